Source: an optimization exercise on an open RTL-to-GDS flow (aim: small area and a short achievable clock period). Production flows keep margins and buffers that such runs may drop. At most, simulation tests tie the RTL to the original design; equivalence was not proved. Order is by start time. A run may have started before the one above it ended, and the first run may already hold edits. The series may have gaps, and a smaller design here may also do less where the tests do not look. No functional check of the RTL was part of run 5.

==> flow/design.v <==
module rdt_timeout_ctrl (
    input  wire        clk,
    input  wire        rst,
    input  wire        op_valid,
    input  wire [1:0]  op,
    input  wire [63:0] op_rtt,
    input  wire [63:0] now,
    input  wire [63:0] start,
    output wire [63:0] rto,
    output wire [3:0]  count,
    output wire        expired
);
    localparam [1:0] OP_INIT      = 2'd0;
    localparam [1:0] OP_RECORD    = 2'd1;
    localparam [1:0] OP_RECOMPUTE = 2'd2;
    localparam [1:0] OP_BACKOFF   = 2'd3;
    localparam [63:0] RTO_INIT     = 64'd300;    
    localparam        DEPTH        = 10;
    localparam        MEDIAN_INDEX = 5;
    reg [63:0] rto_q;
    reg [3:0]  count_q;
    reg [63:0] samp [0:DEPTH-1];
    reg [DEPTH*DEPTH-1:0] ord;    
    wire full   = (count_q == DEPTH);
    wire record = !rst && op_valid && (op == OP_RECORD);
    reg [3:0]  rank [0:DEPTH-1];
    reg [63:0] median;
    integer i, j;
    always @* begin
        median = 64'd0;
        for (i = 0; i < DEPTH; i = i + 1) begin
            rank[i] = 4'd0;
            for (j = 0; j < DEPTH; j = j + 1) begin
                if (j < i && ord[j*DEPTH+i])
                    rank[i] = rank[i] + 4'd1;
                else if (j > i && !ord[i*DEPTH+j])
                    rank[i] = rank[i] + 4'd1;
            end
            if (rank[i] == MEDIAN_INDEX)
                median = median | samp[i];
        end
    end
    wire [63:0] rto_recomputed = (median << 2) + median;
    always @(posedge clk) begin
        if (rst) begin
            rto_q   <= RTO_INIT;
            count_q <= 4'd0;
        end else if (op_valid) begin
            case (op)
                OP_INIT: begin
                    rto_q   <= RTO_INIT;
                    count_q <= 4'd0;
                end
                OP_RECORD: begin
                    if (!full)
                        count_q <= count_q + 4'd1;
                end
                OP_RECOMPUTE: begin
                    if (full)
                        rto_q <= rto_recomputed;
                end
                OP_BACKOFF: begin
                    rto_q <= rto_q << 1;
                end
            endcase
        end
    end
    integer k, m;
    always @(posedge clk) begin
        if (record) begin
            for (k = 0; k < DEPTH - 1; k = k + 1) begin
                samp[k] <= samp[k+1];
                for (m = k + 1; m < DEPTH - 1; m = m + 1)
                    ord[k*DEPTH+m] <= ord[(k+1)*DEPTH+m+1];
                ord[k*DEPTH+DEPTH-1] <= (samp[k+1] <= op_rtt);
            end
            samp[DEPTH-1] <= op_rtt;
        end
    end
    wire [63:0] cs_s = now ^ ~start ^ ~rto_q;
    wire [63:0] cs_c = (now & ~start) | (now & ~rto_q) | (~start & ~rto_q);
    wire [64:0] cs_t = {1'b0, cs_s} + {1'b0, cs_c[62:0], 1'b1};
    assign rto     = rto_q;
    assign count   = count_q;
    assign expired = cs_c[63] & cs_t[64];
endmodule
==> flow/run.sh <==
#!/bin/bash
# synth_recipe.tcl (not shown) runs the flow's synth.tcl, then flattens the netlist and writes it again
# the make line also repeats each setting of config.mk as NAME=value (left out here)
make -C /OpenROAD-flow-scripts/flow DESIGN_CONFIG=/design/flow/config.mk WORK_HOME=/design/flow/orfs CLKGATE_MAP_FILE= SYNTH_SCRIPT=/design/flow/synth_recipe.tcl finish
==> flow/config.mk <==
export PLATFORM = sky130hd
export DESIGN_NAME = rdt_timeout_ctrl
export DESIGN_NICKNAME = rdt_timeout_ctrl
export VERILOG_FILES = /design/flow/design.v
export SDC_FILE = /design/flow/constraint.sdc
export NUM_CORES = 4
export LEC_CHECK = 0
export CAP_MARGIN = 20
export CORE_MARGIN = 2
export CORE_UTILIZATION = 30
export SLEW_MARGIN = 20
==> flow/constraint.sdc <==
create_clock -name core_clock -period 15.0 [get_ports {clk}]
set_input_delay 3.0000 -clock core_clock [delete_from_list [all_inputs] [get_ports {clk}]]
set_output_delay 3.0000 -clock core_clock [all_outputs]
set_load 0.01 [all_outputs]
==> metrics.md, run 1 <==
| Metric | Value |
|---|---|
| Row cnt | approximately 150 |
| Max cap viols | 0 |
| I/O pin cnt | 266 |
| CTS root buf | clkbuf_16 |
| Post-cts hold buffer count | 0 |
| Leading register cell type out of synthesis | edfxtp_1 |
| Hold/Removal Path Class | flip-flop to flip-flop |
| Yosys synthesis warning count | 3 |
| Clock skew | a little under 50 ps |
| Clk latency of the worst-skew pair | about 700 ps |
| Synth cell types | 90 |
| Final Hold Viols | 0 |
| Number of gates resized after CTS | 0 |
| Fin crit share | 0.731 |
| Post-synthesis sequential area ratio | 0.423 |
| Area growth syn-to-layout | 16.0% |
| Worst slew pin tran | roughly 1200 ps |
| DP HPWL | between 100,000 and 150,000 um |
| Slowest cell on the critical path | a2111oi_0 |
| Share of cells above drive strength 1 | 0.0494 |
| Yosys reg bits | approximately 750 |
| Post-route cell area | roughly 60,000 um^2 |
| CP Launch Point | ord[3] |
| Placer Congestion | between 0.8 and 0.9 |
| Outcome | finished clean |
| Post-CTS setup buffer count | 0 |
| Antenna violations before repair | 15 |
| IO buf count | ~270 |
| Leading cell types in the layout, fill and taps excluded | ha_1 (784), edfxtp_1 (685), inv_1 (293) |
| Die ar. | 176,000 um^2 |
| Setup crit end kind | flip-flop |
| Die height | roughly 420 um |
| Critical path type | flip-flop to flip-flop |
| Most used cell, CP | ha_1 |
| RR Startpoint | ord[3] |
| Routed Antenna Nets | 0 |
| WP data required | 15,570 ps |
| DRC | 0 |
| Post-synth EDFFs | 685 |
| TritonCTS buffer count | between 80 and 90 |
| Clock buffer depth | 3 |
| Global route total overflow | 0 |
| Dpl cell area | between 50,000 and 60,000 um^2 |
| Achievable Freq | just over 90 MHz |
| Initial Util | 0.302 |
| Die extent in x | between 400 and 500 um |
| CTS tree | done |
| Overall routing resource usage | 0.184 |
| # clock sinks | between 700 and 800 |
| Clk slew on worst S/H paths | 60 ps |
| Max-slew violations | 0 |
| Worst-path fanout max | 38 |
| Largest net degree at the start of global routing | between 150 and 200 |
| FF-to-FF End | rto_q[62] |
| Wire per inst | approximately 23 um |
| RSZ-0062 raised after global routing | no |
| Routed vias/inst | about 5.5 |
| Crit path DAT | between 10,000 and 15,000 ps |
| Layout net count | ~5,900 |
| Cell count after synthesis | between 4,000 and 5,000 |
| Critical path endpoint | rto_q[62] |
| First-pass DRT Iterations | 6 |
| DRT iter0 DRCs | about 4,200 |
| Htree depth | 3 |
| Startpoint types | flip-flop |
| Final setup vio count | 0 |
| Vias in the first global route | around 39,000 |
| Setup TNS | 0 ps |
| Fillers | around 17,000 |
| Total Routed Length | ~170,000 um |
| R2r worst-path depth | 41 |
| R2R setup slack | just over 4000 ps |
| Most common cell after layout, fill and taps aside | ha_1 |
| Worst slew margin relative to its limit | 0.175 |
| Async SR Flop Fraction | 0 |
| Syn nets | ~5,600 |
| Worst hold start | samp[4][43] |
| Mean Syn Cell Area | 11.3 um^2 |
| Via count | approximately 40,000 |
| Util after Layout | 0.350 |
| Syn Std Cell Area | between 50,000 and 60,000 um^2 |
| Core Area | 172,000 um^2 |
| Tmin final | roughly 11,000 ps |
| First-pass GRT wire length | about 250,000 um |
| Crit path largest cell delay | around 640 ps |
[worst max-delay path: cells and delay by family, from the launching register on]
kind,cells,cell delay [ps]
AOI/OAI and AO/OA,12,3830
adders and majority gates,8,2520
and+or+nand+nor,14,2160
buffers and inverters,4,890
muxes,2,530
DFF,1,500
xor gates and xnor gates,1,300
[cells by family after synthesis]
family	after synthesis	synth area share
mux	19	0.00394
fa+ha+maj	851	0.215
xor+xnor	215	0.0456
flops	753	0.423
simple gates	1003	0.105
compound gates	1277	0.173
buf+inv	453	0.0333
[per-stage QoR]
step / hold WS, ps / worst slack [ps] / std cells
after floorplan: 421 / 754 / 4571
after global placement: 458 / 4230 / 7021
after detailed placement: 468 / 4130 / 7021
after CTS: 473 / 4060 / 7183
after global routing: 490 / 3270 / 7184
final: 476 / 4040 / 7187
[flip-flops by register name, indices dropped and copies added (netlist names)]
register  cells
count_q       4
ord          45
rto_q        64
samp        640
[cell usage after synthesis (all sizes together) (9+ instances only)]
cell type	instances	area (um^2)
dfxtp	68	1360
clkbuf	132	497
a221o	66	661
a31oi	28	175
or2	19	119
xnor2	133	1230
o21ai	186	931
fa	65	1300
a2111oi	9	97.6
nor2b	137	857
nand4	241	1510
nor3	39	200
buf	27	126
o21bai	14	105
o31ai	10	80.1
and3	20	125
nand2b	103	644
nor2	109	409
inv	293	1100
o311ai	9	78.8
a222oi	68	681
o211ai	17	128
o22ai	9	56.3
mux2	11	124
xnor3	21	473
a221oi	64	561
nand3	52	260
and2	14	87.6
edfxtp	685	20600
a21oi	265	1330
a22oi	130	976
a311oi	9	78.8
xor2	55	512
o21a	59	443
nand2	206	773
ha	786	9830
a211oi	66	500
nand3b	9	67.6
a21o	204	1530
a211o	10	87.6
nor4	19	125
[metal layers]
metal  vias up  wire length, um  track usage
li1      18300                -            -
met1     19400            75600        0.262
met2      1545            72500        0.282
met3       231            13600       0.0352
met4        14             4980       0.0543
met5         -               94            0
[worst min-delay path by stage]
stage,to,slack (ps),cells past startpoint
final,samp[3][43],480,0
after global routing,samp[7][55],490,0
after CTS,samp[5][55],470,0
after detailed placement,samp[5][39],470,0
after global placement,samp[5][44],460,0
after floorplan,ord[14],420,0
[area by class of cell]
cell class / instances / area, um^2 / area share
multi-input cells: 3365 / 28200 / 0.469
flip-flops and latches: 753 / 21900 / 0.365
repair buffers: 300 / 2930 / 0.0488
well taps: 2310 / 2890 / 0.0481
clock buffers: 100 / 2300 / 0.0383
inverters: 294 / 1100 / 0.0184
clock inverters: 62 / 723 / 0.0120
diodes: 3 / 7.51 / 0.000125
Power of run 1 is not shown: the default activity estimate is doubtful for this run.
==> run 2: changes to the inputs <==
--- a/flow/design.v
+++ b/flow/design.v
@@ -23,22 +23,50 @@
     reg [DEPTH*DEPTH-1:0] ord;    
     wire full   = (count_q == DEPTH);
     wire record = !rst && op_valid && (op == OP_RECORD);
-    reg [3:0]  rank [0:DEPTH-1];
-    reg [63:0] median;
-    integer i, j;
+    reg [DEPTH*DEPTH-1:0] ord_sh;
+    reg [DEPTH-1:0]       sel_q;
+    reg [8:0]             prec;
+    reg [DEPTH-1:0]       sel_d;
+    reg [63:0]            median;
+    integer i, j, n;
+    function [3:0] ones9;
+        input [8:0] v;
+        reg [1:0] s0, s1, s2;
+        reg [1:0] t0;
+        reg [2:0] t1;
+        begin
+            s0 = v[0] + v[1] + v[2];
+            s1 = v[3] + v[4] + v[5];
+            s2 = v[6] + v[7] + v[8];
+            t0 = s0[0] + s1[0] + s2[0];
+            t1 = s0[1] + s1[1] + s2[1] + t0[1];
+            ones9 = {t1, 1'b0} + {3'b000, t0[0]};
+        end
+    endfunction
     always @* begin
+        ord_sh = ord;
+        for (i = 0; i < DEPTH - 1; i = i + 1) begin
+            for (j = i + 1; j < DEPTH - 1; j = j + 1)
+                ord_sh[i*DEPTH+j] = ord[(i+1)*DEPTH+j+1];
+            ord_sh[i*DEPTH+DEPTH-1] = (samp[i+1] <= op_rtt);
+        end
+        for (i = 0; i < DEPTH; i = i + 1) begin
+            n = 0;
+            for (j = 0; j < DEPTH; j = j + 1) begin
+                if (j < i) begin
+                    prec[n] = ord_sh[j*DEPTH+i];
+                    n = n + 1;
+                end else if (j > i) begin
+                    prec[n] = !ord_sh[i*DEPTH+j];
+                    n = n + 1;
+                end
+            end
+            sel_d[i] = record ? (ones9(prec) == MEDIAN_INDEX) : sel_q[i];
+        end
         median = 64'd0;
-        for (i = 0; i < DEPTH; i = i + 1) begin
-            rank[i] = 4'd0;
-            for (j = 0; j < DEPTH; j = j + 1) begin
-                if (j < i && ord[j*DEPTH+i])
-                    rank[i] = rank[i] + 4'd1;
-                else if (j > i && !ord[i*DEPTH+j])
-                    rank[i] = rank[i] + 4'd1;
-            end
-            if (rank[i] == MEDIAN_INDEX)
+        for (i = 0; i < DEPTH; i = i + 1)
+            if (sel_q[i])
                 median = median | samp[i];
-        end
     end
     wire [63:0] rto_recomputed = (median << 2) + median;
     always @(posedge clk) begin
@@ -65,18 +93,17 @@
             endcase
         end
     end
-    integer k, m;
+    integer k;
     always @(posedge clk) begin
         if (record) begin
-            for (k = 0; k < DEPTH - 1; k = k + 1) begin
+            for (k = 0; k < DEPTH - 1; k = k + 1)
                 samp[k] <= samp[k+1];
-                for (m = k + 1; m < DEPTH - 1; m = m + 1)
-                    ord[k*DEPTH+m] <= ord[(k+1)*DEPTH+m+1];
-                ord[k*DEPTH+DEPTH-1] <= (samp[k+1] <= op_rtt);
-            end
             samp[DEPTH-1] <= op_rtt;
+            ord <= ord_sh;
         end
     end
+    always @(posedge clk)
+        sel_q <= sel_d;
     wire [63:0] cs_s = now ^ ~start ^ ~rto_q;
     wire [63:0] cs_c = (now & ~start) | (now & ~rto_q) | (~start & ~rto_q);
     wire [64:0] cs_t = {1'b0, cs_s} + {1'b0, cs_c[62:0], 1'b1};
==> run 2 against run 1 <==
Non-clock buffer count unchanged. Hold slack got worse by 16 ps. Sequential share of layout area increased by 2.7 points. Fmax increased by 11%. Synthesized area decreased by 7.3%. Routed wire length decreased by 7.4%. Synthesized cell count decreased by 11%. Core utilization increased by 0.26 points. Global-route usage increased by 0.070 points. Critical path type is now input port to primary output. Largest cell class unchanged.
==> metrics.md, run 2 <==
| Metric | Value |
|---|---|
| Share of cells above drive strength 1 | 0.0436 (-0.00581) |
| Routed vias/inst | 5.53 (+0.76%) |
| Syn Std Cell Area | 48,000 um^2 (-7.3%) |
| Worst hold start | ord[78] |
| Row cnt | 146 (-3.9%) |
| Worst-path fanout max | 1 (-97%) |
| Worst slew margin relative to its limit | 0.264 (+0.0891) |
| Area growth syn-to-layout | 16.6% |
| Number of gates resized after CTS | 0 (unchanged) |
| Hold/Removal Path Class | flip-flop to flip-flop |
| R2R setup slack | 9170 ps (+5130 ps) |
| WHS Path Cells | 0 (unchanged) |
| DP HPWL | 118,000 um (-7.8%) |
| Post-synthesis sequential area ratio | 0.457 (+0.0338) |
| Setup crit end kind | primary output |
| Slowest cell on the critical path | clkdlybuf4s50_1 |
| Crit path largest cell delay | 500 ps (-140 ps) |
| Async SR Flop Fraction | 0 (unchanged) |
| Crit path DAT | 6840 ps (-4690 ps) |
| Fin crit share | 0.656 (-0.0745) |
| Max-slew violations | 0 (unchanged) |
| Leading register cell type out of synthesis | edfxtp_1 |
| WHS Endpoint | ord[67] |
| Achievable Freq | 102 MHz (+11%) |
| Tmin final | 9840 ps (-1120 ps) |
| First-pass DRT Iterations | 5 (-1) |
| Overall routing resource usage | 0.185 (+0.000702) |
| Startpoint types | input port |
| Met1 Use GR | 0.250 (-0.0126) |
| First-pass GRT wire length | 230,000 um (-6.9%) |
| Via count | 35,700 (-9.6%) |
| Outcome | finished clean |
| Htree depth | 3 (unchanged) |
| Worst path bufs/invs | 3 (-1) |
| Yosys top cell by area | edfxtp_1 |
| Most common cell after layout, fill and taps aside | ha_1 |
| Yosys reg bits | 754 (+0.13%) |
| Wire per inst | 23.9 um (+3.2%) |
| Leading cell types in the layout, fill and taps excluded | ha_1 (714), edfxtp_1 (686), inv_1 (301) |
| Antenna violations before repair | 20 (+5) |
| Clk slew on worst S/H paths | 60 ps (about the same) |
| Final setup vio count | 0 (unchanged) |
| I/O pin cnt | 266 (unchanged) |
| Max cap viols | 0 (unchanged) |
| RSZ-0062 raised after global routing | no |
| Mean Syn Cell Area | 11.8 um^2 (+4.4%) |
| Synth cell types | 76 (-16%) |
| Global route total overflow | 0 (unchanged) |
| Main area contributors after synthesis | edfxtp_1 (43%), ha_1 (19%), fa_1 (4.8%), a21o_1 (3.5%), a22oi_1 (3.1%) |
| Most flops, register | samp |
| TritonCTS buffer count | 84 (-4.5%) |
| WP data required | 12,000 ps (-3570 ps) |
| Setup TNS | 0 ps (unchanged) |
| Layout net count | 5,336 (-8.8%) |
| Cell count after synthesis | 4,061 (-11%) |
| Met2 GRT Util | 0.305 (+0.0227) |
| Critical path type | input port to primary output |
| Most frequent cell after synthesis | ha_1 |
| Clock skew | 22.6 ps (-26.0 ps) |
| DRT iter0 DRCs | 3,523 (-16%) |
| Clock buffer depth | 3 (unchanged) |
| Largest net degree at the start of global routing | 169 (-11%) |
| FF-to-FF End | rto_q[48] |
| Crit-path cells | clkdlybuf4s50_1 > inv_1 > fa_1 > ha_1 > a21o_1 > a21o_1 > a21oi_1 > o21ai_0 > a21oi_1 > o21ai_0 > a31oi_1 > o21ai_0 > a21oi_1 > o41ai_1 > clkdlybuf4s50_1 |
| Vias in the first global route | 36,200 (-6.3%) |
| Syn nets | 5,089 (-9.4%) |
| Placer Congestion | 0.885 (-1.6%) |
| Die ar. | 163,000 um^2 (-7.2%) |
| Clk latency of the worst-skew pair | 690 ps (-30 ps) |
| Most instantiated cells after synthesis | ha_1 (716), edfxtp_1 (686), inv_1 (301), a21oi_1 (239), a21o_1 (224) |
| Post-synth top area share | 0.429 (+0.0317) |
| # clock sinks | 754 (+0.13%) |
| Initial Util | 0.303 (+0.000668) |
| Die extent in x | 404 um (-3.7%) |
| Met3 Use GR | 0.0305 (-0.00464) |
| Yosys synthesis warning count | 2 (-1) |
| Max FFs per register | 640 (unchanged) |
| Fillers | 15,400 (-8.6%) |
| Post-CTS setup buffer count | 0 (unchanged) |
| Grt peak-use layer | met2 |
| Die height | 404 um (-3.7%) |
| CTS root buf | clkbuf_16 |
| Routed Antenna Nets | 0 (unchanged) |
| Worst slew pin tran | 1100 ps (-137 ps) |
| Core Area | 159,000 um^2 (-7.5%) |
| CTS tree | done |
| Top delay family on crit path | compound AO/OA/AOI/OAI gates |
| Final Hold Viols | 0 (unchanged) |
| Post-cts hold buffer count | 0 (unchanged) |
| IO buf count | 265 (unchanged) |
| Total Routed Length | 154,000 um (-7.4%) |
| Top flop regs | samp x640, rto_q x64, ord x36 |
| R2r worst-path depth | 14 (-66%) |
| DRC | 0 (unchanged) |
| RR Startpoint | sel_q[2] |
| Post-synth EDFFs | 686 (+0.15%) |
run 2: cell count changes in the layout (fill, tap and decap cells not counted), moves of 42 or more:
cell / delta
a22oi_1: +66
nand2_1: -63
a222oi_1: -68
a22o_1: +66
nor2b_1: -72
ha_1: -70
nand2b_1: -56
a221o_1: -61
fa_1: +50
xnor2_1: -92
o21ai_0: -42
a221oi_1: +60
run 2: metal layers:
| layer | up-vias | part of all wire |
|---|---|---|
| met5 | - | 0.00091 |
| met4 | 26 | 0.025 |
| met3 | 231 | 0.067 |
| met2 | 1214 | 0.47 |
| met1 | 17800 | 0.44 |
| li1 | 16400 | - |
run 2: area by class of cell:
cell class                 instances  area (um^2)  area share
tap                             2072         2590      0.0463
clock inverter                    55          704      0.0126
sequential                       754        22000       0.392
multi-input combinational       2867        24400       0.436
timing repair buffer             300         2940      0.0524
clock buffer                     100         2260      0.0403
inverter                         301         1130      0.0202
antenna                            2         5.00   0.0000893
run 2: worst register-to-register path, cell delays in order, from the launching register on:
cell       delay (ps)
edfxtp_1          710
buf_4             560
a221oi_1          450
nand4_1           520
ha_1              610
a21oi_1           250
nand2b_1          120
a2111oi_0         560
o21bai_1          280
a22o_1            320
a21oi_1           360
o31ai_4           190
a21oi_1           210
mux2_2            370
a221oi_1          220
run 2: per-stage QoR:
step           setup WS, ps  hold WS [ps]  utilization  cells  area [um^2]
6_report               5160           460        0.353   6451        56000
2_1_floorplan           951           426            -   4061        48000
5_1_grt                4980           482        0.353   6449        56000
4_1_cts                5030           461        0.353   6449        56000
3_3_place_gp           5000           434        0.334   6294        53000
3_5_place_dp           5050           442        0.334   6294        53100
run 2: cells by family after synthesis:
group	Yosys count	share of synthesized area
flip-flops	754	0.457
buffers and inverters	440	0.0349
AND/OR/NAND/NOR	748	0.0832
XOR/XNOR	66	0.0120
AO/OA/AOI/OAI	1219	0.178
multiplexers	3	0.000651
adder cells (fa/ha/maj)	831	0.234
run 2: worst max-delay path by stage:
stage                   end  slack [ps]  depth (start not counted)      from
floorplan           ord[12]         950                          3       rst
global route        expired        4980                         15  start[1]
finish              expired        5160                         15  start[1]
CTS                 expired        5030                         15  start[1]
global placement    expired        5000                         15  start[1]
detailed placement  expired        5050                         15  start[1]
Power of run 2 is not shown: the default activity estimate is doubtful for this run.
==> run 3: changes to the inputs <==
--- a/flow/design.v
+++ b/flow/design.v
@@ -19,7 +19,7 @@
     localparam        MEDIAN_INDEX = 5;
     reg [63:0] rto_q;
     reg [3:0]  count_q;
-    reg [63:0] samp [0:DEPTH-1];
+    reg [63:0] samp_n [0:DEPTH-1];   
     reg [DEPTH*DEPTH-1:0] ord;    
     wire full   = (count_q == DEPTH);
     wire record = !rst && op_valid && (op == OP_RECORD);
@@ -27,7 +27,7 @@
     reg [DEPTH-1:0]       sel_q;
     reg [8:0]             prec;
     reg [DEPTH-1:0]       sel_d;
-    reg [63:0]            median;
+    reg [63:0]            median_n, median;
     integer i, j, n;
     function [3:0] ones9;
         input [8:0] v;
@@ -43,12 +43,24 @@
             ones9 = {t1, 1'b0} + {3'b000, t0[0]};
         end
     endfunction
+    function le_rtt;
+        input [63:0] sn;
+        input [63:0] v;
+        integer b;
+        reg c;
+        begin
+            c = 1'b1;
+            for (b = 0; b < 64; b = b + 1)
+                c = (v[b] & sn[b]) | (v[b] & c) | (sn[b] & c);
+            le_rtt = c;
+        end
+    endfunction
     always @* begin
         ord_sh = ord;
         for (i = 0; i < DEPTH - 1; i = i + 1) begin
             for (j = i + 1; j < DEPTH - 1; j = j + 1)
                 ord_sh[i*DEPTH+j] = ord[(i+1)*DEPTH+j+1];
-            ord_sh[i*DEPTH+DEPTH-1] = (samp[i+1] <= op_rtt);
+            ord_sh[i*DEPTH+DEPTH-1] = le_rtt(samp_n[i+1], op_rtt);
         end
         for (i = 0; i < DEPTH; i = i + 1) begin
             n = 0;
@@ -63,10 +75,11 @@
             end
             sel_d[i] = record ? (ones9(prec) == MEDIAN_INDEX) : sel_q[i];
         end
-        median = 64'd0;
+        median_n = 64'd0;
         for (i = 0; i < DEPTH; i = i + 1)
             if (sel_q[i])
-                median = median | samp[i];
+                median_n = median_n | samp_n[i];
+        median = ~median_n;
     end
     wire [63:0] rto_recomputed = (median << 2) + median;
     always @(posedge clk) begin
@@ -97,8 +110,8 @@
     always @(posedge clk) begin
         if (record) begin
             for (k = 0; k < DEPTH - 1; k = k + 1)
-                samp[k] <= samp[k+1];
-            samp[DEPTH-1] <= op_rtt;
+                samp_n[k] <= samp_n[k+1];
+            samp_n[DEPTH-1] <= ~op_rtt;
             ord <= ord_sh;
         end
     end
==> run 3 against run 2 <==
First-iteration DRC count grew 14%. Sequential share of layout area grew 4.5 points. Non-clock buffer count shrank 5. Clock skew grew 5.4 ps. Highest routed layer unchanged. Register-to-register slack gained 220 ps. Routed wire length shrank 7.4%. Cell count shrank 7.7%. Count of clock-buffer cells in the layout shrank 3. Global-route usage grew 0.25 points. Design area shrank 10%. Sequential cell count is the same. Die area shrank 9.9%.
==> metrics.md, run 3 <==
| Metric | Value |
|---|---|
| First-pass GRT wire length | 214,000 um (-7.0%) |
| TritonCTS buffer count | 81 (-3.6%) |
| Achievable Freq | 101 MHz (-0.45%) |
| Die height | 384 um (-5.1%) |
| Hold/Removal Path Class | flip-flop to flip-flop |
| Routed vias/inst | 5.81 (+4.9%) |
| Most common cell after layout, fill and taps aside | edfxtp_1 |
| Worst slew pin tran | 1090 ps (-12.3 ps) |
| Row cnt | 139 (-4.8%) |
| Leading cell types in the layout, fill and taps excluded | edfxtp_1 (686), inv_1 (264), clkdlybuf4s50_1 (264) |
| Non-filler cells, final | 5,956 (-7.7%) |
| Post-synth top area share | 0.477 (+0.0477) |
| Via count | 34,600 (-3.1%) |
| Final setup vio count | 0 (unchanged) |
| I/O pin cnt | 266 (unchanged) |
| Synth cell types | 90 (+18%) |
| First-pass DRT Iterations | 6 (+1) |
| Crit-path cells | clkdlybuf4s50_1 > inv_1 > fa_1 > ha_1 > nand4_1 > nor3_1 > nand3_1 > or3_1 > or4_1 > a31o_2 > a21oi_1 > clkdlybuf4s50_1 |
| Yosys reg bits | 754 (unchanged) |
| Crit path DAT | 6890 ps (+50 ps) |
| Total Routed Length | 143,000 um (-7.4%) |
| Yosys top cell by area | edfxtp_1 |
| Startpoint types | input port |
| Htree depth | 3 (unchanged) |
| Initial Util | 0.302 (-0.000939) |
| Main area contributors after synthesis | edfxtp_1 (48%), fa_1 (5.3%), a221oi_1 (4.3%), ha_1 (4.1%), a22o_1 (3.8%) |
| Clk latency of the worst-skew pair | 690 ps (about the same) |
| Leading register cell type out of synthesis | edfxtp_1 |
| Adder-cell share of the synthesized area | 0.105 (-0.130) |
| Outcome | finished clean |
| Placed Cells | 5,806 (-7.8%) |
| Clock buffer depth | 3 (unchanged) |
| Simple-gate portion of the synthesized area | 0.0859 (+0.00273) |
| Post-synthesis mux area share | 0.00104 (+0.000391) |
| DRC | 0 (unchanged) |
| Crit path largest cell delay | 580 ps (+80 ps) |
| Layout net count | 4,438 (-17%) |
| Async SR Flop Fraction | 0 (unchanged) |
| Final Hold Viols | 0 (unchanged) |
| Setup crit end kind | primary output |
| Worst-path fanout max | 3 (+2) |
| Yosys synthesis warning count | 2 (unchanged) |
| Area growth syn-to-layout | 16.1% |
| Most frequent cell after synthesis | edfxtp_1 |
| RSZ-0062 raised after global routing | no |
| Global route total overflow | 0 (unchanged) |
| Worst slew margin relative to its limit | 0.274 (+0.0101) |
| Top flop regs | samp_n x640, rto_q x64, ord x36 |
| Wire per inst | 24.0 um (+0.25%) |
| Most used cell, CP | clkdlybuf4s50_1 |
| Antenna violations before repair | 14 (-30%) |
| DRT iter0 DRCs | 4,007 (+14%) |
| Vias in the first global route | 33,900 (-6.3%) |
| # clock sinks | 754 (unchanged) |
| Post-synthesis sequential area ratio | 0.508 (+0.0508) |
| CTS root buf | clkbuf_16 |
| Max FFs per register | 640 (unchanged) |
| Post-cts hold buffer count | 0 (unchanged) |
| Clock skew | 28.0 ps (+5.38 ps) |
| Fin crit share | 0.659 (+0.00294) |
| Die extent in x | 384 um (-5.1%) |
| Overall routing resource usage | 0.188 (+0.00245) |
| Critical path type | input port to primary output |
| Tmin final | 9890 ps (+44.1 ps) |
| Mean Syn Cell Area | 11.2 um^2 (-5.3%) |
| DP HPWL | 103,000 um (-13%) |
| Post-synth EDFFs | 686 (unchanged) |
| CTS tree | done |
| Largest net degree at the start of global routing | 183 (+8.3%) |
| Post-synthesis compound-gate area fraction | 0.243 (+0.0655) |
| Top delay family on crit path | simple AND/OR/NAND/NOR gates |
| Clk slew on worst S/H paths | 60 ps (about the same) |
| Worst path bufs/invs | 3 (unchanged) |
| Xor/xnor share of the synthesized area | 0.0115 (-0.000486) |
| IO buf count | 265 (unchanged) |
| Die ar. | 147,000 um^2 (-9.9%) |
| Placer Congestion | 0.916 (+3.5%) |
| Post-CTS setup buffer count | 0 (unchanged) |
| Max-slew violations | 0 (unchanged) |
| Share of cells above drive strength 1 | 0.0509 (+0.00725) |
| WP data required | 12,000 ps (about the same) |
| Most instantiated cells after synthesis | edfxtp_1 (686), inv_1 (264), a221oi_1 (210), nand2_1 (204), a21oi_1 (202) |
| Most flops, register | samp_n |
| Number of gates resized after CTS | 0 (unchanged) |
| Cell count after synthesis | 3,860 (-4.9%) |
| Core Area | 143,000 um^2 (-9.7%) |
| Routed Antenna Nets | 0 (unchanged) |
| Setup TNS | 0 ps (unchanged) |
| Max cap viols | 0 (unchanged) |
| Syn Std Cell Area | 43,200 um^2 (-10%) |
| Combinational family with the most area after synthesis | compound AO/OA/AOI/OAI gates |
| Slowest cell on the critical path | clkdlybuf4s50_1 |
| Syn nets | 4,312 (-15%) |
[run 3: cell type report]
| type | count | area (um^2) |
|---|---|---|
| clock buffer | 97 | 2130 |
| clock inverter | 48 | 482 |
| tap | 1903 | 2380 |
| inverter | 269 | 1010 |
| timing repair buffer | 295 | 2910 |
| multi-input combinational | 2585 | 19300 |
| antenna | 5 | 12.5 |
| fill | 14200 | 93100 |
| sequential | 754 | 22000 |
[run 3: per-stage QoR]
step	instance area, um^2	setup WS, ps	utilization	hold WS [ps]
global placement	47600	5090	0.332	433
CTS	50200	5040	0.350	454
detailed placement	47600	5060	0.332	439
global route	50200	4870	0.350	464
finish	50200	5110	0.350	454
floorplan	43200	754	-	426
[run 3: logic make-up after synthesis]
logic type | Yosys count
adder cells (fa/ha/maj) | 302
multiplexers | 4
buffers and inverters | 521
flip-flops | 754
AND/OR/NAND/NOR | 769
AO/OA/AOI/OAI | 1453
XOR/XNOR | 57
[run 3: path summary, 6_finish.rpt]
path / slack (ps) / endpoint / from / cells past startpoint
worst max register to register: 9390 / sel_q[8] / samp_n[9][17] / 15
worst min-delay path: 450 / ord[34] / ord[45] / 0
worst max-delay path: 5110 / expired / start[57] / 12
worst min register to register: 450 / ord[34] / ord[45] / 0
[run 3: layer usage]
metal	vias up	part of all wire	GRT usage
met1	17100	0.43	0.264
met4	16	0.024	0.0505
li1	15500	-	-
met3	232	0.094	0.0378
met5	-	0.00058	0
met2	1712	0.45	0.293
Power of run 3 is not shown: the default activity estimate is doubtful for this run.
==> run 4: changes to the inputs <==
--- a/flow/config.mk
+++ b/flow/config.mk
@@ -7,5 +7,7 @@
 export LEC_CHECK = 0
 export CAP_MARGIN = 20
 export CORE_MARGIN = 2
-export CORE_UTILIZATION = 30
+export CORE_UTILIZATION = 50
+export CTS_BUF_LIST = sky130_fd_sc_hd__clkbuf_4 sky130_fd_sc_hd__clkbuf_8
+export SETUP_SLACK_MARGIN = 5
 export SLEW_MARGIN = 20
==> run 4 against run 3 <==
Count of clock-buffer cells in the layout is 93 higher. Die area shrank 40%. Critical path depth grew 1. Cell count is 11% lower. Clock skew rose by 18 ps. Register-to-register slack better by 60 ps. Core utilization up 23 points. Sequential share of layout area grew 0.85 points. Highest routed layer unchanged.
==> metrics.md, run 4 <==
| Metric | Value |
|---|---|
| Outcome | finished clean |
| WP data required | 12,000 ps (about the same) |
| Achievable Freq | 103 MHz (+1.7%) |
| Final setup vio count | 0 (unchanged) |
| I/O pin cnt | 266 (unchanged) |
| Overall routing resource usage | 0.315 (+0.128) |
| Dpl cell area | 46,600 um^2 (-2.0%) |
| TritonCTS buffer count | 134 (+65%) |
| Post-synthesis sequential area ratio | 0.508 (unchanged) |
| Worst slack, placed | 5270 ps (+213 ps) |
| Worst path bufs/invs | 4 (+1) |
| Max-slew violations | 0 (unchanged) |
| IO buf count | 265 (unchanged) |
| First-pass DRT Iterations | 7 (+1) |
| Leading register cell type out of synthesis | edfxtp_1 |
| Max FFs per register | 640 (unchanged) |
| Via count | 35,600 (+2.9%) |
| Post-route cell area | 49,200 um^2 (-1.9%) |
| Worst slew pin tran | 1080 ps (-6.87 ps) |
| Setup crit end kind | primary output |
| Share of cells above drive strength 1 | 0.0737 (+0.0228) |
| Antenna violations before repair | 9 (-5) |
| Max cap viols | 0 (unchanged) |
| Clk slew on worst S/H paths | 60 ps (about the same) |
| Placer Congestion | 0.932 (+1.7%) |
| WL met3 | 17,100 um (+27%) |
| Startpoint types | input port |
| Number of gates resized after CTS | 0 (unchanged) |
| Clock skew | 45.6 ps (+17.6 ps) |
| Critical path type | input port to primary output |
| Most common cell after layout, fill and taps aside | edfxtp_1 |
| Top flop regs | samp_n x640, rto_q x64, ord x36 |
| Largest net degree at the start of global routing | 185 (+1.1%) |
| R2r worst-path depth | 15 (unchanged) |
| Crit path largest cell delay | 560 ps (-20 ps) |
| Global route total overflow | 0 (unchanged) |
| Most flops, register | samp_n |
| Yosys reg bits | 754 (unchanged) |
| Post-synth top area share | 0.477 (unchanged) |
| Worst slew margin relative to its limit | 0.278 (+0.00458) |
| Core Area | 85,400 um^2 (-40%) |
| Most frequent cell after synthesis | edfxtp_1 |
| Met1 WL | 60,300 um (-2.1%) |
| Die extent in x | 298 um (-22%) |
| Async SR Flop Fraction | 0 (unchanged) |
| Setup TNS | 0 ps (unchanged) |
| Row cnt | 107 (-23%) |
| Metal2 WL | 61,700 um (-4.2%) |
| Tmin final | 9720 ps (-161 ps) |
| CTS tree | done |
| Wire per inst | 27.0 um (+13%) |
| Hold/Removal Path Class | flip-flop to flip-flop |
| Clock buffer depth | 3 (unchanged) |
| Fin crit share | 0.648 (-0.0108) |
| Post-cts hold buffer count | 0 (unchanged) |
| Final Worst Setup Slack | 5280 ps (+161 ps) |
| Top delay family on crit path | simple AND/OR/NAND/NOR gates |
| Slowest cell on the critical path | clkdlybuf4s50_1 |
| WHS Path Cells | 0 (unchanged) |
| Total Routed Length | 143,000 um (about the same) |
| Htree depth | 4 (+1) |
| DRC | 0 (unchanged) |
| Area growth syn-to-layout | 13.9% |
| Crit-path cells | clkdlybuf4s50_1 > inv_1 > fa_1 > inv_1 > ha_1 > nand2_1 > nor3_1 > nand3_1 > or3_1 > or4_1 > a31o_2 > a21oi_1 > clkdlybuf4s50_1 |
| Cell count after synthesis | 3,860 (unchanged) |
| First-pass GRT wire length | 215,000 um (+0.51%) |
| Leading cell types in the layout, fill and taps excluded | edfxtp_1 (686), inv_1 (264), clkdlybuf4s50_1 (264) |
| Vias in the first global route | 34,100 (+0.45%) |
| Uppermost layer routed | met5 |
| RSZ-0062 raised after global routing | no |
| DRT iter0 DRCs | 4,843 (+21%) |
| Layout net count | 4,492 (+1.2%) |
| Post-CTS setup buffer count | 0 (unchanged) |
| CTS root buf | clkbuf_8 |
| Synth cell types | 90 (unchanged) |
| DP HPWL | 101,000 um (-1.9%) |
| # clock sinks | 754 (unchanged) |
| Yosys top cell by area | edfxtp_1 |
| Yosys synthesis warning count | 2 (unchanged) |
| Syn nets | 4,312 (unchanged) |
| Routed Antenna Nets | 0 (unchanged) |
| Worst-path fanout max | 3 (unchanged) |
| Most instantiated cells after synthesis | edfxtp_1 (686), inv_1 (264), a221oi_1 (210), nand2_1 (204), a21oi_1 (202) |
| WP depth | 13 (+1) |
| Syn Std Cell Area | 43,200 um^2 (unchanged) |
| Post-synth EDFFs | 686 (unchanged) |
| Crit path DAT | 6720 ps (-170 ps) |
| Initial Util | 0.506 (+0.204) |
| Main area contributors after synthesis | edfxtp_1 (48%), fa_1 (5.3%), a221oi_1 (4.3%), ha_1 (4.1%), a22o_1 (3.8%) |
| Die ar. | 88,800 um^2 (-40%) |
| Mean Syn Cell Area | 11.2 um^2 (unchanged) |
| Routed vias/inst | 6.73 (+16%) |
| Die height | 298 um (-22%) |
| Clk latency of the worst-skew pair | 820 ps (+130 ps) |
| Final Hold Viols | 0 (unchanged) |
[run 4: cell count changes in the layout (fill, tap and decap cells not counted), sizes merged]
cell      delta
buf          +1
bufinv       -6
clkbuf      +93
clkinv       +1
clkinvlp     +1
diode        +2
inv          +2
[run 4: worst paths after layout]
| check | slack (ps) | end | startpoint |
|---|---|---|---|
| setup reg to reg | 9450 | sel_q[8] | samp_n[9][12] |
| setup / recovery | 5280 | expired | now[63] |
| hold reg to reg | 460 | ord[35] | ord[46] |
| hold / removal | 460 | ord[35] | ord[46] |
[run 4: cell families after synthesis]
kind of cell             synth area share
buffers and inverters              0.0457
AO/OA/AOI/OAI                       0.243
adder cells (fa/ha/maj)             0.105
AND/OR/NAND/NOR                    0.0859
flip-flops                          0.508
XOR/XNOR                           0.0115
multiplexers                      0.00104
[run 4: metal layers]
metal	global-route usage	vias up
met1	0.459	17500
met2	0.455	2187
li1	-	15700
met3	0.0896	278
met4	0.0989	10
met5	0	-
[run 4: metrics by stage]
step | hold WS, ps | util | cells
detailed placement | 434 | 0.546 | 5048
global placement | 437 | 0.546 | 5048
CTS | 457 | 0.576 | 5284
floorplan | 426 | - | 3860
finish | 455 | 0.577 | 5291
global route | 479 | 0.577 | 5289
[run 4: worst register-to-register path, stage by stage, from the launching register on]
cell      delay [ps]
edfxtp_1         460
a222oi_1         580
nand4_1          330
a221oi_1         330
o21ai_0          240
a21oi_1          400
o21ai_0          220
a21oi_1          480
or3b_2           230
maj3_1           250
fa_1             480
fa_1             430
fa_1             440
ha_1             230
xnor2_1          140
nor3b_1           60
[run 4: cell type report]
| class | count | area [um^2] |
|---|---|---|
| diodes | 7 | 17.5 |
| clock buffers | 190 | 2320 |
| clock inverters | 46 | 280 |
| fillers | 7308 | 36200 |
| inverters | 269 | 1010 |
| multi-input cells | 2585 | 19300 |
| flip-flops and latches | 754 | 22000 |
| well taps | 1144 | 1430 |
| repair buffers | 296 | 2910 |
Power of run 4 is not shown: the default activity estimate is doubtful for this run.
==> run 5: changes to the inputs <==
--- a/flow/design.v
+++ b/flow/design.v
@@ -26,6 +26,8 @@
     reg [DEPTH*DEPTH-1:0] ord_sh;
     reg [DEPTH-1:0]       sel_q;
     reg [8:0]             prec;
+    reg [3:0]             n_prec;
+    reg [DEPTH-1:0]       rank5;
     reg [DEPTH-1:0]       sel_d;
     reg [63:0]            median_n, median;
     integer i, j, n;
@@ -62,9 +64,10 @@
                 ord_sh[i*DEPTH+j] = ord[(i+1)*DEPTH+j+1];
             ord_sh[i*DEPTH+DEPTH-1] = le_rtt(samp_n[i+1], op_rtt);
         end
-        for (i = 0; i < DEPTH; i = i + 1) begin
+        for (i = 0; i < DEPTH - 1; i = i + 1) begin
+            prec = 9'd0;
             n = 0;
-            for (j = 0; j < DEPTH; j = j + 1) begin
+            for (j = 0; j < DEPTH - 1; j = j + 1) begin
                 if (j < i) begin
                     prec[n] = ord_sh[j*DEPTH+i];
                     n = n + 1;
@@ -73,8 +76,12 @@
                     n = n + 1;
                 end
             end
-            sel_d[i] = record ? (ones9(prec) == MEDIAN_INDEX) : sel_q[i];
+            n_prec = ones9(prec);
+            rank5[i] = ord_sh[i*DEPTH+DEPTH-1] ? (n_prec == MEDIAN_INDEX)
+                                               : (n_prec == MEDIAN_INDEX - 1);
         end
+        rank5[DEPTH-1] = ~|rank5[DEPTH-2:0];
+        sel_d = record ? rank5 : sel_q;
         median_n = 64'd0;
         for (i = 0; i < DEPTH; i = i + 1)
             if (sel_q[i])
==> flow/flow/run.sh (new file) <==
#!/bin/bash
set -euo pipefail
bash standard.sh SETUP_SLACK_MARGIN=8 finish > standard_flow.log 2>&1
==> flow/standard.sh (new file) <==
#!/bin/bash
# synth_recipe.tcl (not shown) runs the flow's synth.tcl, then flattens the netlist and writes it again
# the make line also repeats each setting of config.mk as NAME=value (left out here)
make -C /OpenROAD-flow-scripts/flow DESIGN_CONFIG=/design/flow/config.mk WORK_HOME=/design/flow/orfs CLKGATE_MAP_FILE= SYNTH_SCRIPT=/design/flow/synth_recipe.tcl "${@:-finish}"
removed: flow/run.sh
==> run 5 against run 4 <==
Hold slack got worse by 4.0 ps. Global-route usage decreased by 0.28 points. Via count increased by 0.96%. Count of clock-buffer cells in the layout down 4. Sequential share of layout area is 0.50 points lower.
==> metrics.md, run 5 <==
| Metric | Value |
|---|---|
| RSZ-0062 raised after global routing | yes |
| Row cnt | 107 (unchanged) |
| Clk slew on worst S/H paths | 60 ps (about the same) |
| Worst slew pin tran | 1080 ps (-2.25 ps) |
| TritonCTS buffer count | 135 (+0.75%) |
| Max cap viols | 0 (unchanged) |
| Max-slew violations | 0 (unchanged) |
| Placer Congestion | 0.929 (-0.30%) |
| Leading register cell type out of synthesis | edfxtp_1 |
| Largest net degree at the start of global routing | 157 (-15%) |
| Core Area | 85,500 um^2 (+0.16%) |
| Die extent in x | 298 um (+0.11%) |
| DRC | 0 (unchanged) |
| Outcome | finished clean |
| Main area contributors after synthesis | edfxtp_1 (48%), fa_1 (4.7%), ha_1 (4.3%), a221oi_1 (4.1%), a22o_1 (3.2%) |
| Tmin final | 9150 ps (-571 ps) |
| Post-synth EDFFs | 686 (unchanged) |
| Leading cell types in the layout, fill and taps excluded | edfxtp_1 (686), inv_1 (254), a21oi_1 (224) |
| Non-filler cells, final | 5,338 (+0.89%) |
| Yosys synthesis warning count | 2 (unchanged) |
| Synth cell types | 89 (-1.1%) |
| Most frequent cell after synthesis | edfxtp_1 |
| Final Hold Viols | 0 (unchanged) |
| Critical path type | input port to primary output |
| Htree depth | 4 (unchanged) |
| Most flops, register | samp_n |
| Yosys reg bits | 754 (unchanged) |
| Cell count after synthesis | 3,878 (+0.47%) |
| Placed Cells | 5,089 (+0.81%) |
| Worst-path fanout max | 2 (-1) |
| DP HPWL | 101,000 um (about the same) |
| Total Routed Length | 142,000 um (-0.54%) |
| CTS tree | done |
| Most instantiated cells after synthesis | edfxtp_1 (686), inv_1 (264), a21oi_1 (230), o21ai_0 (210), a221oi_1 (204) |
| Via count | 35,900 (+0.96%) |
| Clk latency of the worst-skew pair | 820 ps (about the same) |
| DRT iter0 DRCs | 5,195 (+7.3%) |
| Util after Layout | 0.582 (+0.00558) |
| Achievable Freq | 109 MHz (+6.2%) |
| Crit path DAT | 6150 ps (-570 ps) |
| Async SR Flop Fraction | 0 (unchanged) |
| Post-synthesis sequential area ratio | 0.507 (-0.00116) |
| Dpl cell area | 46,900 um^2 (+0.49%) |
| Setup crit end kind | primary output |
| Area growth syn-to-layout | 14.9% |
| CTS root buf | clkbuf_8 |
| Overall routing resource usage | 0.313 (-0.00281) |
| Wire per inst | 26.6 um (-1.4%) |
| Post-synth top area share | 0.475 (-0.00109) |
| First-pass GRT wire length | 214,000 um (-0.41%) |
| # clock sinks | 754 (unchanged) |
| First-pass DRT Iterations | 6 (-1) |
| Max FFs per register | 640 (unchanged) |
| Yosys top cell by area | edfxtp_1 |
| Vias in the first global route | 34,700 (+1.9%) |
| Layout net count | 4,534 (+0.93%) |
| Global route total overflow | 0 (unchanged) |
| Routed Antenna Nets | 0 (unchanged) |
| Routed vias/inst | 6.73 (about the same) |
| Post-cts hold buffer count | 0 (unchanged) |
| Clock skew | 39.7 ps (-5.88 ps) |
| Top flop regs | samp_n x640, rto_q x64, ord x36 |
| IO buf count | 265 (unchanged) |
| I/O pin cnt | 266 (unchanged) |
| Die height | 298 um (+0.11%) |
| Mean Syn Cell Area | 11.2 um^2 (-0.24%) |
| Initial Util | 0.506 (about the same) |
| Die ar. | 89,000 um^2 (+0.22%) |
| Post-route cell area | 49,800 um^2 (+1.1%) |
| Worst slew margin relative to its limit | 0.280 (+0.00150) |
| Antenna violations before repair | 6 (-3) |
| Setup TNS | 0 ps (unchanged) |
| WP data required | 12,000 ps (about the same) |
| Final setup vio count | 0 (unchanged) |
| Hold/Removal Path Class | flip-flop to flip-flop |
| Share of cells above drive strength 1 | 0.0892 (+0.0156) |
| Startpoint types | input port |
| Most common cell after layout, fill and taps aside | edfxtp_1 |
| Syn nets | 4,324 (+0.28%) |
| Syn Std Cell Area | 43,300 um^2 (+0.23%) |
| Fin crit share | 0.610 (-0.0380) |
| Clock buffer depth | 3 (unchanged) |
==> run 5: cell count changes after synthesis, moves of 26 or more <==
cell	before	now
buf_2	9	58
o22ai_1	154	125
clkbuf_1	183	150
a211oi_1	54	80
a22o_1	188	157
a21oi_1	202	230
o21ai_0	181	210
nand2_1	204	140
==> run 5: critical path: stages <==
cell and delay (ps):
dlygate4sd2_1 240, fa_1 520, ha_4 210, a21o_1 160
a21oi_2 120, nor2b_1 60, o21ai_1 130, nand2b_1 90
a21oi_2 140, nor2b_1 60, o21ai_1 190, nand3b_1 110
a221o_1 380, a221o_1 350, nor3_1 140, o22ai_1 100
buf_2 150
==> run 5: cell families after synthesis <==
logic type,after synthesis,synth area share
flops,754,0.507
simple gates,725,0.0833
buf+inv,520,0.0469
compound gates,1529,0.252
mux,1,0.000231
fa+ha+maj,281,0.0969
xor+xnor,68,0.0137
==> run 5: repair_timing <==
item	4_1_cts	5_1_grt
pin swaps	33	43
setup endpoints to repair	4	4
setup buffers	4	2
gates resized for setup	70	62
==> run 5: layer usage <==
| metal | wire length (um) | GRT usage |
|---|---|---|
| met5 | 24 | 0 |
| met2 | 62700 | 0.466 |
| met1 | 60100 | 0.451 |
| met4 | 4070 | 0.102 |
| met3 | 15400 | 0.0733 |
==> run 5: worst paths after layout <==
check	from	end	slack (ps)	cells past startpoint
setup reg to reg	sel_q[7]	rto_q[55]	8730	17
hold / removal	ord[46]	ord[35]	450	0
hold reg to reg	ord[46]	ord[35]	450	0
setup / recovery	now[33]	expired	5850	17
==> run 5: cell type report <==
cell class / instances / area, um^2
tap: 1144 / 1430
antenna: 3 / 7.51
clock buffer: 186 / 2320
inverter: 267 / 1010
clock inverter: 54 / 339
sequential: 754 / 22000
multi-input combinational: 2604 / 19600
fill: 7155 / 35700
timing repair buffer: 326 / 3150
==> run 5: per-stage QoR <==
stage,setup WS [ps],hold WS [ps]
after floorplan,1040,426
after global placement,4920,437
after detailed placement,4950,437
after CTS,5700,451
after global routing,5750,472
final,5850,451
Power of run 5 is not shown: the default activity estimate is doubtful for this run.
==> run 6: changes to the inputs <==
--- a/flow/design.v
+++ b/flow/design.v
@@ -45,24 +45,19 @@
             ones9 = {t1, 1'b0} + {3'b000, t0[0]};
         end
     endfunction
-    function le_rtt;
-        input [63:0] sn;
-        input [63:0] v;
-        integer b;
-        reg c;
-        begin
-            c = 1'b1;
-            for (b = 0; b < 64; b = b + 1)
-                c = (v[b] & sn[b]) | (v[b] & c) | (sn[b] & c);
-            le_rtt = c;
+    wire [DEPTH-2:0] le_new;
+    genvar gc;
+    generate
+        for (gc = 0; gc < DEPTH - 1; gc = gc + 1) begin : g_cmp
+            rdt_le u_le (.sn(samp_n[gc+1]), .v(op_rtt), .le(le_new[gc]));
         end
-    endfunction
+    endgenerate
     always @* begin
         ord_sh = ord;
         for (i = 0; i < DEPTH - 1; i = i + 1) begin
             for (j = i + 1; j < DEPTH - 1; j = j + 1)
                 ord_sh[i*DEPTH+j] = ord[(i+1)*DEPTH+j+1];
-            ord_sh[i*DEPTH+DEPTH-1] = le_rtt(samp_n[i+1], op_rtt);
+            ord_sh[i*DEPTH+DEPTH-1] = le_new[i];
         end
         for (i = 0; i < DEPTH - 1; i = i + 1) begin
             prec = 9'd0;
@@ -124,10 +119,43 @@
     end
     always @(posedge clk)
         sel_q <= sel_d;
-    wire [63:0] cs_s = now ^ ~start ^ ~rto_q;
-    wire [63:0] cs_c = (now & ~start) | (now & ~rto_q) | (~start & ~rto_q);
-    wire [64:0] cs_t = {1'b0, cs_s} + {1'b0, cs_c[62:0], 1'b1};
+    rdt_expired u_expired (
+        .now(now), .start(start), .rto(rto_q), .expired(expired)
+    );
     assign rto     = rto_q;
     assign count   = count_q;
-    assign expired = cs_c[63] & cs_t[64];
 endmodule
+module rdt_expired (
+    input  wire [63:0] now,
+    input  wire [63:0] start,
+    input  wire [63:0] rto,
+    output wire        expired
+);
+    wire [63:0] cs_s  = now ^ start ^ rto;
+    wire [63:0] cs_c  = (rto & now & ~start) | (~rto & (now | ~start));
+    wire [63:0] cs_c1 = {cs_c[62:0], 1'b1};
+    reg  [63:0] pf_g, pf_p;
+    integer l, q;
+    always @* begin
+        pf_g = cs_s & cs_c1;
+        pf_p = cs_s | cs_c1;
+        for (l = 1; l < 64; l = l * 2)
+            for (q = 63; q >= l; q = q - 1) begin
+                pf_g[q] = pf_g[q] | (pf_p[q] & pf_g[q-l]);
+                pf_p[q] = pf_p[q] & pf_p[q-l];
+            end
+    end
+    assign expired = cs_c[63] & pf_g[63];
+endmodule
+module rdt_le (
+    input  wire [63:0] sn,
+    input  wire [63:0] v,
+    output reg         le
+);
+    integer b;
+    always @* begin
+        le = 1'b1;
+        for (b = 0; b < 64; b = b + 1)
+            le = (v[b] & sn[b]) | (v[b] & le) | (sn[b] & le);
+    end
+endmodule
==> flow/flow/run.sh (replaced) <==
#!/bin/bash
set -euo pipefail
bash standard.sh SETUP_SLACK_MARGIN=8 "BUFFER_PORTS_ARGS=-buffer_cell sky130_fd_sc_hd__buf_1" finish > standard_flow.log 2>&1
--- a/flow/config.mk
+++ b/flow/config.mk
@@ -8,6 +8,7 @@
 export CAP_MARGIN = 20
 export CORE_MARGIN = 2
 export CORE_UTILIZATION = 50
-export CTS_BUF_LIST = sky130_fd_sc_hd__clkbuf_4 sky130_fd_sc_hd__clkbuf_8
 export SETUP_SLACK_MARGIN = 5
 export SLEW_MARGIN = 20
+export SYNTH_HIERARCHICAL = 1
+export SYNTH_MINIMUM_KEEP_SIZE = 0
==> run 6 against run 5 <==
Die area rose by 1.6%. Sequential share of layout area rose by 0.49 points. Routed wire length rose by 2.3%. Critical path type unchanged.
==> metrics.md, run 6 <==
| Metric | Value |
|---|---|
| Outcome | finished clean |
| Dpl cell area | 46,500 um^2 (-0.82%) |
| CTS tree | done |
| Routed vias/inst | 6.72 (-0.13%) |
| Crit-path cells | buf_1 > inv_1 > fa_1 > inv_1 > a222oi_1 > nand2_1 > a221oi_2 > nand4_1 > o21ai_2 > a31o_1 > buf_2 |
| Final hold slack | 450 ps (-0.973 ps) |
| Row cnt | 108 (+0.93%) |
| Post-cts hold buffer count | 0 (unchanged) |
| Post-synth EDFFs | 686 (unchanged) |
| Share of cells above drive strength 1 | 0.0960 (+0.00680) |
| Most common cell after layout, fill and taps aside | edfxtp_1 |
| Async SR Flop Fraction | 0 (unchanged) |
| Fillers | 7,619 (+6.5%) |
| RSZ-0062 raised after global routing | yes |
| Most used cell, CP | inv_1 |
| DRT iter0 DRCs | 4,126 (-21%) |
| Final Hold Viols | 0 (unchanged) |
| Main area contributors after synthesis | edfxtp_1 (47%), fa_1 (4.6%), a221oi_1 (3.7%), a22oi_1 (3.5%), dfxtp_1 (3.1%) |
| Global route total overflow | 0 (unchanged) |
| Worst slew pin tran | 1110 ps (+28.0 ps) |
| WP data required | 12,000 ps (about the same) |
| Vias in the first global route | 34,500 (-0.48%) |
| I/O pin cnt | 266 (unchanged) |
| Max-slew violations | 0 (unchanged) |
| Placer Congestion | 0.925 (-0.40%) |
| Clk latency of the worst-skew pair | 670 ps (-150 ps) |
| Worst-path fanout max | 2 (unchanged) |
| Post-synth top area share | 0.468 (-0.00766) |
| # clock sinks | 754 (unchanged) |
| Total Routed Length | 145,000 um (+2.3%) |
| Clk slew on worst S/H paths | 60 ps (about the same) |
| Antenna violations before repair | 6 (unchanged) |
| Core Area | 87,000 um^2 (+1.7%) |
| Setup TNS | 0 ps (unchanged) |
| Register Area | 22,000 um^2 (unchanged) |
| Crit path DAT | 5120 ps (-1030 ps) |
| Clock skew | 27.2 ps (-12.5 ps) |
| Post-synthesis sequential area ratio | 0.499 (-0.00816) |
| CTS root buf | clkbuf_16 |
| Yosys reg bits | 754 (unchanged) |
| Tmin final | 8120 ps (-1040 ps) |
| R2R setup slack | 10,180 ps (+1450 ps) |
| Die height | 301 um (+0.80%) |
| Leading cell types in the layout, fill and taps excluded | edfxtp_1 (686), buf_1 (259), inv_1 (242) |
| Non-filler cells, final | 5,397 (+1.1%) |
| Max FFs per register | 640 (unchanged) |
| Most flops, register | samp_n |
| DRC | 0 (unchanged) |
| Layout net count | 4,563 (+0.64%) |
| Initial Util | 0.506 (about the same) |
| Largest net degree at the start of global routing | 179 (+14%) |
| Area growth syn-to-layout | 11.8% |
| Placed Cells | 5,237 (+2.9%) |
| Wire per inst | 27.0 um (+1.2%) |
| Hold/Removal Path Class | flip-flop to flip-flop |
| Clock buffer depth | 3 (unchanged) |
| Overall routing resource usage | 0.318 (+0.00510) |
| Post-route cell area | 49,200 um^2 (-1.1%) |
| Max cap viols | 0 (unchanged) |
| First-pass DRT Iterations | 6 (unchanged) |
| R2r worst-path depth | 17 (unchanged) |
| Startpoint types | input port |
| TritonCTS buffer count | 88 (-35%) |
| Critical path endpoint | expired |
| IO buf count | 265 (unchanged) |
| Multi-input combinational cell area | 20,700 um^2 (+5.9%) |
| DP HPWL | 105,000 um (+3.7%) |
| Fin crit share | 0.541 (-0.0692) |
| Final setup vio count | 0 (unchanged) |
| Cell count after synthesis | 3,891 (+0.34%) |
| Yosys top cell by area | edfxtp_1 |
| Top flop regs | samp_n x640, rto_q x64, ord x36 |
| Routed Antenna Nets | 0 (unchanged) |
| Syn nets | 4,274 (-1.2%) |
| RR Startpoint | sel_q[3] |
| Worst slew margin relative to its limit | 0.261 (-0.0187) |
| FF-to-FF End | rto_q[50] |
| Leading register cell type out of synthesis | edfxtp_1 |
| Slowest cell on the critical path | fa_1 |
| First-pass GRT wire length | 218,000 um (+2.0%) |
| Die ar. | 90,500 um^2 (+1.6%) |
| Via count | 36,300 (+0.98%) |
| Mean Syn Cell Area | 11.3 um^2 (+1.3%) |
| Die extent in x | 301 um (+0.80%) |
| CP Launch Point | start[31] |
| Most frequent cell after synthesis | edfxtp_1 |
| Synth cell types | 91 (+2.2%) |
| Yosys synthesis warning count | 11 (+9) |
| Syn Std Cell Area | 44,000 um^2 (+1.6%) |
| Achievable Freq | 123 MHz (+13%) |
| Critical path type | input port to primary output |
| Most instantiated cells after synthesis | edfxtp_1 (686), inv_1 (244), a21oi_1 (236), a22oi_1 (203), nor2_1 (191) |
| Htree depth | 3 (-1) |
| Crit path largest cell delay | 520 ps (about the same) |
| Setup crit end kind | primary output |
## run 6: cell count changes after synthesis, moves of 21 or more
| cell | change |
|---|---|
| a211oi_1 | -39 |
| a22oi_1 | +38 |
| and2_1 | +36 |
| buf_2 | -54 |
| clkbuf_1 | -48 |
| ha_1 | -63 |
| maj3_2 | +35 |
| nand4_1 | +39 |
| o211ai_1 | +21 |
| o21ai_0 | -98 |
| or2_1 | +28 |
## run 6: final cells by class
| class | instances | share of cell area |
|---|---|---|
| Sequential cell | 754 | 0.446 |
| Tap cell | 1155 | 0.0293 |
| Multi-Input combinational cell | 2762 | 0.421 |
| Antenna cell | 4 | 0.000203 |
| Clock inverter | 33 | 0.00630 |
| Clock buffer | 115 | 0.0476 |
| Inverter | 244 | 0.0186 |
| Timing Repair Buffer | 330 | 0.0308 |
## run 6: worst min-delay path by stage
stage	startpoint	endpoint	slack (ps)	cells past startpoint
finish	ord[56]	ord[45]	450	0
CTS	ord[56]	ord[45]	450	0
global route	ord[23]	ord[12]	470	0
detailed placement	ord[56]	ord[45]	430	0
floorplan	ord[23]	ord[12]	430	0
global placement	ord[56]	ord[45]	430	0
## run 6: repair_timing
item / in CTS / in global routing
setup buffers: 4 / 3
setup endpoints to repair: 1 / 1
pin swaps: 6 / 11
endpoints found under the hold margin: 0 / 0
resized for setup: 4 / 8
## run 6: Yosys stat by module (local to each module, per instance)
module | area [um^2] | times used | flops+latches
rdt_timeout_ctrl | 32200 | 1 | 754
rdt_expired | 2520 | 1 | 0
rdt_le | 1040 | 9 | 0
## run 6: logic make-up (layout without fill, tap and decap cells)
logic type	count (synthesis)	after routing	synth area share
AO/OA/AOI/OAI	1522	1522	0.258
AND/OR/NAND/NOR	913	913	0.110
flip-flops	754	754	0.499
buffers and inverters	375	722	0.0322
adder cells (fa/ha/maj)	255	255	0.0868
XOR/XNOR	72	72	0.0143
other	0	4	0
## run 6: critical path: cells and delay by family
kind	cells	cell delay (ps)
and+or+nand+nor	2	270
buffers and inverters	4	300
AOI/OAI and AO/OA	4	1030
adders and majority gates	1	520
## run 6: per-layer routing
layer  up-vias  GRT usage  wire length [um]
met5         -          0                24
met4         4      0.125              5830
met3       260     0.0543             11800
met2      1599      0.497             66800
met1     18100      0.442             61000
li1      16300          -                 -
## run 6: through the flow
step / utilization / setup slack, ps
floorplan: - / 1200
global placement: 0.534 / 6500
detailed placement: 0.534 / 6500
CTS: 0.565 / 6830
global route: 0.566 / 6680
finish: 0.566 / 6880
Power of run 6 is not shown: the default activity estimate is doubtful for this run.
==> run 7: changes to the inputs <==
--- a/flow/config.mk
+++ b/flow/config.mk
@@ -7,7 +7,7 @@
 export LEC_CHECK = 0
 export CAP_MARGIN = 20
 export CORE_MARGIN = 2
-export CORE_UTILIZATION = 50
+export CORE_UTILIZATION = 65
 export SETUP_SLACK_MARGIN = 5
 export SLEW_MARGIN = 20
 export SYNTH_HIERARCHICAL = 1
==> run 7 against run 6 <==
Critical path depth is the same. Fmax shrank 0.74%. Global-route usage grew 6.9 points. Routed wire length shrank 5.0%. Sequential share of layout area grew 0.30 points. Synthesized cell count is the same. Clock skew grew 17 ps. Largest cell class unchanged.
==> metrics.md, run 7 <==
| Metric | Value |
|---|---|
| Worst slew pin tran | 1090 ps (-18.8 ps) |
| Synth cell types | 91 (unchanged) |
| IO buf count | 265 (unchanged) |
| Post-cts hold buffer count | 0 (unchanged) |
| Setup TNS | 0 ps (unchanged) |
| Async SR Flop Fraction | 0 (unchanged) |
| Via count | 36,900 (+1.7%) |
| Post-synth EDFFs | 686 (unchanged) |
| DP HPWL | 97,400 um (-7.3%) |
| DRT iter0 DRCs | 5,146 (+25%) |
| Tmin final | 8180 ps (+60.6 ps) |
| Layout net count | 4,544 (-0.42%) |
| WP data required | 12,000 ps (about the same) |
| Most frequent cell after synthesis | edfxtp_1 |
| First-pass DRT Iterations | 8 (+2) |
| Adder-cell share of the synthesized area | 0.0868 (unchanged) |
| Max cap viols | 0 (unchanged) |
| Hold/Removal Path Class | flip-flop to flip-flop |
| Row cnt | 95 (-12%) |
| Worst-path fanout max | 3 (+1) |
| First-pass GRT wire length | 208,000 um (-4.8%) |
| DRC | 0 (unchanged) |
| Share of cells above drive strength 1 | 0.0932 (-0.00280) |
| Util after Layout | 0.729 (+0.163) |
| Top flop regs | samp_n x640, rto_q x64, ord x36 |
| Most flops, register | samp_n |
| Cell count after synthesis | 3,891 (unchanged) |
| Most instantiated cells after synthesis | edfxtp_1 (686), inv_1 (244), a21oi_1 (236), a22oi_1 (203), nor2_1 (191) |
| Yosys reg bits | 754 (unchanged) |
| R2R setup slack | 9390 ps (-790 ps) |
| Outcome | finished clean |
| Max-slew violations | 0 (unchanged) |
| Yosys synthesis warning count | 11 (unchanged) |
| CTS tree | done |
| Overall routing resource usage | 0.387 (+0.0694) |
| Area growth syn-to-layout | 11.1% |
| Worst slew margin relative to its limit | 0.274 (+0.0125) |
| Simple-gate portion of the synthesized area | 0.110 (unchanged) |
| Fin crit share | 0.545 (+0.00404) |
| Die height | 264 um (-12%) |
| I/O pin cnt | 266 (unchanged) |
| Crit path DAT | 5180 ps (+60 ps) |
| WHS Path Cells | 0 (unchanged) |
| RR Startpoint | sel_q[0] |
| CTS root buf | clkbuf_16 |
| Clock skew | 44.1 ps (+16.9 ps) |
| Wire per inst | 27.1 um (+0.51%) |
| Final setup vio count | 0 (unchanged) |
| Syn Std Cell Area | 44,000 um^2 (unchanged) |
| Core Area | 67,200 um^2 (-23%) |
| Setup crit end kind | primary output |
| WHS Endpoint | ord[45] |
| Vias in the first global route | 34,700 (+0.57%) |
| Htree depth | 3 (unchanged) |
| # clock sinks | 754 (unchanged) |
| Placer Congestion | 0.955 (+3.2%) |
| Die extent in x | 264 um (-12%) |
| Post-synthesis compound-gate area fraction | 0.258 (unchanged) |
| Final Hold Viols | 0 (unchanged) |
| RSZ-0062 raised after global routing | yes |
| Achievable Freq | 122 MHz (-0.74%) |
| R2r worst-path depth | 14 (-3) |
| Clk slew on worst S/H paths | 60 ps (about the same) |
| Antenna violations before repair | 3 (-3) |
| Total Routed Length | 138,000 um (-5.0%) |
| Die ar. | 69,800 um^2 (-23%) |
| Clk latency of the worst-skew pair | 660 ps (about the same) |
| Global route total overflow | 0 (unchanged) |
| TritonCTS buffer count | 82 (-6.8%) |
| Clock buffer depth | 3 (unchanged) |
| FF-to-FF End | rto_q[61] |
| Initial Util | 0.656 (+0.150) |
| Routed vias/inst | 7.24 (+7.7%) |
| Worst hold start | ord[56] |
| Post-synthesis sequential area ratio | 0.499 (unchanged) |
| Post-synth top area share | 0.468 (unchanged) |
| Max FFs per register | 640 (unchanged) |
| Critical path type | input port to primary output |
| Yosys top cell by area | edfxtp_1 |
| Xor/xnor share of the synthesized area | 0.0143 (unchanged) |
| Mean Syn Cell Area | 11.3 um^2 (unchanged) |
| Combinational family with the most area after synthesis | compound AO/OA/AOI/OAI gates |
| Post-synthesis mux area share | 0 (unchanged) |
| Syn nets | 4,274 (unchanged) |
| Leading cell types in the layout, fill and taps excluded | edfxtp_1 (686), buf_1 (259), inv_1 (242) |
| Routed Antenna Nets | 0 (unchanged) |
| Largest net degree at the start of global routing | 202 (+13%) |
| Main area contributors after synthesis | edfxtp_1 (47%), fa_1 (4.6%), a221oi_1 (3.7%), a22oi_1 (3.5%), dfxtp_1 (3.1%) |
| Most common cell after layout, fill and taps aside | edfxtp_1 |
| Leading register cell type out of synthesis | edfxtp_1 |
| Startpoint types | input port |
-- run 7: changes by cell type in the layout (fill, tap and decap cells not counted), sizes merged --
cell,before,now
clkbuf,120,109
inv,247,248
diode,4,1
clkinv,25,27
buf,325,313
clkinvlp,1,2
bufinv,4,11
-- run 7: worst max-delay path by stage --
stage | to | from | slack, ps
floorplan | ord[12] | rst | 1200
global placement | expired | now[0] | 6680
detailed placement | expired | now[0] | 6680
CTS | expired | now[27] | 6860
global route | expired | now[10] | 6750
finish | expired | now[10] | 6820
-- run 7: kinds of logic after synthesis --
kind of cell / Yosys count
compound gates: 1522
simple gates: 913
flops: 754
buf+inv: 375
fa+ha+maj: 255
xor+xnor: 72
-- run 7: metal layers --
metal  routed length [um]  global-route usage
met1                52600               0.532
met2                64500               0.605
met3                14500              0.0721
met5                   11                   0
met4                 6630               0.171
-- run 7: stage by stage --
| stage | hold slack (ps) | cells | setup WS [ps] | cell area, um^2 |
|---|---|---|---|---|
| final | 464 | 5100 | 6820 | 48900 |
| after detailed placement | 435 | 4946 | 6680 | 46100 |
| after floorplan | 426 | 3891 | 1200 | 44100 |
| after CTS | 459 | 5098 | 6860 | 48900 |
| after global placement | 433 | 4946 | 6680 | 46100 |
| after global routing | 469 | 5100 | 6750 | 48900 |
-- run 7: final cells by class --
class | count | area (um^2)
antenna | 1 | 2.50
clock buffer | 105 | 2180
clock inverter | 44 | 566
fill | 4735 | 18200
inverter | 244 | 918
multi-input combinational | 2762 | 20800
sequential | 754 | 22000
tap | 873 | 1090
timing repair buffer | 317 | 1450
-- run 7: modules after synthesis, one instance, submodules excluded --
module / cells inside / area [um^2] / flops+latches
rdt_expired: 294 / 2520 / 0
rdt_le: 151 / 1040 / 0
rdt_timeout_ctrl: 2238 / 32200 / 754
-- run 7: worst max-delay path, cell delays in order --
cell and delay, ps:
buf_1 90, inv_1 60, fa_1 460, o31ai_1 250, nand2_1 90, maj3_2 350, a31oi_2 200, a211oi_2 110
o21ai_2 230, a31o_1 190, buf_2 140
-- run 7: timing repair --
| action | 4_1_cts | 5_1_grt |
|---|---|---|
| setup buffers | 3 | 0 |
| endpoints found under the setup margin | 1 | 1 |
| resized for setup | 11 | 4 |
| pin swaps | 11 | 10 |
| cloned | 0 | 0 |
| endpoints found under the hold margin | 0 | 0 |
Power of run 7 is not shown: the default activity estimate is doubtful for this run.
==> run 8: changes to the inputs <==
--- a/flow/config.mk
+++ b/flow/config.mk
@@ -7,7 +7,10 @@
 export LEC_CHECK = 0
 export CAP_MARGIN = 20
 export CORE_MARGIN = 2
-export CORE_UTILIZATION = 65
+export CORE_UTILIZATION = 50
+export CTS_BUF_LIST = sky130_fd_sc_hd__clkbuf_16
+export CTS_CLUSTER_DIAMETER = 80
+export CTS_CLUSTER_SIZE = 24
 export SETUP_SLACK_MARGIN = 5
 export SLEW_MARGIN = 20
 export SYNTH_HIERARCHICAL = 1
==> run 8 against run 7 <==
Clock skew increased by 5.1 ps. Largest cell class unchanged. Cell count up 4.4%. Hold slack got worse by 6.3 ps. Via count fell by 2.6%.
==> metrics.md, run 8 <==
| Metric | Value |
|---|---|
| Syn Std Cell Area | 44,000 um^2 (unchanged) |
| Setup TNS | 0 ps (unchanged) |
| Most instantiated cells after synthesis | edfxtp_1 (686), inv_1 (244), a21oi_1 (236), a22oi_1 (203), nor2_1 (191) |
| Final Worst Setup Slack | 6880 ps (+57.2 ps) |
| Leading register cell type out of synthesis | edfxtp_1 |
| Startpoint types | input port |
| Worst-path fanout max | 2 (-1) |
| Mean Syn Cell Area | 11.3 um^2 (unchanged) |
| Vias in the first global route | 34,100 (-1.8%) |
| Fin crit share | 0.541 (-0.00381) |
| Core Area | 87,000 um^2 (+30%) |
| Most frequent cell after synthesis | edfxtp_1 |
| Die ar. | 90,500 um^2 (+30%) |
| Worst slew pin tran | 1070 ps (-14.8 ps) |
| Share of cells above drive strength 1 | 0.0883 (-0.00494) |
| Tmin final | 8120 ps (-57.2 ps) |
| Wire per inst | 27.1 um (+0.19%) |
| Synth cell types | 91 (unchanged) |
| Die extent in x | 301 um (+14%) |
| TritonCTS buffer count | 46 (-44%) |
| Layout net count | 4,521 (-0.51%) |
| DP HPWL | 105,000 um (+7.8%) |
| WP data required | 12,000 ps (about the same) |
| Dpl cell area | 46,500 um^2 (+0.89%) |
| Yosys reg bits | 754 (unchanged) |
| Slowest cell on the critical path | fa_1 |
| Max cap viols | 0 (unchanged) |
| Most common cell after layout, fill and taps aside | edfxtp_1 |
| Post-synthesis mux area share | 0 (unchanged) |
| Clk latency of the worst-skew pair | 660 ps (about the same) |
| Max FFs per register | 640 (unchanged) |
| # clock sinks | 754 (unchanged) |
| Placer Congestion | 0.925 (-3.1%) |
| Routed vias/inst | 6.75 (-6.7%) |
| Total Routed Length | 145,000 um (+4.6%) |
| Most flops, register | samp_n |
| Clock buffer depth | 3 (unchanged) |
| DRT iter0 DRCs | 4,115 (-20%) |
| Syn nets | 4,274 (unchanged) |
| CTS tree | done |
| Achievable Freq | 123 MHz (+0.70%) |
| Final hold slack | 458 ps (-6.28 ps) |
| Final Hold Viols | 0 (unchanged) |
| Post-synth EDFFs | 686 (unchanged) |
| Post-synthesis compound-gate area fraction | 0.258 (unchanged) |
| Setup crit end kind | primary output |
| First-pass GRT wire length | 216,000 um (+4.1%) |
| Yosys synthesis warning count | 11 (unchanged) |
| Initial Util | 0.506 (-0.150) |
| Htree depth | 2 (-1) |
| Top flop regs | samp_n x640, rto_q x64, ord x36 |
| Global route total overflow | 0 (unchanged) |
| Cell count after synthesis | 3,891 (unchanged) |
| Clk slew on worst S/H paths | 90 ps (+30 ps) |
| RSZ-0062 raised after global routing | yes |
| Outcome | finished clean |
| Yosys top cell by area | edfxtp_1 |
| Worst slew margin relative to its limit | 0.276 (+0.00230) |
| Row cnt | 108 (+14%) |
| Crit path largest cell delay | 520 ps (+60 ps) |
| CTS root buf | clkbuf_16 |
| Main area contributors after synthesis | edfxtp_1 (47%), fa_1 (4.6%), a221oi_1 (3.7%), a22oi_1 (3.5%), dfxtp_1 (3.1%) |
| Post-synthesis sequential area ratio | 0.499 (unchanged) |
| Adder-cell share of the synthesized area | 0.0868 (unchanged) |
| Hold/Removal Path Class | flip-flop to flip-flop |
| Via count | 35,900 (-2.6%) |
| Max-slew violations | 0 (unchanged) |
| IO buf count | 265 (unchanged) |
| Final setup vio count | 0 (unchanged) |
| Xor/xnor share of the synthesized area | 0.0143 (unchanged) |
| Die height | 301 um (+14%) |
| Combinational family with the most area after synthesis | compound AO/OA/AOI/OAI gates |
| Critical path type | input port to primary output |
| Antenna violations before repair | 4 (+1) |
| Routed Antenna Nets | 0 (unchanged) |
| Clock skew | 49.2 ps (+5.13 ps) |
| Simple-gate portion of the synthesized area | 0.110 (unchanged) |
| I/O pin cnt | 266 (unchanged) |
| Post-route cell area | 48,100 um^2 (-1.7%) |
| Largest net degree at the start of global routing | 179 (-11%) |
| Leading cell types in the layout, fill and taps excluded | edfxtp_1 (686), buf_1 (259), inv_1 (242) |
| Crit path DAT | 5120 ps (-60 ps) |
| First-pass DRT Iterations | 7 (-1) |
| Async SR Flop Fraction | 0 (unchanged) |
| Worst slack, placed | 6500 ps (-184 ps) |
| Area growth syn-to-layout | 9.25% |
| DRC | 0 (unchanged) |
| Post-synth top area share | 0.468 (unchanged) |
| Overall routing resource usage | 0.314 (-0.0730) |
| Most used cell, CP | inv_1 |
| Crit-path cells | buf_1 > inv_1 > fa_1 > inv_1 > a222oi_1 > nand2_1 > a221oi_2 > nand4_1 > o21ai_2 > a31o_1 > buf_2 |
==> run 8: changes by cell type in the layout (fill, tap and decap cells not counted), sizes merged <==
cell      previous run  this run
diode                1         3
clkbuf             109        52
inv                248       260
clkinv              27        10
buf                313       325
bufinv              11         2
clkinvlp             2         3
==> run 8: Yosys stat by module (local to each module, per instance) <==
module | cells | area, um^2 | flops+latches
rdt_le | 151 | 1040 | 0
rdt_timeout_ctrl | 2238 | 32200 | 754
rdt_expired | 294 | 2520 | 0
==> run 8: routing by layer <==
metal	track usage	routed length [um]	vias to the layer above
met5	0	14	-
met4	0.109	5150	2
met3	0.0479	11800	215
met2	0.497	66600	1585
met1	0.442	61100	17900
li1	-	-	16200
==> run 8: final cells by class <==
class | count | area [um^2]
repair buffers | 330 | 1520
multi-input cells | 2762 | 20700
flip-flops and latches | 754 | 22000
clock inverters | 31 | 343
diodes | 3 | 7.51
inverters | 244 | 918
fillers | 7732 | 38900
clock buffers | 47 | 1180
well taps | 1155 | 1450
==> run 8: logic make-up after synthesis <==
logic type	count (synthesis)
flops	754
fa+ha+maj	255
xor+xnor	72
simple gates	913
compound gates	1522
buf+inv	375
==> run 8: timing repair <==
action,CTS,global route
hold buffers,0,0
hold endpoints to repair,0,0
gates resized for setup,4,8
setup endpoints to repair,1,1
setup buffers,4,3
pin swaps,6,11
==> run 8: per-stage QoR <==
step	cells	util
5_1_grt	5326	0.553
3_5_place_dp	5237	0.534
4_1_cts	5319	0.552
3_3_place_gp	5237	0.534
2_1_floorplan	3891	-
6_report	5326	0.553
==> run 8: worst max-delay path, delay by kind of cell <==
| family | cells | cell delay (ps) |
|---|---|---|
| compound gates | 4 | 1030 |
| fa+ha+maj | 1 | 520 |
| buf+inv | 4 | 290 |
| simple gates | 2 | 270 |
==> run 8: worst paths after layout <==
| path | startpoint | to | slack [ps] | cells past startpoint |
|---|---|---|---|---|
| worst max register to register | sel_q[8] | rto_q[50] | 10140 | 17 |
| worst min register to register | ord[56] | ord[45] | 460 | 0 |
| worst max-delay path | start[31] | expired | 6880 | 11 |
| worst min-delay path | ord[56] | ord[45] | 460 | 0 |
Power of run 8 is not shown: the default activity estimate is doubtful for this run.
==> run 9: changes to the inputs <==
--- a/flow/config.mk
+++ b/flow/config.mk
@@ -9,8 +9,8 @@
 export CORE_MARGIN = 2
 export CORE_UTILIZATION = 50
 export CTS_BUF_LIST = sky130_fd_sc_hd__clkbuf_16
-export CTS_CLUSTER_DIAMETER = 80
-export CTS_CLUSTER_SIZE = 24
+export CTS_CLUSTER_DIAMETER = 70
+export CTS_CLUSTER_SIZE = 20
 export SETUP_SLACK_MARGIN = 5
 export SLEW_MARGIN = 20
 export SYNTH_HIERARCHICAL = 1
==> run 9 against run 8 <==
Synthesized area unchanged. Sequential cell count unchanged. Synthesized cell count unchanged. Non-clock buffer count decreased by 1. Die area unchanged. Via count about the same. Global-route usage increased by 0.092 points.
==> metrics.md, run 9 <==
| Metric | Value |
|---|---|
| Final setup vio count | 0 (unchanged) |
| Core Area | 87,000 um^2 (unchanged) |
| Most flops, register | samp_n |
| Main area contributors after synthesis | edfxtp_1 (47%), fa_1 (4.6%), a221oi_1 (3.7%), a22oi_1 (3.5%), dfxtp_1 (3.1%) |
| Row cnt | 108 (unchanged) |
| DRT iter0 DRCs | 4,258 (+3.5%) |
| Htree depth | 2 (unchanged) |
| Vias in the first global route | 34,200 (+0.34%) |
| Leading cell types in the layout, fill and taps excluded | edfxtp_1 (686), buf_1 (258), inv_1 (248) |
| Non-filler cells, final | 5,336 (+0.19%) |
| Routed vias/inst | 6.74 (-0.12%) |
| Fillers | 7,703 (-0.38%) |
| Post-synth EDFFs | 686 (unchanged) |
| Die ar. | 90,500 um^2 (unchanged) |
| Final Hold Viols | 0 (unchanged) |
| Layout net count | 4,526 (+0.11%) |
| Clk slew on worst S/H paths | 80 ps (about the same) |
| Setup crit end kind | primary output |
| Via count | 36,000 (+0.064%) |
| CTS tree | done |
| Antenna violations before repair | 3 (-1) |
| DP HPWL | 105,000 um (unchanged) |
| Clock buffer depth | 3 (unchanged) |
| Simple-gate portion of the synthesized area | 0.110 (unchanged) |
| Largest net degree at the start of global routing | 179 (unchanged) |
| Most used cell, CP | inv_1 |
| Area growth syn-to-layout | 9.70% |
| Synth cell types | 91 (unchanged) |
| Top flop regs | samp_n x640, rto_q x64, ord x36 |
| Fin crit share | 0.542 (+0.00110) |
| Most instantiated cells after synthesis | edfxtp_1 (686), inv_1 (244), a21oi_1 (236), a22oi_1 (203), nor2_1 (191) |
| RSZ-0062 raised after global routing | yes |
| Max cap viols | 0 (unchanged) |
| Post-synthesis sequential area ratio | 0.499 (unchanged) |
| WHS Endpoint | ord[45] |
| Most common cell after layout, fill and taps aside | edfxtp_1 |
| Die height | 301 um (unchanged) |
| TritonCTS buffer count | 52 (+13%) |
| DRC | 0 (unchanged) |
| CTS root buf | clkbuf_16 |
| Worst hold start | ord[56] |
| Max FFs per register | 640 (unchanged) |
| Setup TNS | 0 ps (unchanged) |
| Most frequent cell after synthesis | edfxtp_1 |
| I/O pin cnt | 266 (unchanged) |
| Final hold slack | 453 ps (-4.56 ps) |
| Die extent in x | 301 um (unchanged) |
| Clock skew | 33.2 ps (-16.0 ps) |
| Worst-path fanout max | 2 (unchanged) |
| Yosys top cell by area | edfxtp_1 |
| Tmin final | 8140 ps (+16.5 ps) |
| Achievable Freq | 123 MHz (-0.20%) |
| Placed Cells | 5,237 (unchanged) |
| Share of cells above drive strength 1 | 0.0897 (+0.00144) |
| Post-synthesis compound-gate area fraction | 0.258 (unchanged) |
| Post-synthesis mux area share | 0 (unchanged) |
| FF-to-FF End | rto_q[50] |
| Clk latency of the worst-skew pair | 690 ps (+30 ps) |
| Crit path DAT | 5140 ps (+20 ps) |
| Crit path largest cell delay | 520 ps (about the same) |
| Placer Congestion | 0.925 (unchanged) |
| Async SR Flop Fraction | 0 (unchanged) |
| Critical path type | input port to primary output |
| Initial Util | 0.506 (unchanged) |
| Yosys reg bits | 754 (unchanged) |
| Adder-cell share of the synthesized area | 0.0868 (unchanged) |
| Slowest cell on the critical path | fa_1 |
| WP data required | 12,000 ps (about the same) |
| Worst slew pin tran | 1050 ps (-24.5 ps) |
| Syn nets | 4,274 (unchanged) |
| R2R setup slack | 10,130 ps (about the same) |
| Worst slew margin relative to its limit | 0.300 (+0.0239) |
| RR Startpoint | sel_q[3] |
| # clock sinks | 754 (unchanged) |
| Max-slew violations | 0 (unchanged) |
| Multi-input combinational cell area | 20,700 um^2 (unchanged) |
| WHS Path Cells | 0 (unchanged) |
| Leading register cell type out of synthesis | edfxtp_1 |
| Wire per inst | 27.2 um (+0.14%) |
| Register Area | 22,000 um^2 (unchanged) |
| First-pass DRT Iterations | 7 (unchanged) |
| IO buf count | 265 (unchanged) |
| Total Routed Length | 145,000 um (+0.33%) |
| First-pass GRT wire length | 217,000 um (+0.19%) |
| Startpoint types | input port |
| Routed Antenna Nets | 0 (unchanged) |
| Mean Syn Cell Area | 11.3 um^2 (unchanged) |
| Xor/xnor share of the synthesized area | 0.0143 (unchanged) |
| Global route total overflow | 0 (unchanged) |
| Overall routing resource usage | 0.315 (+0.000920) |
| Crit-path cells | buf_1 > inv_1 > fa_1 > inv_1 > a222oi_1 > nand2_1 > a221oi_2 > nand4_1 > o21ai_2 > a31o_1 > buf_2 |
| Yosys synthesis warning count | 11 (unchanged) |
| R2r worst-path depth | 17 (unchanged) |
| Syn Std Cell Area | 44,000 um^2 (unchanged) |
| Cell count after synthesis | 3,891 (unchanged) |
| Outcome | finished clean |
| Hold/Removal Path Class | flip-flop to flip-flop |
| Post-synth top area share | 0.468 (unchanged) |
| Combinational family with the most area after synthesis | compound AO/OA/AOI/OAI gates |
## run 9: timing repair
item / in CTS / in global routing
setup buffers: 4 / 3
hold buffers: 0 / 0
gates cloned: 0 / 0
pin swaps: 6 / 11
endpoints found under the setup margin: 1 / 1
gates resized for setup: 4 / 8
## run 9: logic make-up (layout without fill, tap and decap cells)
kind of cell	count (synthesis)	after routing
compound gates	1522	1522
simple gates	913	913
flops	754	754
buf+inv	375	663
fa+ha+maj	255	255
xor+xnor	72	72
other cells	0	2
## run 9: stage by stage
stage	util	setup WS, ps	area (um^2)
after floorplan	-	1200	44100
after global placement	0.534	6500	46500
after detailed placement	0.534	6500	46500
after CTS	0.554	6830	48200
after global routing	0.555	6680	48300
final	0.555	6860	48300
## run 9: final cells by class
| type | instances | area share |
|---|---|---|
| inverter | 244 | 0.0190 |
| timing repair buffer | 329 | 0.0312 |
| clock buffer | 53 | 0.0275 |
| tap | 1155 | 0.0299 |
| clock inverter | 37 | 0.00837 |
| sequential | 754 | 0.455 |
| antenna | 2 | 0.000104 |
| multi-input combinational | 2762 | 0.429 |
## run 9: worst max-delay path by stage
| stage | start | slack, ps | cells after the start | to |
|---|---|---|---|---|
| after global routing | now[10] | 6680 | 11 | expired |
| after global placement | now[61] | 6500 | 10 | expired |
| final | start[31] | 6860 | 11 | expired |
| after floorplan | rst | 1200 | 3 | ord[12] |
| after CTS | start[31] | 6830 | 11 | expired |
| after detailed placement | now[61] | 6500 | 10 | expired |
## run 9: worst max-delay path: cells and delay by family
family,cells,cell delay (ps)
buf+inv,4,300
compound gates,4,1050
fa+ha+maj,1,520
simple gates,2,270
## run 9: Yosys stat by module, one instance, submodules excluded
module	cells	flip-flops and latches
rdt_timeout_ctrl	2238	754
rdt_le	151	0
rdt_expired	294	0
## run 9: metal layers
metal | share of wire | global-route usage | vias up | wire length [um]
met5 | 0.000090 | 0 | - | 13
met4 | 0.037 | 0.114 | 2 | 5300
met1 | 0.42 | 0.441 | 18000 | 61100
met2 | 0.46 | 0.497 | 1539 | 66900
li1 | - | - | 16200 | -
met3 | 0.081 | 0.0491 | 221 | 11800
Power of run 9 is not shown: the default activity estimate is doubtful for this run.
==> run 10: changes to the inputs <==
--- a/flow/config.mk
+++ b/flow/config.mk
@@ -9,8 +9,8 @@
 export CORE_MARGIN = 2
 export CORE_UTILIZATION = 50
 export CTS_BUF_LIST = sky130_fd_sc_hd__clkbuf_16
-export CTS_CLUSTER_DIAMETER = 70
-export CTS_CLUSTER_SIZE = 20
+export CTS_CLUSTER_DIAMETER = 90
+export CTS_CLUSTER_SIZE = 28
 export SETUP_SLACK_MARGIN = 5
 export SLEW_MARGIN = 20
 export SYNTH_HIERARCHICAL = 1
==> run 10 against run 9 <==
Worst setup slack better by 9.6 ps. First-iteration DRC count is 6.6% lower. Sequential share of layout area is 0.28 points higher. Via count is 0.32% lower. Routed wire length is 0.54% lower. Clock skew is 27 ps higher. Critical path type unchanged. Sequential cell count stayed put. Register-to-register slack hardly changed. Count of clock-buffer cells in the layout is 10 lower. Global-route usage is 0.15 points lower. Synthesized area stayed put.
==> metrics.md, run 10 <==
| Metric | Value |
|---|---|
| Util after Layout | 0.552 (-0.00344) |
| Post-synthesis sequential area ratio | 0.499 (unchanged) |
| Leading cell types in the layout, fill and taps excluded | edfxtp_1 (686), buf_1 (259), inv_1 (244) |
| Clk latency of the worst-skew pair | 640 ps (-50 ps) |
| Final setup vio count | 0 (unchanged) |
| Most instantiated cells after synthesis | edfxtp_1 (686), inv_1 (244), a21oi_1 (236), a22oi_1 (203), nor2_1 (191) |
| Dpl cell area | 46,500 um^2 (unchanged) |
| CTS tree | done |
| DRC | 0 (unchanged) |
| First-pass GRT wire length | 216,000 um (-0.15%) |
| Area growth syn-to-layout | 9.02% |
| Layout net count | 4,515 (-0.24%) |
| Worst slew pin tran | 1060 ps (+5.37 ps) |
| Wire per inst | 27.1 um (-0.18%) |
| DP HPWL | 105,000 um (unchanged) |
| Top flop regs | samp_n x640, rto_q x64, ord x36 |
| Most frequent cell after synthesis | edfxtp_1 |
| Mean Syn Cell Area | 11.3 um^2 (unchanged) |
| Post-synth EDFFs | 686 (unchanged) |
| Setup crit end kind | primary output |
| Non-filler cells, final | 5,317 (-0.36%) |
| Simple-gate portion of the synthesized area | 0.110 (unchanged) |
| Post-route cell area | 48,000 um^2 (-0.62%) |
| Die height | 301 um (unchanged) |
| Yosys synthesis warning count | 11 (unchanged) |
| Row cnt | 108 (unchanged) |
| Xor/xnor share of the synthesized area | 0.0143 (unchanged) |
| Post-synth top area share | 0.468 (unchanged) |
| Leading register cell type out of synthesis | edfxtp_1 |
| Combinational family with the most area after synthesis | compound AO/OA/AOI/OAI gates |
| Placed Cells | 5,237 (unchanged) |
| Total Routed Length | 144,000 um (-0.54%) |
| DRT iter0 DRCs | 3,977 (-6.6%) |
| Die extent in x | 301 um (unchanged) |
| Htree depth | 2 (unchanged) |
| # clock sinks | 754 (unchanged) |
| Overall routing resource usage | 0.313 (-0.00151) |
| Clock skew | 59.9 ps (+26.7 ps) |
| Achievable Freq | 123 MHz (+0.12%) |
| Synth cell types | 91 (unchanged) |
| Startpoint types | input port |
| Antenna violations before repair | 4 (+1) |
| Clk slew on worst S/H paths | 110 ps (+30 ps) |
| Clock buffer depth | 3 (unchanged) |
| Global route total overflow | 0 (unchanged) |
| Worst-path fanout max | 2 (unchanged) |
| Max cap viols | 0 (unchanged) |
| Routed vias/inst | 6.74 (about the same) |
| Most common cell after layout, fill and taps aside | edfxtp_1 |
| Yosys reg bits | 754 (unchanged) |
| Most flops, register | samp_n |
| Core Area | 87,000 um^2 (unchanged) |
| Tmin final | 8130 ps (-9.59 ps) |
| Adder-cell share of the synthesized area | 0.0868 (unchanged) |
| RSZ-0062 raised after global routing | yes |
| WP data required | 12,000 ps (about the same) |
| Placer Congestion | 0.925 (unchanged) |
| Share of cells above drive strength 1 | 0.0866 (-0.00318) |
| Cell count after synthesis | 3,891 (unchanged) |
| Die ar. | 90,500 um^2 (unchanged) |
| Max-slew violations | 0 (unchanged) |
| Fillers | 7,739 (+0.47%) |
| IO buf count | 265 (unchanged) |
| Outcome | finished clean |
| Post-synthesis compound-gate area fraction | 0.258 (unchanged) |
| TritonCTS buffer count | 40 (-23%) |
| Post-synthesis mux area share | 0 (unchanged) |
| Setup TNS | 0 ps (unchanged) |
| Crit path DAT | 5130 ps (about the same) |
| CTS root buf | clkbuf_16 |
| Max FFs per register | 640 (unchanged) |
| First-pass DRT Iterations | 8 (+1) |
| Largest net degree at the start of global routing | 179 (unchanged) |
| Vias in the first global route | 34,000 (-0.57%) |
| Main area contributors after synthesis | edfxtp_1 (47%), fa_1 (4.6%), a221oi_1 (3.7%), a22oi_1 (3.5%), dfxtp_1 (3.1%) |
| Hold/Removal Path Class | flip-flop to flip-flop |
| Syn nets | 4,274 (unchanged) |
| I/O pin cnt | 266 (unchanged) |
| Yosys top cell by area | edfxtp_1 |
| Syn Std Cell Area | 44,000 um^2 (unchanged) |
| Async SR Flop Fraction | 0 (unchanged) |
| Fin crit share | 0.542 (-0.000639) |
| Critical path type | input port to primary output |
| Final Hold Viols | 0 (unchanged) |
| Worst slew margin relative to its limit | 0.296 (-0.00358) |
| Routed Antenna Nets | 0 (unchanged) |
| Initial Util | 0.506 (unchanged) |
| Via count | 35,900 (-0.32%) |
-- run 10: cell types whose count changed in the layout (fill, tap and decap cells not counted), sizes merged --
| cell | change |
|---|---|
| clkinvlp | -1 |
| buf | +2 |
| bufinv | -3 |
| clkinv | -6 |
| clkbuf | -11 |
| inv | -1 |
| diode | +1 |
-- run 10: final timing paths --
kind                     to  slack (ps)  depth (start not counted)  startpoint
setup / recovery    expired        6870                         11   start[31]
hold / removal      ord[45]         460                          0     ord[56]
setup reg to reg  rto_q[50]       10130                         17    sel_q[3]
hold reg to reg     ord[45]         460                          0     ord[56]
-- run 10: repair_timing --
action | in CTS | in global routing
setup buffers | 4 | 3
hold buffers | 0 | 0
resized for setup | 4 | 8
endpoints found under the setup margin | 1 | 1
pin swaps | 6 | 11
-- run 10: final cells by class --
class / count / area (um^2) / share of cell area
diodes: 3 / 7.51 / 0.000156
clock buffers: 43 / 1080 / 0.0224
clock inverters: 26 / 343 / 0.00714
inverters: 244 / 918 / 0.0191
multi-input cells: 2762 / 20700 / 0.432
flip-flops and latches: 754 / 22000 / 0.457
well taps: 1155 / 1450 / 0.0301
repair buffers: 330 / 1520 / 0.0316
-- run 10: critical path, cell delays in order --
cell and delay, ps:
buf_1 70, inv_1 50, fa_1 520, inv_1 50, a222oi_1 420, nand2_1 110, a221oi_2 220, nand4_1 160
o21ai_2 220, a31o_1 180, buf_2 130
-- run 10: Yosys stat by module, one instance, submodules excluded --
module            cells inside  cell area [um^2]  flops+latches
rdt_timeout_ctrl          2238             32200            754
rdt_expired                294              2520              0
rdt_le                     151              1040              0
-- run 10: per-layer routing --
layer  GRT usage  up-vias  part of all wire
li1            -    16200                 -
met1       0.445    17900              0.42
met2       0.496     1531              0.46
met3      0.0426      197             0.077
met4       0.106        2             0.035
met5           0        -          0.000090
-- run 10: through the flow --
stage	setup WS (ps)	hold slack (ps)
6_report	6870	462
5_1_grt	6680	484
4_1_cts	6830	461
3_5_place_dp	6500	435
3_3_place_gp	6500	432
2_1_floorplan	1200	426
-- run 10: cells by family after synthesis --
logic type               count (synthesis)
AO/OA/AOI/OAI                         1522
AND/OR/NAND/NOR                        913
flip-flops                             754
buffers and inverters                  375
adder cells (fa/ha/maj)                255
XOR/XNOR                                72
Power of run 10 is not shown: the default activity estimate is doubtful for this run.

-- static timing again, ports no longer ideal --
The flow's constraints put no driver on any port. The routed layouts listed below were extracted and timed again, unchanged, in two steps.
Step 1 sets driving cells, clkbuf_16 on the clock port and buf_2 on the other inputs (assumed; they add their load-dependent delay and slew).
Step 2 adds t to the input delays and takes it off the output delays; t is the mean of the earliest and latest rising clock arrival at the registers after step 1. Input paths then give back, and output paths get back, about the clock's delay inside the block.
Slacks: ideal / step 1 / step 2; pairs: ideal / step 1.
run | shift t [ns] | setup WS [ns] | worst setup path after step 2 | worst data-port slew with drivers (ns)
run 1 | 0.770 | 4.042 / 4.042 / 4.042 | register to register | 0.15
run 2 | 0.761 | 5.159 / 5.129 / 5.129 | input to output | 0.18
run 3 | 0.745 | 5.115 / 5.085 / 5.085 | input to output | 0.18
run 4 | 0.859 | 5.276 / 5.251 / 5.251 | input to output | 0.13
run 5 | 0.863 | 5.847 / 5.821 / 5.821 | input to output | 0.12
run 6 | 0.730 | 6.885 / 6.857 / 6.857 | input to output | 0.13
run 7 | 0.705 | 6.824 / 6.798 / 6.798 | input to output | 0.13
run 8 | 0.706 | 6.881 / 6.854 / 6.854 | input to output | 0.13
run 9 | 0.744 | 6.865 / 6.837 / 6.837 | input to output | 0.14
run 10 | 0.680 | 6.874 / 6.847 / 6.847 | input to output | 0.13
After both steps setup and hold are still met in every run listed.
